What follows belongs to an exercise in optimizing a design on an open flow for small area; a production flow would make more cautious choices. At most, simulation tests tie the RTL to the original design; equivalence was not proved. Order is by start time. A run may have started before the one above it ended, and the first run may already hold edits. Not every run is shown, and edits may drop behaviour that the tests do not exercise. The RTL of run 1 was laid out without a check of its function.

<file path="flow/run.sh">
#!/bin/bash
# synth_recipe.tcl (not shown) runs the flow's synth.tcl, then flattens the netlist and writes it again
# the make line also repeats each setting of config.mk as NAME=value (left out here)
make -C /OpenROAD-flow-scripts/flow DESIGN_CONFIG=/design/flow/config.mk WORK_HOME=/design/flow/orfs CLKGATE_MAP_FILE= SYNTH_SCRIPT=/design/flow/synth_recipe.tcl finish
</file>
<file path="flow/config.mk">
export PLATFORM = sky130hd
export DESIGN_NAME = tfds_core
export DESIGN_NICKNAME = tfds_core
export VERILOG_FILES = /design/flow/design.v
export SDC_FILE = /design/flow/constraint.sdc
export NUM_CORES = 4
export LEC_CHECK = 0
export CAP_MARGIN = 40
export CORE_MARGIN = 2
export CORE_UTILIZATION = 25
export PLACE_DENSITY = 0.32
export SLEW_MARGIN = 40
export SYNTH_MEMORY_MAX_BITS = 8192
</file>
<file path="flow/constraint.sdc">
create_clock -name core_clock -period 10.0 [get_ports {clk}]
set_input_delay 2.0000 -clock core_clock [delete_from_list [all_inputs] [get_ports {clk}]]
set_output_delay 2.0000 -clock core_clock [all_outputs]
set_load 0.01 [all_outputs]
</file>
<file path="flow/design.v">
module tfds_core (
    input  wire        clk,
    input  wire        rst,
    input  wire        tick,
    input  wire        cmd_valid,
    input  wire [31:0] cmd,
    output wire        cmd_ready,
    output reg         rsp_valid,
    output reg         rsp_err,
    output reg  [31:0] rsp_data,
    input  wire        p_stop_motor,
    input  wire        p_scan_media,
    input  wire        p_write_en,
    input  wire        p_data_in,
    output wire        p_media_set,
    output wire        p_motor_on,
    output wire        p_ready,
    output wire        p_rw_media,
    output wire        p_data_out,
    output wire        p_clk_out
);
    localparam [1:0] DISARMED = 2'd0, GAP = 2'd1, XFER = 2'd2;
    localparam [1:0] NONE = 2'd0, BUF0 = 2'd1, BUF1 = 2'd2;
    localparam [7:0] OP_SETSIG   = 8'h10, OP_RDSIG   = 8'h11, OP_POLL   = 8'h12,
                     OP_RDSIGS   = 8'h13, OP_PUSH    = 8'h20, OP_PULL   = 8'h21,
                     OP_CONSUME  = 8'h22, OP_BUFWR   = 8'h23, OP_BUFRD  = 8'h24,
                     OP_CRCRST   = 8'h30, OP_CRCUPD  = 8'h31, OP_WRSEED = 8'h32,
                     OP_RDCRC    = 8'h33, OP_ARM     = 8'h40, OP_DISARM = 8'h41,
                     OP_WRCFG    = 8'h42, OP_WRGAP   = 8'h43, OP_WRSIDE = 8'h44,
                     OP_RDSTATUS = 8'h45, OP_RDPOS   = 8'h46, OP_RDBITS = 8'h47,
                     OP_RDGAP    = 8'h48, OP_RDCFG   = 8'h49, OP_CLRERR = 8'h4A,
                     OP_RDGAPLEN = 8'h4B;
    localparam [3:0] R_ZERO = 4'd0, R_TMP = 4'd1, R_SIGS = 4'd2, R_CRC = 4'd3,
                     R_STATUS = 4'd4, R_POS = 4'd5, R_BITS = 4'd6, R_GAP = 4'd7,
                     R_CFG = 4'd8, R_GAPLEN = 4'd9;
    function [15:0] crc_update;
        input [15:0] c_in;
        input [7:0]  byte_in;
        integer i;
        reg [15:0] c;
        reg        fb;
        begin
            c = c_in;
            for (i = 0; i < 8; i = i + 1) begin
                fb = c[0];
                c  = c >> 1;
                if (fb)
                    c = c ^ 16'h8408;
                if (byte_in[i])
                    c = c ^ 16'h8000;
            end
            crc_update = c;
        end
    endfunction
    reg [3:0]  sig_out;          
    reg [2:0]  sig_in;           
    reg        sel;
    reg [7:0]  cur;
    reg [1:0]  refill;
    reg [15:0] crc;
    reg [15:0] seed;
    reg [1:0]  fsm;
    reg        ph;
    reg [2:0]  bx;               
    reg [7:0]  cur_byte;
    reg [23:0] gap_cnt;
    reg [23:0] gap_len;
    reg [31:0] pos;              
    reg [7:0]  side;
    reg [4:0]  cfg;              
    reg        data_out;
    reg        clk_out;
    reg        underrun;
    reg        abort;
    reg        cmderr;
    reg [3:0]  rsel;             
    reg [7:0]  rtmp;             
    reg [1:0]  rot;
    reg        ewbv, ewb_urg;    
    reg [8:0]  ewb_addr;
    reg [7:0]  ewb_data;
    reg        nbv, nb_urg;      
    reg [7:0]  nb_data;
    wire cfg_dir      = cfg[0];
    wire cfg_emitmsb  = cfg[1];
    wire cfg_capmsb   = cfg[2];
    wire cfg_firstone = cfg[3];
    wire cfg_crcen    = cfg[4];
    wire       armed    = (fsm != DISARMED);
    wire [2:0] bitssent = armed ? bx : 3'd0;
    wire [31:0] bitcnt  = {pos[28:0], bx};
    assign p_media_set = ~sig_out[0];
    assign p_motor_on  =  sig_out[1];
    assign p_ready     =  sig_out[2];
    assign p_rw_media  =  sig_out[3];
    assign p_data_out  = data_out;
    assign p_clk_out   = clk_out;
    wire [7:0]  op  = cmd[31:24];
    wire [7:0]  fa  = cmd[23:16];
    wire [7:0]  fb  = cmd[15:8];
    wire [7:0]  fc  = cmd[7:0];
    wire        lo_zero = (cmd[23:0] == 24'd0);
    wire ok_bufwr = (op == OP_BUFWR) && (fa[7:1] == 7'd0);
    wire ok_push  = (op == OP_PUSH)  && (fa == 8'd0) && (fb == 8'd0) && !armed;
    wire ok_bufrd = (op == OP_BUFRD) && (fa[7:1] == 7'd0) && (fc == 8'd0);
    wire ok_pull  = (op == OP_PULL)  && lo_zero && !armed;
    wire ok_arm   = (op == OP_ARM)   && lo_zero && !armed;
    wire       h_wr   = ok_bufwr | ok_push;
    wire       h_rd   = ok_bufrd | ok_pull | (ok_arm & !cfg_dir);
    wire       h_seq  = ok_push | ok_pull;           
    wire [8:0] h_addr = h_seq ? {sel, cur} :
                        (ok_bufrd | ok_bufwr) ? {fa[0], fb} : 9'd0;
    wire       h_slot = (rot == h_addr[1:0]);
    wire nb_want  = armed && !cfg_dir && !nbv && (rot == cur[1:0]);
    wire ewb_want = ewbv && (rot == ewb_addr[1:0]);
    wire rd_block = h_rd && nb_want && nb_urg && (h_addr[8:2] != {sel, cur[7:2]});
    wire wr_block = h_wr && ewb_want && ewb_urg && (h_addr != ewb_addr);
    wire h_wait   = (h_rd | h_wr) && (!h_slot || rd_block || wr_block);
    assign cmd_ready = !h_wait;
    wire   cmd_go    = cmd_valid & !h_wait & ~rst;
    wire h_rd_go = cmd_go && h_rd;
    wire h_wr_go = cmd_go && h_wr;
    wire [6:0]    tap_loop = h_rd_go ? h_addr[8:2] : {sel, cur[7:2]};
    wire [1023:0] taps;
    wire [7:0]    tap = taps[tap_loop*8 +: 8];
    reg        mem_we;
    reg  [6:0] mem_wloop;
    reg  [7:0] mem_wd;
    genvar gi;
    generate
        for (gi = 0; gi < 128; gi = gi + 1) begin : lp
            reg [7:0] q0, q1, q2, q3;
            always @(posedge clk) begin
                q0 <= (mem_we && mem_wloop == gi) ? mem_wd : q3;
                q1 <= q0;
                q2 <= q1;
                q3 <= q2;
            end
            assign taps[gi*8 +: 8] = q3;
        end
    endgenerate
    always @(posedge clk)
        rot <= rot + 2'd1;
    reg [3:0]  n_sig_out;
    reg [2:0]  n_sig_in;
    reg        n_sel;
    reg [7:0]  n_cur;
    reg [1:0]  n_refill;
    reg [15:0] n_crc;
    reg [15:0] n_seed;
    reg [1:0]  n_fsm;
    reg        n_ph;
    reg [2:0]  n_bx;
    reg [7:0]  n_cur_byte;
    reg [23:0] n_gap_cnt;
    reg [23:0] n_gap_len;
    reg [31:0] n_pos;
    reg [7:0]  n_side;
    reg [4:0]  n_cfg;
    reg        n_data_out;
    reg        n_clk_out;
    reg        n_underrun;
    reg        n_abort;
    reg        n_cmderr;
    reg        t_we;             
    reg [7:0]  t_wdata;
    reg        t_done;           
    reg        r_err;
    reg [3:0]  r_sel;
    reg [7:0]  r_tmp;
    reg        xfer_tick;
    reg [2:0]  k;
    reg [7:0]  nb;
    reg        dis;
    reg        crc_ok;
    reg        ok;
    reg        crc_go;
    reg [7:0]  crc_byte;
    reg [7:0]  h_rdata;
    wire [15:0] crc_new = crc_update(crc, crc_byte);
    always @* begin
        n_sig_out  = sig_out;
        n_sig_in   = sig_in;
        n_sel      = sel;
        n_cur      = cur;
        n_refill   = refill;
        n_crc      = crc;
        n_seed     = seed;
        n_fsm      = fsm;
        n_ph       = ph;
        n_bx       = bx;
        n_cur_byte = cur_byte;
        n_gap_cnt  = gap_cnt;
        n_gap_len  = gap_len;
        n_pos      = pos;
        n_side     = side;
        n_cfg      = cfg;
        n_data_out = data_out;
        n_clk_out  = clk_out;
        n_underrun = underrun;
        n_abort    = abort;
        n_cmderr   = cmderr;
        t_we    = 1'b0;
        t_wdata = 8'h00;
        t_done  = 1'b0;
        r_err = 1'b0;
        r_sel = R_ZERO;
        r_tmp = 8'h00;
        xfer_tick = 1'b0;
        k         = 3'd0;
        nb        = 8'h00;
        ok        = 1'b0;
        crc_go    = 1'b0;
        crc_byte  = fc;
        if (tick && armed) begin
            n_clk_out = ph;
            if (fsm == GAP) begin
                if (cfg_dir && cfg_firstone) begin
                    if (!ph && p_data_in)
                        n_fsm = XFER;
                end else if (gap_cnt != 24'd0) begin
                    n_gap_cnt = gap_cnt - 24'd1;
                    if (!cfg_dir)
                        n_data_out = ~data_out;
                end else begin
                    n_fsm     = XFER;
                    xfer_tick = 1'b1;
                end
            end else begin
                xfer_tick = 1'b1;
            end
            if (xfer_tick && !ph) begin
                n_bx = bx + 3'd1;
                if (!cfg_dir) begin
                    k = cfg_emitmsb ? (3'd7 - bx) : bx;
                    n_data_out = cur_byte[k];
                    if (bx == 3'd7) begin
                        t_done     = 1'b1;
                        if (cfg_crcen)
                            crc_byte = cur_byte;
                        n_cur_byte = nb_data;
                    end
                end else begin
                    k = cfg_capmsb ? (3'd7 - bx) : bx;
                    nb = cur_byte;
                    nb[k] = p_data_in;
                    if (bx == 3'd7) begin
                        t_done     = 1'b1;
                        if (cfg_crcen)
                            crc_byte = nb;
                        t_we       = 1'b1;
                        t_wdata    = nb;
                        n_cur_byte = 8'h00;
                    end else begin
                        n_cur_byte = nb;
                    end
                end
                if (t_done) begin
                    crc_go = cfg_crcen;
                    n_pos  = pos + 32'd1;
                    n_cur  = cur + 8'd1;
                    if (cur == 8'hFF) begin
                        n_sel = ~sel;
                        if (refill != NONE)
                            n_underrun = 1'b1;
                        n_refill = sel ? BUF1 : BUF0;
                    end
                end
            end
            n_ph = ~ph;
        end
        if (t_we && {sel, cur} == h_addr)
            h_rdata = t_wdata;
        else if (ewbv && ewb_addr == h_addr)
            h_rdata = ewb_data;
        else
            h_rdata = tap;
        dis    = (n_fsm == DISARMED);
        crc_ok = dis || !cfg_crcen;
        if (cmd_go) begin
            case (op)
                OP_SETSIG: begin
                    ok = (fa <= 8'd3) && (fb == 8'd0) && (fc <= 8'd1);
                    if (ok)
                        n_sig_out[fa[1:0]] = fc[0];
                end
                OP_RDSIG: begin
                    ok = (fa <= 8'd6) && (fb == 8'd0) && (fc == 8'd0);
                    r_sel = R_TMP;
                    r_tmp = {7'd0, fa[2] ? n_sig_in[fa[1:0]] : n_sig_out[fa[1:0]]};
                end
                OP_POLL: begin
                    ok = lo_zero;
                    r_sel = R_SIGS;
                    if (ok)
                        n_sig_in = ~{p_write_en, p_scan_media, p_stop_motor};
                end
                OP_RDSIGS: begin
                    ok = lo_zero;
                    r_sel = R_SIGS;
                end
                OP_PUSH: begin
                    ok = ok_push;
                    if (ok) begin
                        n_cur   = n_cur + 8'd1;
                        if (n_cur == 8'd0) begin
                            n_sel = ~n_sel;
                            if (n_refill != NONE)
                                n_underrun = 1'b1;
                            n_refill = n_sel ? BUF0 : BUF1;
                        end
                    end
                end
                OP_PULL: begin
                    ok = ok_pull;
                    r_sel = R_TMP;
                    r_tmp = h_rdata;
                    if (ok) begin
                        n_cur  = n_cur + 8'd1;
                        if (n_cur == 8'd0) begin
                            n_sel = ~n_sel;
                            if (n_refill != NONE)
                                n_underrun = 1'b1;
                            n_refill = n_sel ? BUF0 : BUF1;
                        end
                    end
                end
                OP_CONSUME: begin
                    ok = lo_zero;
                    r_sel = R_TMP;
                    r_tmp = {6'd0, n_refill};
                    if (ok)
                        n_refill = NONE;
                end
                OP_BUFWR: begin
                    ok = ok_bufwr;
                end
                OP_BUFRD: begin
                    ok = ok_bufrd;
                    r_sel = R_TMP;
                    r_tmp = h_rdata;
                end
                OP_CRCRST: begin
                    ok = lo_zero && crc_ok;
                    if (ok)
                        n_crc = seed;
                end
                OP_CRCUPD: begin
                    ok = (fa == 8'd0) && (fb == 8'd0) && crc_ok;
                    r_sel = R_CRC;
                    if (ok)
                        crc_go = 1'b1;
                end
                OP_WRSEED: begin
                    ok = (fa == 8'd0) && dis;
                    if (ok)
                        n_seed = cmd[15:0];
                end
                OP_RDCRC: begin
                    ok = lo_zero;
                    r_sel = R_CRC;
                end
                OP_ARM: begin
                    ok = ok_arm;
                    if (ok) begin
                        n_sel      = 1'b0;
                        n_refill   = NONE;
                        n_bx       = 3'd0;
                        n_ph       = 1'b0;
                        n_gap_cnt  = gap_len;
                        n_crc      = seed;
                        n_pos      = 32'd0;
                        n_data_out = 1'b0;
                        n_clk_out  = 1'b0;
                        if (!cfg_dir) begin
                            n_cur_byte = h_rdata;
                            n_cur      = 8'd1;
                        end else begin
                            n_cur_byte = 8'h00;
                            n_cur      = 8'd0;
                        end
                        n_fsm = GAP;
                    end
                end
                OP_DISARM: begin
                    ok = lo_zero;
                    if (ok && !dis) begin
                        if (n_fsm == XFER && n_bx != 3'd0)
                            n_abort = 1'b1;
                        n_fsm      = DISARMED;
                        n_cur_byte = 8'h00;
                    end
                end
                OP_WRCFG: begin
                    ok = (fa == 8'd0) && (fb == 8'd0) && (fc[7:5] == 3'd0) && dis;
                    if (ok)
                        n_cfg = fc[4:0];
                end
                OP_WRGAP: begin
                    ok = dis;
                    if (ok)
                        n_gap_len = cmd[23:0];
                end
                OP_WRSIDE: begin
                    ok = (fa == 8'd0) && (fb == 8'd0);
                    if (ok)
                        n_side = fc;
                end
                OP_RDSTATUS: begin
                    ok = lo_zero;
                    r_sel = R_STATUS;
                end
                OP_RDPOS: begin
                    ok = lo_zero;
                    r_sel = R_POS;
                end
                OP_RDBITS: begin
                    ok = lo_zero;
                    r_sel = R_BITS;
                end
                OP_RDGAP: begin
                    ok = lo_zero;
                    r_sel = R_GAP;
                end
                OP_RDCFG: begin
                    ok = lo_zero;
                    r_sel = R_CFG;
                end
                OP_CLRERR: begin
                    ok = (fa == 8'd0) && (fb == 8'd0) && (fc[7:3] == 5'd0);
                    if (ok) begin
                        if (fc[0]) n_underrun = 1'b0;
                        if (fc[1]) n_abort    = 1'b0;
                        if (fc[2]) n_cmderr   = 1'b0;
                    end
                end
                OP_RDGAPLEN: begin
                    ok = lo_zero;
                    r_sel = R_GAPLEN;
                end
                default: ok = 1'b0;
            endcase
            if (!ok) begin
                n_cmderr = 1'b1;
                r_err    = 1'b1;
                r_sel    = R_ZERO;
            end
        end
        if (crc_go)
            n_crc = crc_new;
    end
    wire h_hits_ewb = h_wr_go && ewbv && (ewb_addr == h_addr);
    wire ewb_drain  = ewb_want && !h_wr_go;
    wire h_tap_nb   = (h_addr[8:2] == {sel, cur[7:2]});
    wire nb_fetch   = nb_want && !(h_rd_go && !h_tap_nb);
    wire nb_hostwr  = h_wr_go && (h_addr == {sel, cur});
    always @* begin
        mem_we    = 1'b0;
        mem_wloop = ewb_addr[8:2];
        mem_wd    = ewb_data;
        if (h_wr_go) begin
            mem_we    = 1'b1;
            mem_wloop = h_addr[8:2];
            mem_wd    = fc;
        end else if (ewb_want) begin
            mem_we    = 1'b1;
        end
    end
    always @(posedge clk) begin
        if (t_we && !rst && !(h_wr_go && h_addr == {sel, cur})) begin
            ewbv     <= 1'b1;
            ewb_urg  <= 1'b0;
            ewb_addr <= {sel, cur};
            ewb_data <= t_wdata;
        end else if (ewb_drain || h_hits_ewb) begin
            ewbv     <= 1'b0;
        end else if (ewb_want) begin
            ewb_urg  <= 1'b1;
        end
        if ((t_done && !cfg_dir && !rst) || (cmd_go && ok_arm)) begin
            nbv    <= 1'b0;
            nb_urg <= 1'b0;
        end else if (nb_hostwr) begin
            nbv     <= 1'b1;
            nb_data <= fc;
        end else if (nb_fetch) begin
            nbv     <= 1'b1;
            nb_data <= (ewbv && ewb_addr == {sel, cur}) ? ewb_data : tap;
        end else if (nb_want) begin
            nb_urg  <= 1'b1;
        end
    end
    always @* begin
        case (rsel)
            R_TMP:    rsp_data = {24'd0, rtmp};
            R_SIGS:   rsp_data = {22'd0, clk_out, data_out, 1'b0, sig_in, sig_out};
            R_CRC:    rsp_data = {16'd0, crc};
            R_STATUS: rsp_data = {cur_byte, 1'b0, cmderr, abort, underrun,
                                  1'b0, bitssent, cur, 1'b0, refill, sel,
                                  ph, armed, fsm};
            R_POS:    rsp_data = pos;
            R_BITS:   rsp_data = bitcnt;
            R_GAP:    rsp_data = {8'd0, gap_cnt};
            R_CFG:    rsp_data = {seed, side, 3'd0, cfg};
            R_GAPLEN: rsp_data = {8'd0, gap_len};
            default:  rsp_data = 32'd0;
        endcase
    end
    always @(posedge clk) begin
        if (rst) begin
            sig_out   <= 4'd0;
            sig_in    <= 3'd0;
            sel       <= 1'b0;
            cur       <= 8'd0;
            refill    <= NONE;
            crc       <= 16'd0;
            seed      <= 16'd0;
            fsm       <= DISARMED;
            ph        <= 1'b0;
            bx        <= 3'd0;
            cur_byte  <= 8'd0;
            gap_cnt   <= 24'd0;
            gap_len   <= 24'd0;
            pos       <= 32'd0;
            side      <= 8'd0;
            cfg       <= 5'b00010;
            data_out  <= 1'b0;
            clk_out   <= 1'b0;
            underrun  <= 1'b0;
            abort     <= 1'b0;
            cmderr    <= 1'b0;
            rsp_valid <= 1'b0;
        end else begin
            sig_out   <= n_sig_out;
            sig_in    <= n_sig_in;
            sel       <= n_sel;
            cur       <= n_cur;
            refill    <= n_refill;
            crc       <= n_crc;
            seed      <= n_seed;
            fsm       <= n_fsm;
            ph        <= n_ph;
            bx        <= n_bx;
            cur_byte  <= n_cur_byte;
            gap_cnt   <= n_gap_cnt;
            gap_len   <= n_gap_len;
            pos       <= n_pos;
            side      <= n_side;
            cfg       <= n_cfg;
            data_out  <= n_data_out;
            clk_out   <= n_clk_out;
            underrun  <= n_underrun;
            abort     <= n_abort;
            cmderr    <= n_cmderr;
            rsp_valid <= cmd_go;
        end
        rsp_err <= r_err;
        rsel    <= r_sel;
        rtmp    <= r_tmp;
    end
endmodule
</file>
==> results.ini, run 1 <==
[grt]
grt_max_degree=81
grt_pass1_vias=71790
grt-ovfl-total=0
grt_pass1_wl_um=550000
grtUsageTotal_pct=16.1
antenna_found_initial=44

[synth]
synth_area_um2=116000
ys_ff_latch=4303
synth_edf_count=25
synth.net_count=10148
ys_seq_area_share_pct=74.6
yosys-top-cells-area=dfxtp_1, nand2_1, a21oi_1
syn_area_per_cell_um2=11.5
yosys.area.top_type=dfxtp_1
synth-async-reset-ratio_pct=0
synth_ff_type=dfxtp_1
yosys_warnings=1
synth_top_area_share_pct=73.9
ys_types=91
synthCells=10094

[clock_network]
cts_setup_buffers=0
cts_buffer_depth=4
clkLatencyLatePin_ps=1020
hold_buffers=0
clk_pin_slew_ps=60
cts_tree=built
cts_resized=0
cts_buffers=455
cts-htree-levels=5
cts-root-buf=clkbuf_16
clkSinkCount=4303

[sta]
fin_skew_ps=74.7
fin_crit_ps=8850
tightest_slew_ps=981
period_share_pct=88.5
drv_slew=0
worst_slew_margin_rel_pct=34.6
max_freq_mhz=113
finalSetupTns_ps=0
hold_viol=0
setup_viol=0
setup_ws_ps=1150
rsz0062_at_grt=no

[detailed_routing]
num_vias=71287
postRouteAntennaNets=0
wl_um=386000
routedWlPerCell_um=22.8
vias_per_cell=4.21
drc=0
dr.first_iter.drc_count=4242
drt_pass1_iterations=6

[floorplan]
rows=250
die_x_um=685
dieHeight_um=685
initial_utilization_pct=25.0
ios=81
fp.dieArea_um2=469000
core_area_um2=463000

[status]
run_status=finished clean

[flow_run]
drv_cap=0

[worst_hold_path]
hold_class=flip-flop to flip-flop

[setup_path]
arrival_ps=6850
critPathRequiredTime_ps=8000
worstPathMaxFanout=6
end_kind=output port
critPathKind=input pin to output port
cp-start-kind=input pin

[placement]
gp_congestion=0.839
port_buffers=80
dp_hpwl_um=251000
dp_slack_ps=235

[cells_and_area]
layout-drive-gt1-share_pct=12.0
nNetsFinal=10442
synthToLayoutAreaGrowth_pct=22.4

[Yosys cell counts (all sizes together) (20+ instances only)]
library cell,count
edfxtp,25
a21oi,747
a32oi,78
xnor2,69
nand3,294
nor4,39
buf,194
dfxtp,4278
a211oi,58
nor3,96
inv,36
and3,81
clkbuf,405
nand4,63
o22ai,20
a22oi,99
nor2,736
o21ai,590
or3,52
nand2,1533
xor2,43
a31oi,95
mux2i,155
[worst max-delay path: stages]
cell             delay [ps]
clkdlybuf4s50_1         500
or2_2                   350
or4b_2                  770
nor3_1                  780
a22oi_1                 380
clkbuf_2                240
xor2_1                  130
nand4_1                 150
nor4_4                  380
or3b_2                  210
and2_1                  330
clkdlybuf4s50_1         610
[layout by cell type (no fill, tap or decap), types with 14 or more instances in the layout]
| cell | instances |
|---|---|
| a21oi_1 | 741 |
| ha_1 | 14 |
| nor4_1 | 18 |
| mux2i_4 | 14 |
| nor2b_1 | 16 |
| bufinv_16 | 44 |
| nand3_1 | 291 |
| a32oi_1 | 78 |
| nand4_1 | 63 |
| o21ai_1 | 46 |
| a221oi_1 | 15 |
| clkinvlp_4 | 16 |
| clkbuf_1 | 93 |
| mux2i_1 | 140 |
| xnor2_1 | 69 |
| a211oi_1 | 53 |
| clkdlybuf4s50_1 | 79 |
| edfxtp_1 | 25 |
| nor4_2 | 17 |
| inv_1 | 35 |
| buf_12 | 51 |
| o22ai_1 | 19 |
| xor2_1 | 43 |
| buf_4 | 284 |
| dfxtp_1 | 4277 |
| clkbuf_8 | 106 |
| nor3_2 | 38 |
| nand2_1 | 1530 |
| clkbuf_16 | 462 |
| or3_1 | 52 |
| a22oi_1 | 98 |
| and3_1 | 81 |
| a31oi_1 | 89 |
| nor2_1 | 729 |
| clkinv_2 | 85 |
| o21ai_0 | 541 |
| nor3_1 | 46 |
[final timing paths]
path | cells after the start | from | endpoint | slack, ps
max | 12 | cmd[28] | cmd_ready | 1150
min | 0 | lp[14].q2[7]$_DFF_P_ | lp[14].q3[7]$_DFF_P_ | 290
max reg2reg | 20 | cur[4]$_SDFF_PP0_ | nb_data[2]$_DFFE_PP_ | 2800
min reg2reg | 0 | lp[14].q2[7]$_DFF_P_ | lp[14].q3[7]$_DFF_P_ | 290
[through the flow]
step	instances	hold WS [ps]	cell area, um^2	utilization, %
CTS	16936	285	142000	30.6
global route	16938	292	142000	30.6
floorplan	10094	310	116000	-
finish	16945	292	142000	30.6
detailed placement	16104	312	126000	27.3
global placement	16080	310	126000	27.1
[cell families (layout without fill, tap and decap cells)]
| kind of cell | after synthesis | after routing | synth area share, % |
|---|---|---|---|
| other | 0 | 8 | 0 |
| muxes | 174 | 174 | 1.59 |
| AOI/OAI and AO/OA | 1836 | 1836 | 9.12 |
| adders and majority gates | 14 | 14 | 0.151 |
| DFF | 4303 | 4303 | 74.6 |
| xor gates and xnor gates | 112 | 112 | 0.847 |
| and+or+nand+nor | 3019 | 3019 | 11.5 |
| buffers and inverters | 636 | 1305 | 2.26 |
[area by class of cell]
cell class	count	area, um^2
tap	6174	7720
clock buffer	661	13400
sequential	4303	86400
inverter	37	139
timing repair buffer	436	4250
antenna	8	20.0
fill	46818	321000
multi-input combinational	5155	27600
clock inverter	171	2270
[registers in the layout, summed over array words and instances, names as in the netlist, 4 cells and up]
signal    flops
lp.q0      1024
lp.q1      1024
lp.q2      1024
lp.q3      1024
pos          32
gap_cnt      24
gap_len      24
crc          16
seed         16
ewb_addr      9
cur           8
cur_byte      8
ewb_data      8
nb_data       8
rtmp          8
side          8
cfg           5
rsel          4
sig_out       4
[routing by layer]
layer	track usage (%)	up-vias	routed length, um
met5	0	-	23
met4	4.39	4	10600
met3	2.31	523	16100
met2	25.8	1524	173000
met1	22.6	34753	186000
li1	-	34483	-
Power of run 1 is not shown: the default activity estimate is doubtful for this run.
==> run 2: changes to the inputs <==
--- a/flow/design.v
+++ b/flow/design.v
@@ -76,10 +76,20 @@
     reg [3:0]  rsel;             
     reg [7:0]  rtmp;             
     reg [1:0]  rot;
-    reg        ewbv, ewb_urg;    
+    reg        lam;
+    reg        ewbv;             
     reg [8:0]  ewb_addr;
     reg [7:0]  ewb_data;
-    reg        nbv, nb_urg;      
+    reg        nbv;              
+    reg [2:0]  rce, rcc;         
+    reg        pendv, pend_wr;   
+    reg [8:0]  pend_addr;
+    reg [7:0]  pend_data;
+    reg [2:0]  hcnt;             
+    reg        hall;             
+    reg [7:0]  sh0;              
+    reg        t_we;             
+    reg [7:0]  t_wdata;
     reg [7:0]  nb_data;
     wire cfg_dir      = cfg[0];
     wire cfg_emitmsb  = cfg[1];
@@ -105,42 +115,85 @@
     wire ok_bufrd = (op == OP_BUFRD) && (fa[7:1] == 7'd0) && (fc == 8'd0);
     wire ok_pull  = (op == OP_PULL)  && lo_zero && !armed;
     wire ok_arm   = (op == OP_ARM)   && lo_zero && !armed;
-    wire       h_wr   = ok_bufwr | ok_push;
-    wire       h_rd   = ok_bufrd | ok_pull | (ok_arm & !cfg_dir);
-    wire       h_seq  = ok_push | ok_pull;           
-    wire [8:0] h_addr = h_seq ? {sel, cur} :
-                        (ok_bufrd | ok_bufwr) ? {fa[0], fb} : 9'd0;
-    wire       h_slot = (rot == h_addr[1:0]);
+    wire       c_wr   = ok_bufwr | ok_push;
+    wire       c_rd   = ok_bufrd | ok_pull;
+    wire       c_mem  = c_wr | c_rd;
+    wire [8:0] c_addr = (ok_push | ok_pull) ? {sel, cur} : {fa[0], fb};
+    wire       e_near = armed && (bx[2:1] == 2'b11);
+    wire       c_long = c_rd ? (rce != 3'd0 || (e_near && !cfg_dir)) :
+                               (rcc != 3'd0 || (e_near && cfg_dir));
+    assign cmd_ready = !(hcnt != 3'd0 && (hall || c_mem));
+    wire   cmd_go    = cmd_valid & cmd_ready & ~rst;
+    wire c_slot  = (rot == c_addr[1:0]);
+    wire wr_acc  = cmd_go && c_wr;
+    wire rd_acc  = cmd_go && c_rd;
+    wire c_fwd_e = ewbv && (ewb_addr == c_addr);
+    wire c_fwd_t = t_we && ({sel, cur} == c_addr);
+    wire rd_defer = rd_acc && !c_slot && !c_fwd_t && !c_fwd_e;
+    wire p_slot  = pendv && (rot == pend_addr[1:0]);
+    wire cap_we  = t_we && !rst;
+    wire p_kill  = pend_wr && cap_we && ({sel, cur} == pend_addr);
+    wire p_wr_go = p_slot && pend_wr && !p_kill;
+    wire p_rd_go = p_slot && !pend_wr && !rst;
+    wire h_rd_go = (rd_acc && c_slot) || p_rd_go;
+    wire h_wr_go = (wr_acc && c_slot) || p_wr_go;
+    wire [8:0] h_addr = (rd_acc || wr_acc) ? c_addr : pend_addr;
     wire nb_want  = armed && !cfg_dir && !nbv && (rot == cur[1:0]);
     wire ewb_want = ewbv && (rot == ewb_addr[1:0]);
-    wire rd_block = h_rd && nb_want && nb_urg && (h_addr[8:2] != {sel, cur[7:2]});
-    wire wr_block = h_wr && ewb_want && ewb_urg && (h_addr != ewb_addr);
-    wire h_wait   = (h_rd | h_wr) && (!h_slot || rd_block || wr_block);
-    assign cmd_ready = !h_wait;
-    wire   cmd_go    = cmd_valid & !h_wait & ~rst;
-    wire h_rd_go = cmd_go && h_rd;
-    wire h_wr_go = cmd_go && h_wr;
     wire [6:0]    tap_loop = h_rd_go ? h_addr[8:2] : {sel, cur[7:2]};
     wire [1023:0] taps;
-    wire [7:0]    tap = taps[tap_loop*8 +: 8];
+    reg  [7:0]    tap_raw;
+    wire [7:0]    tap = tap_raw ^ {8{lam}};
+    integer ti, tg;
+    reg [7:0]  t_lo;
+    reg [15:0] t_hi;
+    reg [7:0]  t_grp;
+    always @* begin
+        for (ti = 0; ti < 8; ti = ti + 1)
+            t_lo[ti] = (tap_loop[2:0] == ti);
+        for (tg = 0; tg < 16; tg = tg + 1)
+            t_hi[tg] = (tap_loop[6:3] == tg);
+        tap_raw = 8'h00;
+        for (tg = 0; tg < 16; tg = tg + 1) begin
+            t_grp = 8'h00;
+            for (ti = 0; ti < 8; ti = ti + 1)
+                t_grp = t_grp | ({8{t_lo[ti]}} & taps[(tg*8+ti)*8 +: 8]);
+            tap_raw = tap_raw | ({8{t_hi[tg]}} & t_grp);
+        end
+    end
     reg        mem_we;
     reg  [6:0] mem_wloop;
     reg  [7:0] mem_wd;
+    reg        wq_we, wq_nwe;
+    reg  [6:0] wq_loop, wq_nloop;
+    reg  [7:0] wq_data;
+    always @(posedge clk) begin
+        wq_we    <= mem_we;
+        wq_nwe   <= ~mem_we;
+        wq_loop  <= mem_wloop;
+        wq_nloop <= ~mem_wloop;
+        wq_data  <= mem_wd ^ {8{lam}};
+    end
     genvar gi;
     generate
         for (gi = 0; gi < 128; gi = gi + 1) begin : lp
             reg [7:0] q0, q1, q2, q3;
+            wire w  = wq_we && (wq_loop == gi);
+            wire nw = wq_nwe || (wq_nloop != 7'd127 - gi);
             always @(posedge clk) begin
-                q0 <= (mem_we && mem_wloop == gi) ? mem_wd : q3;
-                q1 <= q0;
+                q0 <= q3;
+                q1 <= ~((q0 | {8{w}}) & ({8{nw}} | wq_data));
                 q2 <= q1;
                 q3 <= q2;
             end
             assign taps[gi*8 +: 8] = q3;
         end
     endgenerate
-    always @(posedge clk)
+    always @(posedge clk) begin
         rot <= rot + 2'd1;
+        if (rot == 2'd3)
+            lam <= ~lam;
+    end
     reg [3:0]  n_sig_out;
     reg [2:0]  n_sig_in;
     reg        n_sel;
@@ -162,8 +215,6 @@
     reg        n_underrun;
     reg        n_abort;
     reg        n_cmderr;
-    reg        t_we;             
-    reg [7:0]  t_wdata;
     reg        t_done;           
     reg        r_err;
     reg [3:0]  r_sel;
@@ -269,9 +320,9 @@
             end
             n_ph = ~ph;
         end
-        if (t_we && {sel, cur} == h_addr)
+        if (t_we && {sel, cur} == c_addr)
             h_rdata = t_wdata;
-        else if (ewbv && ewb_addr == h_addr)
+        else if (c_fwd_e)
             h_rdata = ewb_data;
         else
             h_rdata = tap;
@@ -373,7 +424,7 @@
                         n_data_out = 1'b0;
                         n_clk_out  = 1'b0;
                         if (!cfg_dir) begin
-                            n_cur_byte = h_rdata;
+                            n_cur_byte = sh0;
                             n_cur      = 8'd1;
                         end else begin
                             n_cur_byte = 8'h00;
@@ -449,11 +500,12 @@
         if (crc_go)
             n_crc = crc_new;
     end
-    wire h_hits_ewb = h_wr_go && ewbv && (ewb_addr == h_addr);
+    wire h_hits_ewb = wr_acc && c_fwd_e;
     wire ewb_drain  = ewb_want && !h_wr_go;
     wire h_tap_nb   = (h_addr[8:2] == {sel, cur[7:2]});
     wire nb_fetch   = nb_want && !(h_rd_go && !h_tap_nb);
-    wire nb_hostwr  = h_wr_go && (h_addr == {sel, cur});
+    wire nb_hostwr  = wr_acc && (c_addr == {sel, cur});
+    wire nb_pend    = pendv && pend_wr && (pend_addr == {sel, cur});
     always @* begin
         mem_we    = 1'b0;
         mem_wloop = ewb_addr[8:2];
@@ -461,33 +513,49 @@
         if (h_wr_go) begin
             mem_we    = 1'b1;
             mem_wloop = h_addr[8:2];
-            mem_wd    = fc;
+            mem_wd    = wr_acc ? fc : pend_data;
         end else if (ewb_want) begin
             mem_we    = 1'b1;
         end
     end
     always @(posedge clk) begin
-        if (t_we && !rst && !(h_wr_go && h_addr == {sel, cur})) begin
+        if (cap_we && !(wr_acc && c_addr == {sel, cur})) begin
             ewbv     <= 1'b1;
-            ewb_urg  <= 1'b0;
             ewb_addr <= {sel, cur};
             ewb_data <= t_wdata;
         end else if (ewb_drain || h_hits_ewb) begin
             ewbv     <= 1'b0;
-        end else if (ewb_want) begin
-            ewb_urg  <= 1'b1;
         end
         if ((t_done && !cfg_dir && !rst) || (cmd_go && ok_arm)) begin
             nbv    <= 1'b0;
-            nb_urg <= 1'b0;
         end else if (nb_hostwr) begin
             nbv     <= 1'b1;
             nb_data <= fc;
         end else if (nb_fetch) begin
             nbv     <= 1'b1;
-            nb_data <= (ewbv && ewb_addr == {sel, cur}) ? ewb_data : tap;
-        end else if (nb_want) begin
-            nb_urg  <= 1'b1;
+            nb_data <= nb_pend ? pend_data :
+                       (ewbv && ewb_addr == {sel, cur}) ? ewb_data : tap;
+        end
+        if ((wr_acc || rd_acc) && !c_slot) begin
+            pendv     <= wr_acc || rd_defer;
+            pend_wr   <= wr_acc;
+            pend_addr <= c_addr;
+            pend_data <= fc;
+        end else if (p_slot || p_kill || (rst && !pend_wr)) begin
+            pendv     <= 1'b0;
+        end
+        if (wr_acc && c_addr == 9'd0)
+            sh0 <= fc;
+        else if (cap_we && {sel, cur} == 9'd0)
+            sh0 <= t_wdata;
+        if (rst) begin
+            hcnt <= 3'd3;
+            hall <= 1'b0;
+        end else if (cmd_go && c_mem) begin
+            hcnt <= c_long ? 3'd7 : 3'd3;
+            hall <= c_rd;
+        end else if (hcnt != 3'd0) begin
+            hcnt <= hcnt - 3'd1;
         end
     end
     always @* begin
@@ -530,7 +598,17 @@
             abort     <= 1'b0;
             cmderr    <= 1'b0;
             rsp_valid <= 1'b0;
+            rce       <= 3'd4;
+            rcc       <= 3'd4;
         end else begin
+            if ((t_done && !cfg_dir) || (cmd_go && ok_arm && !cfg_dir))
+                rce <= 3'd4;
+            else if (rce != 3'd0)
+                rce <= rce - 3'd1;
+            if (t_we)
+                rcc <= 3'd4;
+            else if (rcc != 3'd0)
+                rcc <= rcc - 3'd1;
             sig_out   <= n_sig_out;
             sig_in    <= n_sig_in;
             sel       <= n_sel;
@@ -552,10 +630,14 @@
             underrun  <= n_underrun;
             abort     <= n_abort;
             cmderr    <= n_cmderr;
-            rsp_valid <= cmd_go;
+            rsp_valid <= (cmd_go && !rd_defer) || p_rd_go;
+        end
+        if (cmd_go) begin
+            rsp_err <= r_err;
+            rsel    <= r_sel;
+            rtmp    <= r_tmp;
+        end else if (p_rd_go) begin
+            rtmp    <= tap;          
         end
-        rsp_err <= r_err;
-        rsel    <= r_sel;
-        rtmp    <= r_tmp;
     end
 endmodule
==> flow/flow/run.sh (new file) <==
#!/bin/bash
# Own flow: the standard synthesis script, but with Yosys's default ABC
# mapping script in place of ORFS's abc_area.script (registers are mapped
# before ABC, so they keep the standard synthesis's names and cells); then
# the standard layout, with clock tree synthesis using large sink clusters
# and no dummy loads.
set -euo pipefail
W=$PWD
{
  head -1 synth_recipe.tcl
  echo 'proc abc {args} { set i [lsearch -exact $args -script]; if {$i >= 0} { set args [lreplace $args $i [expr {$i + 1}]] }; yosys abc {*}$args }'
  tail -n +2 synth_recipe.tcl
} > my_synth.tcl
sed -e "s#$W/synth_recipe.tcl#$W/my_synth.tcl#" -e 's#"\${@:-finish}"#synth#' standard.sh > synth_only.sh
grep -q my_synth.tcl synth_only.sh
bash synth_only.sh > synth_flow.log 2>&1
export CTS_ARGS="-sink_clustering_enable -repair_clock_nets -dont_use_dummy_load -sink_clustering_size 30 -sink_clustering_max_diameter 45 -buf_list {sky130_fd_sc_hd__clkbuf_8 sky130_fd_sc_hd__clkbuf_16}"
bash standard.sh > standard_flow.log 2>&1
==> flow/standard.sh (new file) <==
#!/bin/bash
# synth_recipe.tcl (not shown) runs the flow's synth.tcl, then flattens the netlist and writes it again
# the make line also repeats each setting of config.mk as NAME=value (left out here)
make -C /OpenROAD-flow-scripts/flow DESIGN_CONFIG=/design/flow/config.mk WORK_HOME=/design/flow/orfs CLKGATE_MAP_FILE= SYNTH_SCRIPT=/design/flow/synth_recipe.tcl "${@:-finish}"
==> flow/config.mk (replaced) <==
export PLATFORM = sky130hd
export DESIGN_NAME = tfds_core
export DESIGN_NICKNAME = tfds_core
export VERILOG_FILES = /design/flow/design.v
export SDC_FILE = /design/flow/constraint.sdc
export NUM_CORES = 4
export LEC_CHECK = 0
export ABC_AREA = 1
export CAP_MARGIN = 20
export CORE_MARGIN = 2
export CORE_UTILIZATION = 55
export PLACE_DENSITY = 0.65
export SLEW_MARGIN = 20
export SYNTH_MEMORY_MAX_BITS = 8192
removed: flow/run.sh
==> run 2 against run 1 <==
Effect of this change:
- clock skew rose by 22 ps
- maximum frequency fell by 1.0%
- non-clock buffer count fell by 189
- register-to-register slack improved by 60 ps
- sequential cell count rose by 60
- sequential share of layout area rose by 10 points
- final area fell by 13%
- largest cell class unchanged
- clock-buffer cell count fell by 321
- setup slack got worse by 92 ps
==> results.ini, run 2 <==
[setup_path]
crit_slowest_cell=nor4_1
cp-start-kind=input pin
cp_cell_sequence=clkdlybuf4s50_1 -> inv_1 -> ha_1 -> nand4b_1 -> nor4_1 -> buf_4 -> a21o_4 -> a21oi_2 -> xnor2_1 -> nor2_1 -> a21boi_4 -> mux2i_4 -> nor3_2 -> buf_12 -> buf_4 -> a222oi_1 -> a31oi_1 -> nor4_1 -> nand3_1 -> nor4_2 -> xnor2_1 -> a21oi_1 -> a21oi_1 -> o21ai_1
end_kind=flip-flop
worstPathMaxFanout=48  ; +42
arrival_ps=9590  ; +2740 ps
cp_slowest_stage_delay_ps=840  ; +60 ps
r2r_cells=21  ; +5.0%
critPathKind=input pin to flip-flop
critPathRequiredTime_ps=10640  ; +2640 ps

[floorplan]
core_area_um2=200000  ; -57%
die_x_um=453  ; -34%
dieHeight_um=453  ; -34%
ios=81  ; unchanged
rows=164  ; -34%
fp.dieArea_um2=205000  ; -56%
initial_utilization_pct=55.4  ; +30 points

[clock_network]
hold_buffers=0  ; unchanged
cts_buffer_depth=4  ; unchanged
cts_setup_buffers=0  ; unchanged
clkLatencyLatePin_ps=990  ; -30 ps
cts-root-buf=clkbuf_16
cts_buffers=340  ; -25%
cts-htree-levels=5  ; unchanged
clkSinkCount=4363  ; +1.4%
cts_resized=0  ; unchanged
clk_pin_slew_ps=80  ; +20 ps
cts_tree=built

[cells_and_area]
layout-drive-gt1-share_pct=7.24  ; -4.8 points
nNetsFinal=8506  ; -19%
final_cell_mix=dfxtp_1, o22ai_1, nor2_1
final_cell_area_um2=124000  ; -13%
synthToLayoutAreaGrowth_pct=11.7
final_common_cell=dfxtp_1

[synth]
synth_area_um2=111000  ; -4.3%
ys_types=81  ; -11%
synth_edf_count=66  ; +160%
syn_area_per_cell_um2=13.5  ; +18%
synth_common_cells=dfxtp_1, o22ai_1, nor2_1, nand2_1, a222oi_1
yosys_warnings=1  ; unchanged
ys_ff_latch=4363  ; +1.4%
ys_seq_area_share_pct=79.4  ; +4.8 points
synth.net_count=8267  ; -19%
yosys.area.top_type=dfxtp_1
yosys-top-cells-area=dfxtp_1, o22ai_1, a222oi_1
synth.most_common_cell=dfxtp_1
synth_top_area_share_pct=77.6  ; +3.7 points
synthCells=8205  ; -19%
synth_ff_type=dfxtp_1
synth-async-reset-ratio_pct=0  ; unchanged

[placement]
dp_hpwl_um=206000  ; -18%
gp_congestion=0.982  ; +17%
port_buffers=80  ; unchanged
place_area_um2=115000  ; -8.6%

[sta]
fin_skew_ps=96.3  ; +21.6 ps
rsz0062_at_grt=no
fin_crit_ps=8950  ; +91.9 ps
max_freq_mhz=112  ; -1.0%
period_share_pct=89.5  ; +0.92 points
hold_viol=0  ; unchanged
tightest_slew_ps=1200  ; +223 ps
worst_slew_margin_rel_pct=19.5  ; -15 points
drv_slew=0  ; unchanged
finalSetupTns_ps=0  ; unchanged
setup_viol=0  ; unchanged

[detailed_routing]
num_vias=67587  ; -5.2%
dr.first_iter.drc_count=9145  ; +120%
drc=0  ; unchanged
wl_um=320000  ; -17%
drt_pass1_iterations=13  ; +7
routedWlPerCell_um=28.8  ; +26%
postRouteAntennaNets=0  ; unchanged
vias_per_cell=6.09  ; +45%

[grt]
grtUsageTotal_pct=30.5  ; +14 points
grt_max_degree=104  ; +28%
grt-ovfl-total=0  ; unchanged
grt_pass1_vias=65688  ; -8.5%
antenna_found_initial=12  ; -73%
grt_pass1_wl_um=459000  ; -16%

[worst_hold_path]
hold_class=flip-flop to flip-flop
min_path_cells=0  ; unchanged

[flow_run]
drv_cap=0  ; unchanged

[status]
run_status=finished clean

==> run 2: changes by cell type after synthesis, sizes merged, moves of 132 or more <==
cell	delta
o22ai	+1035
o21ai	-467
nand2	-1160
nand3	-226
a222oi	+275
mux2i	-132
nor2	-327
a21oi	-506
==> run 2: area by class of cell <==
type                            count  area (um^2)
Inverter                           53          199
Antenna cell                        2         5.00
Multi-Input combinational cell   3439        21500
Timing Repair Buffer              247         2250
Tap cell                         2656         3320
Sequential cell                  4363        88000
Clock buffer                      340         8510
Fill cell                       15137        76200
==> run 2: kinds of logic (layout without fill, tap and decap cells) <==
logic type,after synthesis,count (layout),share of synthesized area [%]
xor+xnor,115,115,0.908
buf+inv,403,640,1.46
other cells,0,2,0
flops,4363,4363,79.4
mux,46,46,0.498
fa+ha+maj,22,22,0.248
compound gates,2076,2076,12.7
simple gates,1180,1180,4.85
==> run 2: path summary, 6_finish.rpt <==
kind / start / to / slack, ps
worst max-delay path: cmd[17] / rtmp[0]$_DFFE_PP_ / 1050
worst min-delay path: lp[76].q1[3]$_DFF_P_ / lp[76].q2[3]$_DFF_P_ / 230
worst max register to register: fsm[0]$_SDFF_PP0_ / rtmp[0]$_DFFE_PP_ / 2860
worst min register to register: lp[76].q1[3]$_DFF_P_ / lp[76].q2[3]$_DFF_P_ / 230
==> run 2: metrics by stage <==
| stage | instances | utilization (%) | hold WS [ps] | setup slack (ps) |
|---|---|---|---|---|
| floorplan | 8205 | - | 310 | 3040 |
| global placement | 10753 | 57.6 | 309 | 270 |
| detailed placement | 10754 | 57.6 | 312 | 404 |
| CTS | 11094 | 61.9 | 242 | 1350 |
| finish | 11100 | 61.9 | 233 | 1050 |
| global route | 11098 | 61.9 | 232 | 705 |
==> run 2: worst max-delay path, delay by kind of cell <==
| family | cells | cell delay, ps |
|---|---|---|
| AND/OR/NAND/NOR | 7 | 2940 |
| AO/OA/AOI/OAI | 8 | 1890 |
| buffers and inverters | 5 | 1530 |
| multiplexers | 1 | 490 |
| XOR/XNOR | 2 | 440 |
| adder cells (fa/ha/maj) | 1 | 240 |
==> run 2: layer usage <==
layer	wire length, um	share of wire, %	GRT usage (%)
met5	41	0.013	0
met4	14100	4.4	12.3
met3	30300	9.5	6.66
met2	139000	43	45.6
met1	136000	43	43.0
Power of run 2 is not shown: the default activity estimate is doubtful for this run.
==> run 3: changes to the inputs <==
--- a/flow/flow/run.sh
+++ b/flow/flow/run.sh
@@ -14,5 +14,5 @@
 sed -e "s#$W/synth_recipe.tcl#$W/my_synth.tcl#" -e 's#"\${@:-finish}"#synth#' standard.sh > synth_only.sh
 grep -q my_synth.tcl synth_only.sh
 bash synth_only.sh > synth_flow.log 2>&1
-export CTS_ARGS="-sink_clustering_enable -repair_clock_nets -dont_use_dummy_load -sink_clustering_size 30 -sink_clustering_max_diameter 45 -buf_list {sky130_fd_sc_hd__clkbuf_8 sky130_fd_sc_hd__clkbuf_16}"
+export CTS_ARGS="-sink_clustering_enable -repair_clock_nets -dont_use_dummy_load -sink_clustering_size 24 -sink_clustering_max_diameter 50 -buf_list {sky130_fd_sc_hd__clkbuf_8 sky130_fd_sc_hd__clkbuf_16}"
 bash standard.sh > standard_flow.log 2>&1
==> run 3 against run 2 <==
Effect of this change:
- utilization fell by 0.75 points
- cell count fell by 0.55%
- setup slack got worse by 43 ps
- highest routed layer unchanged
- register-to-register slack got worse by 30 ps
- via count fell by 0.78%
- largest cell class unchanged
- critical path depth fell by 1
==> results.ini, run 3 <==
[grt]
grt_max_degree=104  ; unchanged
grt_pass1_vias=64857  ; -1.3%
grt-ovfl-total=0  ; unchanged
antenna_found_initial=11  ; -1
grt_pass1_wl_um=456000  ; -0.66%
grtUsageTotal_pct=30.3  ; -0.18 points

[setup_path]
critPathKind=input pin to flip-flop
cp.buffers_inverters=5  ; unchanged
end_kind=flip-flop
cp_cell_sequence=clkdlybuf4s50_1 -> inv_1 -> ha_1 -> nand4b_1 -> nor4_1 -> buf_4 -> a21o_4 -> a21oi_2 -> xnor2_1 -> nor2_1 -> a21boi_4 -> mux2i_4 -> nor3_2 -> buf_12 -> buf_4 -> a222oi_1 -> a31oi_1 -> nor4_1 -> nand3_1 -> xnor2_1 -> a21oi_1 -> o21ai_1 -> a22oi_1
crit_family=simple AND/OR/NAND/NOR gates
cp_slowest_stage_delay_ps=1050  ; +210 ps
arrival_ps=9580  ; about the same
crit_slowest_cell=nor4_1
critPathRequiredTime_ps=10590  ; -50 ps
worstPathMaxFanout=38  ; -21%
cp-start-kind=input pin

[floorplan]
dieHeight_um=453  ; unchanged
ios=81  ; unchanged
core_area_um2=200000  ; unchanged
initial_utilization_pct=55.4  ; unchanged
fp.dieArea_um2=205000  ; unchanged
rows=164  ; unchanged
die_x_um=453  ; unchanged

[clock_network]
cts_setup_buffers=0  ; unchanged
hold_buffers=0  ; unchanged
cts_buffers=280  ; -18%
cts_resized=0  ; unchanged
cts-root-buf=clkbuf_16
clkSinkCount=4363  ; unchanged
clkLatencyLatePin_ps=950  ; -40 ps
cts_tree=built
cts_buffer_depth=4  ; unchanged
cts-htree-levels=5  ; unchanged
clk_pin_slew_ps=80  ; about the same

[sta]
fin_crit_ps=8990  ; +43.3 ps
fin_skew_ps=96.8  ; +0.483 ps
period_share_pct=89.9  ; +0.43 points
drv_slew=0  ; unchanged
hold_slack_ps=251  ; +18.4 ps
tightest_slew_ps=1230  ; +28.9 ps
rsz0062_at_grt=no
setup_viol=0  ; unchanged
finalSetupTns_ps=0  ; unchanged
max_freq_mhz=111  ; -0.48%
worst_slew_margin_rel_pct=17.6  ; -1.9 points
hold_viol=0  ; unchanged

[synth]
syn_area_per_cell_um2=13.5  ; unchanged
ys_seq_area_share_pct=79.4  ; unchanged
synth_common_cells=dfxtp_1, o22ai_1, nor2_1, nand2_1, a222oi_1
synth-async-reset-ratio_pct=0  ; unchanged
synth.most_common_cell=dfxtp_1
yosys-top-cells-area=dfxtp_1, o22ai_1, a222oi_1
ys_types=81  ; unchanged
synth_edf_count=66  ; unchanged
synthCells=8205  ; unchanged
yosys_warnings=1  ; unchanged
synth_top_area_share_pct=77.6  ; unchanged
yosys.area.top_type=dfxtp_1
ys_ff_latch=4363  ; unchanged
synth_area_um2=111000  ; unchanged
synth.net_count=8267  ; unchanged
synth_ff_type=dfxtp_1

[placement]
gp_congestion=0.982  ; unchanged
dp_hpwl_um=206000  ; unchanged
port_buffers=80  ; unchanged

[detailed_routing]
routedWlPerCell_um=28.8  ; about the same
drt_pass1_iterations=13  ; unchanged
wl_met2_um=138000  ; -0.21%
vias_per_cell=6.07  ; -0.24%
highest_layer=met5
drc=0  ; unchanged
num_vias=67057  ; -0.78%
wl_um=318000  ; -0.57%
routed-wl-met3_um=29200  ; -3.6%
wl_met1_um=137000  ; +0.21%
postRouteAntennaNets=0  ; unchanged
dr.first_iter.drc_count=9327  ; +2.0%

[status]
run_status=finished clean

[cells_and_area]
final_cell_mix=dfxtp_1, o22ai_1, nor2_1
fillCellCount=15295  ; +1.0%
layout-drive-gt1-share_pct=6.57  ; -0.66 points
nNetsFinal=8445  ; -0.72%
final_common_cell=dfxtp_1
synthToLayoutAreaGrowth_pct=10.3
postLayoutCoreUtil_pct=61.1  ; -0.75 points

[flow_run]
drv_cap=0  ; unchanged

[worst_hold_path]
hold_class=flip-flop to flip-flop

run 3: cell counts after synthesis:
No cell type changed its count.
run 3: kinds of logic (layout without fill, tap and decap cells):
kind of cell	after synthesis	count (layout)	share of synthesized area, %
buffers and inverters	403	579	1.46
flip-flops	4363	4363	79.4
other	0	2	0
AND/OR/NAND/NOR	1180	1180	4.85
adder cells (fa/ha/maj)	22	22	0.248
multiplexers	46	46	0.498
AO/OA/AOI/OAI	2076	2076	12.7
XOR/XNOR	115	115	0.908
run 3: path summary, 6_finish.rpt:
| path | startpoint | to | slack (ps) | cells after the start |
|---|---|---|---|---|
| max | cmd[17] | rtmp[1]$_DFFE_PP_ | 1010 | 23 |
| min | lp[123].q2[0]$_DFF_P_ | lp[123].q3[0]$_DFF_P_ | 250 | 0 |
| max reg2reg | fsm[0]$_SDFF_PP0_ | rtmp[1]$_DFFE_PP_ | 2830 | 20 |
| min reg2reg | lp[123].q2[0]$_DFF_P_ | lp[123].q3[0]$_DFF_P_ | 250 | 0 |
run 3: routing by layer:
layer / GRT usage (%) / up-vias
met1: 43.1 / 33111
li1: - / 29862
met5: 0 / -
met3: 6.18 / 720
met4: 12.0 / 6
met2: 45.3 / 3358
run 3: layout make-up:
cell class / instances / area (um^2) / share of cell area [%]
inverter: 53 / 199 / 0.163
timing repair buffer: 246 / 2240 / 1.83
antenna: 2 / 5.00 / 0.00409
clock buffer: 280 / 7010 / 5.73
multi-input combinational: 3439 / 21500 / 17.6
tap: 2656 / 3320 / 2.72
sequential: 4363 / 88000 / 72.0
run 3: through the flow:
stage               area (um^2)  cells  worst slack (ps)
floorplan                111000   8205              3040
global placement         115000  10753               270
detailed placement       115000  10754               404
CTS                      122000  11034              1320
global route             122000  11038               682
finish                   122000  11039              1010
Power of run 3 is not shown: the default activity estimate is doubtful for this run.
==> run 4: changes to the inputs <==
--- a/flow/flow/run.sh
+++ b/flow/flow/run.sh
@@ -14,5 +14,5 @@
 sed -e "s#$W/synth_recipe.tcl#$W/my_synth.tcl#" -e 's#"\${@:-finish}"#synth#' standard.sh > synth_only.sh
 grep -q my_synth.tcl synth_only.sh
 bash synth_only.sh > synth_flow.log 2>&1
-export CTS_ARGS="-sink_clustering_enable -repair_clock_nets -dont_use_dummy_load -sink_clustering_size 24 -sink_clustering_max_diameter 50 -buf_list {sky130_fd_sc_hd__clkbuf_8 sky130_fd_sc_hd__clkbuf_16}"
+export CTS_ARGS="-sink_clustering_enable -repair_clock_nets -dont_use_dummy_load -sink_clustering_size 30 -sink_clustering_max_diameter 45 -buf_list {sky130_fd_sc_hd__clkbuf_8 sky130_fd_sc_hd__clkbuf_16}"
 bash standard.sh > standard_flow.log 2>&1
--- a/flow/config.mk
+++ b/flow/config.mk
@@ -6,9 +6,9 @@
 export NUM_CORES = 4
 export LEC_CHECK = 0
 export ABC_AREA = 1
-export CAP_MARGIN = 20
+export CAP_MARGIN = 10
 export CORE_MARGIN = 2
-export CORE_UTILIZATION = 55
-export PLACE_DENSITY = 0.65
-export SLEW_MARGIN = 20
+export CORE_UTILIZATION = 62
+export PLACE_DENSITY = 0.72
+export SLEW_MARGIN = 10
 export SYNTH_MEMORY_MAX_BITS = 8192
==> run 4 against run 3 <==
Effect of this change:
- clock skew down 7.2 ps
- global-route usage up 3.9 points
- critical path depth down 2
- sequential share of layout area up 0.11 points
- first-iteration DRC count up 2.6%
- register-to-register slack better by 80 ps
==> results.ini, run 4 <==
[status]
run_status=finished clean

[clock_network]
cts_resized=0  ; unchanged
clk_pin_slew_ps=90  ; about the same
cts_buffer_depth=4  ; unchanged
cts_buffers=298  ; +6.4%
clkLatencyLatePin_ps=960  ; about the same
cts_setup_buffers=0  ; unchanged
clkSinkCount=4363  ; unchanged
cts_tree=built
hold_buffers=0  ; unchanged
cts-root-buf=clkbuf_16
cts-htree-levels=5  ; unchanged

[cells_and_area]
final_common_cell=dfxtp_1
regArea_um2=88000  ; unchanged
postLayoutCoreUtil_pct=68.6  ; +7.5 points
multi_input_area_um2=21500  ; about the same
layout-drive-gt1-share_pct=6.38  ; -0.19 points
synthToLayoutAreaGrowth_pct=10.2
final_cell_mix=dfxtp_1, o22ai_1, nor2_1
fillCellCount=12266  ; -20%
nNetsFinal=8431  ; -0.17%

[setup_path]
cpMostUsedCell=nor4_1
cp-start-kind=input pin
cp_cell_sequence=clkdlybuf4s50_1 -> nor4_1 -> nand2_1 -> nor4_1 -> a21o_4 -> a21oi_2 -> xnor2_1 -> nor2_1 -> a21boi_4 -> mux2i_4 -> nor3_2 -> buf_12 -> a222oi_1 -> a31oi_1 -> nor4_1 -> nand2_1 -> nor4_1 -> xnor2_1 -> a21oi_1 -> a21oi_1 -> a21oi_1
cp.buffers_inverters=2  ; -3
arrival_ps=9630  ; +50 ps
crit_slowest_cell=nor4_1
critPathKind=input pin to flip-flop
cp_slowest_stage_delay_ps=870  ; -180 ps
crit_family=simple AND/OR/NAND/NOR gates
end_kind=flip-flop
worstPathMaxFanout=44  ; +16%
critPathRequiredTime_ps=10630  ; +40 ps
r2r_setup_slack_ps=2910  ; +80 ps

[synth]
synth_ff_type=dfxtp_1
syn_area_per_cell_um2=13.5  ; unchanged
synth_top_area_share_pct=77.6  ; unchanged
synthCells=8205  ; unchanged
yosys.area.top_type=dfxtp_1
synth_common_cells=dfxtp_1, o22ai_1, nor2_1, nand2_1, a222oi_1
synth-async-reset-ratio_pct=0  ; unchanged
synth.most_common_cell=dfxtp_1
synth_edf_count=66  ; unchanged
synth.net_count=8267  ; unchanged
synth_area_um2=111000  ; unchanged
ys_types=81  ; unchanged
yosys-top-cells-area=dfxtp_1, o22ai_1, a222oi_1
yosys_warnings=1  ; unchanged
ys_seq_area_share_pct=79.4  ; unchanged
ys_ff_latch=4363  ; unchanged

[floorplan]
rows=155  ; -5.5%
die_x_um=427  ; -5.8%
ios=81  ; unchanged
fp.dieArea_um2=182000  ; -11%
core_area_um2=178000  ; -11%
dieHeight_um=427  ; -5.8%
initial_utilization_pct=62.3  ; +6.9 points

[sta]
fin_skew_ps=89.6  ; -7.24 ps
period_share_pct=89.9  ; about the same
rsz0062_at_grt=no
hold_viol=0  ; unchanged
worst_slew_margin_rel_pct=8.01  ; -9.6 points
max_freq_mhz=111  ; about the same
drv_slew=0  ; unchanged
setup_viol=0  ; unchanged
finalSetupTns_ps=0  ; unchanged
fin_crit_ps=8990  ; +3.55 ps
tightest_slew_ps=1380  ; +143 ps

[grt]
antenna_found_initial=9  ; -2
grt_pass1_wl_um=455000  ; -0.22%
grt-ovfl-total=0  ; unchanged
grtUsageTotal_pct=34.2  ; +3.9 points
grt_pass1_vias=65984  ; +1.7%
grt_max_degree=113  ; +8.7%

[placement]
dp_hpwl_um=204000  ; -0.81%
gp_congestion=0.965  ; -1.7%
port_buffers=80  ; unchanged

[flow_run]
drv_cap=0  ; unchanged

[detailed_routing]
drt_pass1_iterations=13  ; unchanged
postRouteAntennaNets=0  ; unchanged
drc=0  ; unchanged
routedWlPerCell_um=29.6  ; +2.8%
dr.first_iter.drc_count=9574  ; +2.6%
num_vias=67858  ; +1.2%
wl_um=317000  ; -0.14%
vias_per_cell=6.33  ; +4.1%

[worst_hold_path]
hold_class=flip-flop to flip-flop

[run 4: cells by family after synthesis]
| kind of cell | after synthesis | synth area share, % |
|---|---|---|
| adders and majority gates | 22 | 0.248 |
| and+or+nand+nor | 1180 | 4.85 |
| xor gates and xnor gates | 115 | 0.908 |
| DFF | 4363 | 79.4 |
| AOI/OAI and AO/OA | 2076 | 12.7 |
| muxes | 46 | 0.498 |
| buffers and inverters | 403 | 1.46 |
[run 4: worst paths after layout]
path | startpoint | to | cells after the start
hold / removal | lp[19].q2[2]$_DFF_P_ | lp[19].q3[2]$_DFF_P_ | 0
hold reg to reg | lp[19].q2[2]$_DFF_P_ | lp[19].q3[2]$_DFF_P_ | 0
setup reg to reg | fsm[0]$_SDFF_PP0_ | nb_data[4]$_DFFE_PP_ | 19
setup / recovery | cmd[24] | nb_data[4]$_DFFE_PP_ | 21
[run 4: final cells by class]
cell class	count	area share, %
Antenna cell	4	0.00819
Timing Repair Buffer	214	1.63
Multi-Input combinational cell	3439	17.6
Sequential cell	4363	72.1
Tap cell	2355	2.41
Clock buffer	298	6.11
Inverter	53	0.163
[run 4: through the flow]
stage          setup slack, ps  hold WS, ps  std cells  area [um^2]
5_1_grt                    625          261      10722       122000
3_5_place_dp               352          312      10424       115000
4_1_cts                   1270          256      10722       122000
2_1_floorplan             3040          310       8205       111000
3_3_place_gp               240          309      10424       115000
6_report                  1010          245      10726       122000
[run 4: worst register-to-register path, cell delays in order, from the launching register on]
cell,delay (ps)
dfxtp_1,350
or2_2,440
nor4_1,610
a21o_4,270
a21oi_2,140
xnor2_1,200
nor2_1,150
a21boi_4,560
mux2i_4,500
nor3_2,150
buf_12,210
a222oi_1,600
a31oi_1,340
nor4_1,650
nand2_1,140
nor4_1,870
xnor2_1,300
a21oi_1,130
a21oi_1,160
a21oi_1,80
[run 4: per-layer routing]
metal / global-route usage, % / share of wire, %
met5: 0 / 0.018
met2: 51.5 / 44
met4: 16.5 / 5.5
met1: 47.0 / 41
met3: 7.49 / 9.7
Power of run 4 is not shown: the default activity estimate is doubtful for this run.
==> run 5: changes to the inputs <==
--- a/flow/flow/run.sh
+++ b/flow/flow/run.sh
@@ -14,5 +14,5 @@
 sed -e "s#$W/synth_recipe.tcl#$W/my_synth.tcl#" -e 's#"\${@:-finish}"#synth#' standard.sh > synth_only.sh
 grep -q my_synth.tcl synth_only.sh
 bash synth_only.sh > synth_flow.log 2>&1
-export CTS_ARGS="-sink_clustering_enable -repair_clock_nets -dont_use_dummy_load -sink_clustering_size 30 -sink_clustering_max_diameter 45 -buf_list {sky130_fd_sc_hd__clkbuf_8 sky130_fd_sc_hd__clkbuf_16}"
+export CTS_ARGS="-sink_clustering_enable -repair_clock_nets -dont_use_dummy_load -sink_clustering_size 36 -sink_clustering_max_diameter 55 -buf_list {sky130_fd_sc_hd__clkbuf_8 sky130_fd_sc_hd__clkbuf_16}"
 bash standard.sh > standard_flow.log 2>&1
==> run 5 against run 4 <==
Effect of this change:
- now fails the layout checks on antenna rules
- non-clock buffer count unchanged
- setup slack worse by 88 ps
- die area stayed put
- area after synthesis is the same
- first-iteration DRC count is 4.7% lower
- critical path type unchanged
- largest cell class unchanged
==> results.ini, run 5 <==
[status]
run_status=complete, but fails checks
violatedChecks=antenna rules

[sta]
fin_crit_ps=9080  ; +88.0 ps
max_freq_mhz=110  ; -0.97%
period_share_pct=90.8  ; +0.88 points
setup_ws_ps=919  ; -88.0 ps
drv_slew=0  ; unchanged
finalSetupTns_ps=0  ; unchanged
hold_viol=0  ; unchanged
setup_viol=0  ; unchanged
rsz0062_at_grt=no
fin_skew_ps=88.7  ; -0.924 ps
worst_slew_margin_rel_pct=12.0  ; +4.0 points
tightest_slew_ps=1320  ; -59.8 ps

[setup_path]
worstPathMaxFanout=84  ; +91%
r2r_setup_slack_ps=2870  ; -40 ps
critPathRequiredTime_ps=10540  ; -90 ps
critPathKind=input pin to flip-flop
r2r-start=fsm[0]$_SDFF_PP0_
r2r-end=nb_data[1]$_DFFE_PP_
crit_path_start=cmd[24]
end_kind=flip-flop
arrival_ps=9620  ; about the same
cp-start-kind=input pin
endpoint=nb_data[1]$_DFFE_PP_
r2r_cells=18  ; -1

[grt]
grt_max_degree=113  ; unchanged
antenna_found_initial=9  ; unchanged
grt-ovfl-total=0  ; unchanged
grt_pass1_wl_um=447000  ; -1.8%
grt_pass1_vias=64167  ; -2.8%
grtUsageTotal_pct=33.6  ; -0.59 points

[synth]
synth_common_cells=dfxtp_1, o22ai_1, nor2_1, nand2_1, a222oi_1
synth_top_area_share_pct=77.6  ; unchanged
synth_area_um2=111000  ; unchanged
synth-async-reset-ratio_pct=0  ; unchanged
synth_edf_count=66  ; unchanged
yosys-top-cells-area=dfxtp_1, o22ai_1, a222oi_1
synthCells=8205  ; unchanged
yosys_warnings=1  ; unchanged
syn_area_per_cell_um2=13.5  ; unchanged
ys_types=81  ; unchanged
synth.most_common_cell=dfxtp_1
yosys.area.top_type=dfxtp_1
ys_seq_area_share_pct=79.4  ; unchanged
synth.net_count=8267  ; unchanged
synth_ff_type=dfxtp_1
ys_ff_latch=4363  ; unchanged

[clock_network]
cts_resized=0  ; unchanged
clkSinkCount=4363  ; unchanged
cts_tree=built
cts-htree-levels=4  ; -1
cts_setup_buffers=0  ; unchanged
cts_buffers=184  ; -38%
clk_pin_slew_ps=120  ; +30 ps
hold_buffers=0  ; unchanged
clkLatencyLatePin_ps=880  ; -80 ps
cts-root-buf=clkbuf_16
cts_buffer_depth=3  ; -1

[cells_and_area]
final_common_cell=dfxtp_1
nNetsFinal=8317  ; -1.4%
synthToLayoutAreaGrowth_pct=7.60
postLayoutCoreUtil_pct=67.0  ; -1.6 points
final_cell_mix=dfxtp_1, o22ai_1, nor2_1
layout-drive-gt1-share_pct=5.08  ; -1.3 points
regArea_um2=88000  ; unchanged
multi_input_area_um2=21500  ; about the same
fillCellCount=12645  ; +3.1%

[floorplan]
die_x_um=427  ; unchanged
initial_utilization_pct=62.3  ; unchanged
core_area_um2=178000  ; unchanged
fp.dieArea_um2=182000  ; unchanged
dieHeight_um=427  ; unchanged
ios=81  ; unchanged
rows=155  ; unchanged

[detailed_routing]
wl_um=312000  ; -1.7%
routedWlPerCell_um=29.4  ; -0.72%
drt_pass1_iterations=12  ; -1
postRouteAntennaNets=1  ; +1
num_vias=67083  ; -1.1%
dr.first_iter.drc_count=9128  ; -4.7%
vias_per_cell=6.32  ; -0.12%
drc=0  ; unchanged

[placement]
dp_hpwl_um=204000  ; unchanged
dp_slack_ps=352  ; unchanged
gp_congestion=0.965  ; unchanged
port_buffers=80  ; unchanged

[flow_run]
drv_cap=0  ; unchanged

[worst_hold_path]
hold_class=flip-flop to flip-flop

-- run 5: cell counts after synthesis --
No cell type changed its count.
-- run 5: routing by layer --
| layer | part of all wire, % | vias up | global-route usage, % |
|---|---|---|---|
| met4 | 5.3 | 8 | 16.0 |
| met5 | 0.018 | - | 0 |
| met3 | 9.8 | 803 | 6.82 |
| met2 | 43 | 3835 | 50.4 |
| met1 | 41 | 32809 | 47.0 |
| li1 | - | 29628 | - |
-- run 5: logic make-up after synthesis --
group,synth area share [%]
xor+xnor,0.908
simple gates,4.85
flops,79.4
fa+ha+maj,0.248
mux,0.498
compound gates,12.7
buf+inv,1.46
-- run 5: stage by stage --
step                cell area [um^2]  hold slack, ps  std cells
global placement              115000             309      10424
global route                  119000             253      10608
finish                        119000             244      10616
CTS                           119000             251      10608
floorplan                     111000             310       8205
detailed placement            115000             312      10424
-- run 5: layout make-up --
class                           instances  area share (%)
Sequential cell                      4363            73.8
Multi-Input combinational cell       3439            18.0
Clock buffer                          184            3.86
Antenna cell                            8          0.0168
Timing Repair Buffer                  214            1.67
Tap cell                             2355            2.47
Inverter                               53           0.167
-- run 5: worst min path at each step --
stage / startpoint / endpoint / slack (ps) / cells after the start
after floorplan: lp[0].q1[0]$_DFF_P_ / lp[0].q2[0]$_DFF_P_ / 310 / 0
after global placement: lp[88].q1[7]$_DFF_P_ / lp[88].q2[7]$_DFF_P_ / 310 / 0
after detailed placement: lp[113].q2[0]$_DFF_P_ / lp[113].q3[0]$_DFF_P_ / 310 / 0
after CTS: lp[54].q1[0]$_DFF_P_ / lp[54].q2[0]$_DFF_P_ / 250 / 0
after global routing: lp[54].q1[0]$_DFF_P_ / lp[54].q2[0]$_DFF_P_ / 250 / 0
final: lp[54].q1[0]$_DFF_P_ / lp[54].q2[0]$_DFF_P_ / 240 / 0
-- run 5: worst max-delay path, cell delays in order --
cell and delay (ps):
clkdlybuf4s50_1 590, nor4_1 840, nand2_1 200, nor4_1 560, a21o_4 270, a21oi_2 140, xnor2_1 180, nor2_1 150
a21boi_4 570, mux2i_4 490, nor3_2 150, buf_12 270, a222oi_1 490, a31oi_1 340, nor4_1 1150, nand3_1 400
xnor2_1 390, a21oi_1 120, a21oi_1 160, a21oi_1 80
Power of run 5 is not shown: the default activity estimate is doubtful for this run.
==> run 6: changes to the inputs <==
--- a/flow/flow/run.sh
+++ b/flow/flow/run.sh
@@ -14,5 +14,5 @@
 sed -e "s#$W/synth_recipe.tcl#$W/my_synth.tcl#" -e 's#"\${@:-finish}"#synth#' standard.sh > synth_only.sh
 grep -q my_synth.tcl synth_only.sh
 bash synth_only.sh > synth_flow.log 2>&1
-export CTS_ARGS="-sink_clustering_enable -repair_clock_nets -dont_use_dummy_load -sink_clustering_size 36 -sink_clustering_max_diameter 55 -buf_list {sky130_fd_sc_hd__clkbuf_8 sky130_fd_sc_hd__clkbuf_16}"
+export CTS_ARGS="-sink_clustering_enable -repair_clock_nets -dont_use_dummy_load -sink_clustering_size 34 -sink_clustering_max_diameter 52 -buf_list {sky130_fd_sc_hd__clkbuf_8 sky130_fd_sc_hd__clkbuf_16}"
 bash standard.sh > standard_flow.log 2>&1
==> run 6 against run 5 <==
Effect of this change:
- sequential cell count stayed put
- register-to-register slack got worse by 20 ps
- via count rose by 0.14%
- global-route usage about the same
- critical endpoint is now rtmp[6]$_DFFE_PP_
- now clean on timing, DRC and antenna
==> results.ini, run 6 <==
[cells_and_area]
synthToLayoutAreaGrowth_pct=7.87
nNetsFinal=8329  ; +0.14%
final_common_cell=dfxtp_1
layout-drive-gt1-share_pct=5.23  ; +0.15 points
final_cell_mix=dfxtp_1, o22ai_1, nor2_1
fillCellCount=12563  ; -0.65%

[placement]
dp_hpwl_um=204000  ; unchanged
port_buffers=80  ; unchanged
gp_congestion=0.965  ; unchanged

[floorplan]
rows=155  ; unchanged
dieHeight_um=427  ; unchanged
core_area_um2=178000  ; unchanged
die_x_um=427  ; unchanged
initial_utilization_pct=62.3  ; unchanged
fp.dieArea_um2=182000  ; unchanged
ios=81  ; unchanged

[clock_network]
cts_buffer_depth=3  ; unchanged
cts-root-buf=clkbuf_16
cts_buffers=196  ; +6.5%
clkSinkCount=4363  ; unchanged
clkLatencyLatePin_ps=890  ; about the same
cts_resized=0  ; unchanged
clk_pin_slew_ps=100  ; -20 ps
cts_tree=built
hold_buffers=0  ; unchanged
cts-htree-levels=4  ; unchanged
cts_setup_buffers=0  ; unchanged

[synth]
synth-async-reset-ratio_pct=0  ; unchanged
ys_types=81  ; unchanged
yosys_warnings=1  ; unchanged
synth.net_count=8267  ; unchanged
synth_area_um2=111000  ; unchanged
ys_seq_area_share_pct=79.4  ; unchanged
synthCells=8205  ; unchanged
yosys.area.top_type=dfxtp_1
synth.most_common_cell=dfxtp_1
synth_ff_type=dfxtp_1
ys_ff_latch=4363  ; unchanged
syn_area_per_cell_um2=13.5  ; unchanged
synth_edf_count=66  ; unchanged
synth_common_cells=dfxtp_1, o22ai_1, nor2_1, nand2_1, a222oi_1
yosys-top-cells-area=dfxtp_1, o22ai_1, a222oi_1
synth_top_area_share_pct=77.6  ; unchanged

[sta]
tightest_slew_ps=1290  ; -24.6 ps
worst_slew_margin_rel_pct=13.1  ; +1.1 points
fin_crit_ps=9080  ; -5.45 ps
setup_viol=0  ; unchanged
drv_slew=0  ; unchanged
hold_viol=0  ; unchanged
max_freq_mhz=110  ; about the same
rsz0062_at_grt=no
fin_skew_ps=96.7  ; +8.08 ps
finalSetupTns_ps=0  ; unchanged
period_share_pct=90.8  ; about the same

[setup_path]
cp.buffers_inverters=3  ; +1
arrival_ps=9600  ; -20 ps
worstPathMaxFanout=66  ; -21%
cp_slowest_stage_delay_ps=1010  ; -140 ps
end_kind=flip-flop
cp-start-kind=input pin
critPathRequiredTime_ps=10530  ; about the same
crit_slowest_cell=nor3_1
cp_cell_sequence=clkdlybuf4s50_1 -> nor4_1 -> nand2_1 -> nor4_1 -> a21o_4 -> a21oi_2 -> xnor2_1 -> nor2_1 -> a21boi_4 -> mux2i_4 -> nor3_4 -> buf_12 -> buf_4 -> a222oi_1 -> a31oi_1 -> or4_1 -> nor3_1 -> xnor2_1 -> a21oi_1 -> a21oi_1 -> o22ai_1
crit_family=simple AND/OR/NAND/NOR gates
critPathKind=input pin to flip-flop

[detailed_routing]
wl_um=312000  ; +0.23%
postRouteAntennaNets=0  ; -1
dr.first_iter.drc_count=9417  ; +3.2%
drc=0  ; unchanged
drt_pass1_iterations=13  ; +1
num_vias=67179  ; +0.14%
routedWlPerCell_um=29.4  ; +0.15%
vias_per_cell=6.32  ; about the same

[worst_hold_path]
hold_class=flip-flop to flip-flop

[grt]
grt_max_degree=113  ; unchanged
antenna_found_initial=9  ; unchanged
grt_pass1_vias=64295  ; +0.20%
grtUsageTotal_pct=33.6  ; +0.041 points
grt_pass1_wl_um=447000  ; +0.17%
grt-ovfl-total=0  ; unchanged

[flow_run]
drv_cap=0  ; unchanged

[status]
run_status=finished clean

## run 6: cell counts after synthesis
Identical to the previous run, type by type.
## run 6: final cells by class
cell class | count | area [um^2] | share of cell area (%)
diodes | 5 | 12.5 | 0.0105
clock buffers | 196 | 4900 | 4.10
inverters | 53 | 199 | 0.166
multi-input cells | 3439 | 21500 | 18.0
flip-flops and latches | 4363 | 88000 | 73.6
well taps | 2355 | 2950 | 2.46
repair buffers | 214 | 1990 | 1.66
## run 6: worst reg2reg max path, delay by kind of cell (launching register included)
| family | cells | cell delay [ps] |
|---|---|---|
| compound gates | 8 | 1910 |
| xor+xnor | 2 | 480 |
| simple gates | 6 | 3050 |
| flops | 1 | 350 |
| buf+inv | 2 | 550 |
| mux | 1 | 500 |
## run 6: through the flow
stage	hold WS, ps	setup WS, ps	utilization [%]	area (um^2)	std cells
floorplan	310	3040	-	111000	8205
global placement	309	240	64.4	115000	10424
detailed placement	312	352	64.4	115000	10424
CTS	254	1190	67.2	120000	10620
global route	260	533	67.2	120000	10620
finish	252	924	67.2	120000	10625
## run 6: path summary, 6_finish.rpt
| path | slack [ps] | startpoint | depth (start not counted) | endpoint |
|---|---|---|---|---|
| setup / recovery | 920 | cmd[24] | 21 | rtmp[6]$_DFFE_PP_ |
| hold / removal | 250 | lp[55].q2[1]$_DFF_P_ | 0 | lp[55].q3[1]$_DFF_P_ |
| setup reg to reg | 2850 | fsm[0]$_SDFF_PP0_ | 19 | rtmp[6]$_DFFE_PP_ |
| hold reg to reg | 250 | lp[55].q2[1]$_DFF_P_ | 0 | lp[55].q3[1]$_DFF_P_ |
## run 6: routing by layer
metal | share of wire, % | global-route usage (%) | vias up
li1 | - | - | 29630
met3 | 9.6 | 6.38 | 751
met2 | 44 | 51.0 | 3718
met1 | 41 | 47.2 | 33078
met5 | 0.0058 | 0 | -
met4 | 5.0 | 14.9 | 2
## run 6: cell families (layout without fill, tap and decap cells)
| family | Yosys count | in the layout | share of synthesized area, % |
|---|---|---|---|
| AO/OA/AOI/OAI | 2076 | 2076 | 12.7 |
| XOR/XNOR | 115 | 115 | 0.908 |
| adder cells (fa/ha/maj) | 22 | 22 | 0.248 |
| buffers and inverters | 403 | 463 | 1.46 |
| flip-flops | 4363 | 4363 | 79.4 |
| multiplexers | 46 | 46 | 0.498 |
| other | 0 | 5 | 0 |
| AND/OR/NAND/NOR | 1180 | 1180 | 4.85 |
Power of run 6 is not shown: the default activity estimate is doubtful for this run.

-- re-timing with driven ports --
The flow's constraints put no driver on any port. The routed layouts listed below were extracted and timed again, unchanged, in two steps. Step 1 (the two cells are an assumption about what drives the block):
set clk [get_ports {clk}]
set_driving_cell -lib_cell sky130_fd_sc_hd__clkbuf_16 $clk
set_driving_cell -lib_cell sky130_fd_sc_hd__buf_2 [delete_from_list [all_inputs] $clk]
Step 2 also shifts input and output timing later by t, the mid clock arrival at the registers, as if the neighbouring blocks saw the same clock. Slacks: ideal / step 1 / step 2; pairs: ideal / step 1.
run | t, ns | slack for setup (ns) | worst slew at a driven data input, ns | pins driven straight from the clock port
run 1 | 1.086 | 1.146 / 1.081 / 0.312 | 0.14 | 1
run 2 | 1.031 | 1.054 / 1.117 / 0.086 | 0.04 | 1
run 3 | 0.991 | 1.010 / 1.069 / 0.077 | 0.04 | 1
run 4 | 0.998 | 1.007 / 1.064 / 0.066 | 0.12 | 1
run 5 | 0.922 | 0.919 / 0.972 / 0.050 | 0.13 | 1
run 6 | 0.925 | 0.924 / 0.981 / 0.056 | 0.13 | 1
The setup slack of run 2, which loses most, moves by +0.063 ns with the drivers and by -0.968 ns with both steps.
